Background: an optimization exercise with open tools, aiming at small area. Do not read the settings as production practice.
Where RTL was checked, it was by simulation tests only, not by an equivalence proof against the original.
Runs are listed by start time; runs that overlapped did not see each other's results, and the first one shown may already differ from the original design.
The series may have gaps, and a smaller design here may also do less where the tests do not look.
For runs 6 and 7, only the layout was checked, not whether the RTL still works. The clock port is modelled as an ideal driver; clocking choices that lean on that would not hold on a real chip.

==> flow/design.v <==
module geq_decoder (
    input  wire         clk,
    input  wire         rst,               
    input  wire         in_valid,          
    input  wire [7:0]   in_byte,
    output reg          frame_valid,       
    output reg  [7:0]   frame_board_id,
    output reg  [7:0]   frame_seq,
    output reg  [7:0]   frame_brightness,
    output reg  [423:0] frame_bars,        
    output reg  [423:0] frame_scope,       
    output reg  [31:0]  frame_vu           
);
    localparam integer BODY_LEN = 113;
    localparam [1:0] S_SYNC0 = 2'd0,
                     S_SYNC1 = 2'd1,
                     S_BODY  = 2'd2;
    reg [1:0]  st;
    reg [6:0]  cur;                        
    reg [8*BODY_LEN-1:0] body;             
    reg [7:0] body_xor;
    integer k;
    always @* begin
        body_xor = 8'h00;
        for (k = 0; k < BODY_LEN; k = k + 1)
            body_xor = body_xor ^ body[8*k +: 8];
    end
    wire in_body     = in_valid && (st == S_BODY);
    wire body_byte   = in_body && (cur != BODY_LEN);
    wire check_byte  = in_body && (cur == BODY_LEN);
    wire good_packet = check_byte && (body_xor == in_byte);
    always @(posedge clk) begin
        if (rst) begin
            st          <= S_SYNC0;
            cur         <= 7'd0;
            frame_valid <= 1'b0;
        end else begin
            frame_valid <= good_packet;
            if (in_valid) begin
                case (st)
                    S_SYNC0:
                        if (in_byte == 8'hAA)
                            st <= S_SYNC1;
                    S_SYNC1:
                        if (in_byte == 8'h55) begin
                            st  <= S_BODY;
                            cur <= 7'd0;
                        end else if (in_byte != 8'hAA) begin
                            st <= S_SYNC0;
                        end
                    S_BODY:
                        if (cur == BODY_LEN)
                            st <= S_SYNC0;
                        else
                            cur <= cur + 7'd1;
                    default:
                        st <= S_SYNC0;
                endcase
            end
        end
    end
    always @(posedge clk) begin
        if (body_byte)
            body[8*cur +: 8] <= in_byte;
    end
    always @(posedge clk) begin
        if (good_packet) begin
            frame_board_id   <= body[8*0 +: 8];
            frame_seq        <= body[8*1 +: 8];
            frame_brightness <= body[8*2 +: 8];
            frame_bars       <= body[8*3   +: 424];
            frame_scope      <= body[8*56  +: 424];
            frame_vu         <= body[8*109 +: 32];
        end
    end
endmodule
==> flow/run.sh <==
#!/bin/bash
# synth_recipe.tcl (not shown) runs the flow's synth.tcl, then flattens the netlist and writes it again
# the make line also repeats each setting of config.mk as NAME=value (left out here)
make -C /OpenROAD-flow-scripts/flow DESIGN_CONFIG=/design/flow/config.mk WORK_HOME=/design/flow/orfs CLKGATE_MAP_FILE= SYNTH_SCRIPT=/design/flow/synth_recipe.tcl finish
==> flow/config.mk <==
export PLATFORM = sky130hd
export DESIGN_NAME = geq_decoder
export DESIGN_NICKNAME = geq_decoder
export VERILOG_FILES = /design/flow/design.v
export SDC_FILE = /design/flow/constraint.sdc
export NUM_CORES = 4
export LEC_CHECK = 0
export CAP_MARGIN = 20
export CORE_MARGIN = 2
export CORE_UTILIZATION = 40
export SLEW_MARGIN = 20
==> flow/constraint.sdc <==
create_clock -name core_clock -period 8.0 [get_ports {clk}]
set_input_delay 1.6000 -clock core_clock [delete_from_list [all_inputs] [get_ports {clk}]]
set_output_delay 1.6000 -clock core_clock [all_outputs]
set_load 0.01 [all_outputs]
==> reports/results.tsv, run 1 <==
metric	value	unit
grt_max_degree	189	
antenna_found_initial	4	
yosysUniqueCellTypes	43	
cts_buffers	190	
design.core.area	185000	µm²
tritoncts	built	
clock-sinks	1818	
endpoint_kind	flip-flop	
grt_use_total	25.4	%
clock_latency	0.84	ns
tns	0	ns
drive_above_1_share	24.9	%
wire_per_inst	32.3	µm
rsz0062_at_grt	no	
fp.dieW	436	µm
syn-num-nets	3997	
grt_pass1_wl	330	mm
relSlewSlack	22.0	%
cts_buffer_depth	3	
final_common_cell	edfxtp_1	
drv_slew	0	
pin_count	916	
initial_core_util	40.3	%
cp.required	8.44	ns
fp-row-count	158	
nets	5033	
drcViolationCount	0	
synth_area	74700	µm²
synthFlopType	edfxtp_1	
start_kind	flip-flop	
dp_hpwl	174	mm
post_cts_buffers	0	
skew	0.0380	ns
final_cell_mix	edfxtp_1 (1808), clkdlybuf4s50_1 (907), mux2_2 (903)	
drt_wl_total	248	mm
maxCapViolations	0	
postCtsResizedCells	0	
io_buffer_count	915	
yosysTopAreaCell	edfxtp_1	
hold_path_class	flip-flop to flip-flop	
tightest_slew	1.17	ns
async_flop_share	0	%
ant_nets	0	
vias	39600	
gp_congestion	0.849	
arrival	5.47	ns
h-tree-depth	4	
drtPass1Iterations	5	
via_per_inst	5.17	
crit_fanout	148	
synth_area_per_cell	18.8	µm²
setup_viol	0	
gr-total-overflow	0	
synth-edff-count	1808	
path_clk_slew	0.06	ns
first_global_vias	38900	
ctsHoldBuffers	0	
synth_cells	3979	
synth_area_leaders	edfxtp_1 (73%), mux2_2 (14%), xnor2_1 (8.8%)	
clock.fmax	199	MHz
dieArea	190000	µm²
yosys_warnings	1	
path_class	flip-flop to flip-flop	
ys_seq_elements	1818	
yosys.area.top_type_share	72.7	%
nFillCells	15400	
period_share	62.9	%
area_delta_synth_final	24.6	%
ys_seq_area_share	73.0	%
die_h	436	µm
status	no timing/DRC/antenna violations	
finalHoldViolations	0	
period_needed	5.03	ns
first_iter_violations	3749	
cts-root-buf	clkbuf_16	
[flip-flops by register name (all words and copies together) (netlist names)]
| register | flops |
|---|---|
| body | 904 |
| frame_bars | 424 |
| frame_scope | 424 |
| frame_vu | 32 |
| frame_board_id | 8 |
| frame_brightness | 8 |
| frame_seq | 8 |
| cur | 7 |
| st | 2 |
| frame_valid | 1 |
[critical path, stage by stage, from the launching register on]
cell	delay [ns]
edfxtp_1	0.42
xnor2_1	0.48
xnor3_1	0.69
xnor3_1	0.26
xnor3_1	0.36
xnor3_1	0.46
xnor3_2	0.22
nand4_1	0.18
nor3_4	0.27
buf_12	0.41
buf_12	0.57
[metrics by stage]
step                      setup WS, ns  util (%)  area, µm²  hold slack (ns)  std cells
after floorplan                 -16.94         -      74800            0.443       3979
after global placement            2.60      47.0      87100            0.457       7303
after detailed placement          2.67      47.0      87100            0.470       7303
after CTS                         3.02      50.2      93000            0.468       7655
after global routing              2.90      50.2      93000            0.482       7657
final                             2.97      50.2      93000            0.460       7659
[area by class of cell]
| cell class | count | area, µm² | area share, % |
|---|---|---|---|
| clock buffer | 249 | 5040 | 5.42 |
| antenna | 4 | 10.0 | 0.0108 |
| timing repair buffer | 974 | 9740 | 10.5 |
| multi-input combinational | 2021 | 19700 | 21.2 |
| clock inverter | 103 | 885 | 0.951 |
| tap | 2480 | 3100 | 3.34 |
| inverter | 10 | 37.5 | 0.0403 |
| sequential | 1818 | 54500 | 58.6 |
[synthesized netlist by cell type (2+ instances only)]
library cell and n:
dfxtp_1 10, nor4bb_1 4, ha_1 7, edfxtp_1 1808, o22a_1 2, inv_1 10
mux2i_1 2, a21oi_1 6, nand2_1 66, nor3_1 6, nand2b_1 5, mux2_2 903
nand4_1 5, nor2_1 51, xnor3_2 3, nor2_2 30, nor2b_1 2, nand3_1 5
xnor2_1 749, nor3_4 2, xor2_1 94, or2_1 3, nor4_2 2, or3_1 7
and3_1 3, nor2_4 5, a21o_1 2, or2_2 10, buf_2 8, clkbuf_1 122
xnor3_1 30, o21ai_0 6
[final timing paths]
kind	start	slack, ns	end	cells after the start
max	body[129]$_DFFE_PP_	2.97	frame_scope[403]$_DFFE_PP_	10
max reg2reg	body[129]$_DFFE_PP_	2.97	frame_scope[403]$_DFFE_PP_	10
min	body[636]$_DFFE_PP_	0.46	frame_scope[188]$_DFFE_PP_	0
min reg2reg	body[636]$_DFFE_PP_	0.46	frame_scope[188]$_DFFE_PP_	0
[logic make-up (layout without fill, tap and decap cells)]
family,after synthesis,in the layout,synth area share [%]
muxes,906,906,13.7
buffers and inverters,140,1336,0.717
and+or+nand+nor,209,209,1.44
xor gates and xnor gates,877,877,10.9
AOI/OAI and AO/OA,22,22,0.186
other,0,4,0
DFF,1818,1818,73.0
adders and majority gates,7,7,0.117
[routing by layer]
layer | GRT usage [%] | wire (µm) | vias up
li1 | - | - | 17000
met1 | 31.7 | 98300 | 20800
met2 | 43.1 | 124000 | 1422
met3 | 4.76 | 14000 | 313
met4 | 11.0 | 11300 | 0
met5 | 0 | 0 | -
Power of run 1 is not shown: the default activity estimate is doubtful for this run.
==> run 2: changes to the inputs <==
--- a/flow/design.v
+++ b/flow/design.v
@@ -4,12 +4,12 @@
     input  wire         in_valid,          
     input  wire [7:0]   in_byte,
     output reg          frame_valid,       
-    output reg  [7:0]   frame_board_id,
-    output reg  [7:0]   frame_seq,
-    output reg  [7:0]   frame_brightness,
-    output reg  [423:0] frame_bars,        
-    output reg  [423:0] frame_scope,       
-    output reg  [31:0]  frame_vu           
+    output wire [7:0]   frame_board_id,
+    output wire [7:0]   frame_seq,
+    output wire [7:0]   frame_brightness,
+    output wire [423:0] frame_bars,        
+    output wire [423:0] frame_scope,       
+    output wire [31:0]  frame_vu           
 );
     localparam integer BODY_LEN = 113;
     localparam [1:0] S_SYNC0 = 2'd0,
@@ -17,14 +17,8 @@
                      S_BODY  = 2'd2;
     reg [1:0]  st;
     reg [6:0]  cur;                        
+    reg [7:0]  body_xor;                   
     reg [8*BODY_LEN-1:0] body;             
-    reg [7:0] body_xor;
-    integer k;
-    always @* begin
-        body_xor = 8'h00;
-        for (k = 0; k < BODY_LEN; k = k + 1)
-            body_xor = body_xor ^ body[8*k +: 8];
-    end
     wire in_body     = in_valid && (st == S_BODY);
     wire body_byte   = in_body && (cur != BODY_LEN);
     wire check_byte  = in_body && (cur == BODY_LEN);
@@ -60,17 +54,19 @@
         end
     end
     always @(posedge clk) begin
-        if (body_byte)
-            body[8*cur +: 8] <= in_byte;
+        if (in_valid && st == S_SYNC1)
+            body_xor <= 8'h00;
+        else if (body_byte)
+            body_xor <= body_xor ^ in_byte;
     end
     always @(posedge clk) begin
-        if (good_packet) begin
-            frame_board_id   <= body[8*0 +: 8];
-            frame_seq        <= body[8*1 +: 8];
-            frame_brightness <= body[8*2 +: 8];
-            frame_bars       <= body[8*3   +: 424];
-            frame_scope      <= body[8*56  +: 424];
-            frame_vu         <= body[8*109 +: 32];
-        end
+        if (body_byte)
+            body <= {in_byte, body[8*BODY_LEN-1:8]};
     end
+    assign frame_board_id   = body[8*0 +: 8];
+    assign frame_seq        = body[8*1 +: 8];
+    assign frame_brightness = body[8*2 +: 8];
+    assign frame_bars       = body[8*3   +: 424];
+    assign frame_scope      = body[8*56  +: 424];
+    assign frame_vu         = body[8*109 +: 32];
 endmodule
==> run 2 against run 1 <==
- critical endpoint is now body[182]$_DFFE_PP_
- via count decreased by 63%
- critical path type is now primary input to flip-flop
- global-route usage decreased by 3.0 points
- register-to-register slack improved by 1.6 ns
- largest cell class unchanged
- design area decreased by 55%
==> reports/results.tsv, run 2 <==
metric	value	unit	change
antenna_cells	0		-4
cts_buffers	93		-51%
io_buffer_count	915		unchanged
yosys.area.top_type_share	96.1	%	+23 points
drt_wl_total	84.5	mm	-66%
drcViolationCount	0		unchanged
drtPass1Iterations	5		unchanged
arrival	4.20	ns	-1.27 ns
start_kind	primary input		
antenna_found_initial	0		-4
die_h	270	µm	-38%
clock.fmax	253	MHz	+27%
period_share	49.4	%	-13 points
final_common_cell	clkdlybuf4s50_1		
initial_core_util	40.3	%	+0.068 points
cts_buffer_depth	3		unchanged
yosysMostFrequentCell	edfxtp_1		
endpoint_kind	flip-flop		
tns	0	ns	unchanged
synth_cells	1032		-74%
nets	2060		-59%
grt_use_total	22.4	%	-3.0 points
relSlewSlack	24.8	%	+2.7 points
hold_path_class	flip-flop to flip-flop		
status	no timing/DRC/antenna violations		
first_iter_violations	1479		-61%
first_global_vias	14600		-62%
top_register	body		
post_cts_buffers	0		unchanged
grt_pass1_wl	115	mm	-65%
final_cell_mix	clkdlybuf4s50_1 (915), edfxtp_1 (904), clkbuf_16 (94)		
ant_nets	0		unchanged
cts-root-buf	clkbuf_16		
yosys_warnings	1		unchanged
ctsHoldBuffers	0		unchanged
ys_seq_elements	922		-49%
crit_fanout	164		+11%
async_flop_share	0	%	unchanged
path_clk_slew	0.06	ns	about the same
design.core.area	70000	µm²	-62%
yosysTopAreaCell	edfxtp_1		
dp_hpwl	62.9	mm	-64%
drive_above_1_share	6.51	%	-18 points
syn-num-nets	1048		-74%
dieArea	72800	µm²	-62%
wire_per_inst	27.6	µm	-15%
drv_slew	0		unchanged
ys_seq_area_share	97.4	%	+24 points
synth_area	28200	µm²	-62%
via_per_inst	4.75		-8.2%
synth-edff-count	904		-50%
synth_common_cells	edfxtp_1 (904), dfxtp_1 (18), xor2_1 (16)		
postCtsResizedCells	0		unchanged
maxCapViolations	0		unchanged
fp.dieW	270	µm	-38%
yosysUniqueCellTypes	31		-28%
vias	14500		-63%
clock-sinks	922		-49%
gp_congestion	0.872		+2.7%
clock_latency	0.64	ns	-0.20 ns
pin_count	916		unchanged
period_needed	3.95	ns	-1.08 ns
largest_reg_flops	904		unchanged
largestRegisters	body (904), body_xor (8), cur (7)		
tightest_slew	1.13	ns	-0.0408 ns
tritoncts	built		
cp.required	8.25	ns	-0.19 ns
finalHoldViolations	0		unchanged
path_class	primary input to flip-flop		
grt_max_degree	195		+3.2%
fp-row-count	97		-39%
gr-total-overflow	0		unchanged
h-tree-depth	3		-1
setup_viol	0		unchanged
rsz0062_at_grt	no		
synthFlopType	edfxtp_1		
area_delta_synth_final	47.1	%	
synth_area_per_cell	27.4	µm²	+46%
synth_area_leaders	edfxtp_1 (96%), dfxtp_1 (1.3%), xor2_1 (0.50%)		
skew	0.0234	ns	-0.0146 ns
## run 2: cell types whose count changed after synthesis, moves of 30 or more
cell,previous run,this run
nor2_2,30,0
nor2_1,51,11
edfxtp_1,1808,904
xnor3_1,30,0
xor2_1,94,16
mux2_2,903,0
clkbuf_1,122,3
nand2_1,66,9
xnor2_1,749,0
## run 2: worst max-delay path, cell delays in order
cell,delay [ns]
clkdlybuf4s50_1,0.63
nand2_4,0.09
nor2_4,0.47
buf_12,0.51
buf_12,0.60
## run 2: area by class of cell
cell class              count  area (µm²)
fillers                  5102       28500
flip-flops and latches    922       27500
repair buffers            923        9280
clock buffers             125        2490
well taps                 940        1180
multi-input cells          98         711
clock inverters            47         377
inverters                   6        22.5
## run 2: cell families after synthesis
group	after synthesis	synth area share [%]
AND/OR/NAND/NOR	47	0.926
AO/OA/AOI/OAI	29	0.784
XOR/XNOR	16	0.496
buffers and inverters	12	0.168
multiplexers	1	0.0354
adder cells (fa/ha/maj)	5	0.221
flip-flops	922	97.4
## run 2: path summary, 6_finish.rpt
check	from	end	slack, ns	cells after the start
setup / recovery	in_valid	body[182]$_DFFE_PP_	4.05	5
hold / removal	body[197]$_DFFE_PP_	body[189]$_DFFE_PP_	0.44	0
setup reg to reg	cur[1]$_SDFFE_PP0P_	body[182]$_DFFE_PP_	4.54	7
hold reg to reg	body[197]$_DFFE_PP_	body[189]$_DFFE_PP_	0.44	0
## run 2: metrics by stage
| stage | instances | utilization [%] | area [µm²] | worst slack (ns) | hold WS (ns) |
|---|---|---|---|---|---|
| 6_report | 3061 | 59.4 | 41600 | 4.05 | 0.435 |
| 5_1_grt | 3061 | 59.4 | 41600 | 4.01 | 0.447 |
| 4_1_cts | 3061 | 59.4 | 41600 | 4.18 | 0.433 |
| 3_5_place_dp | 2889 | 55.3 | 38700 | 3.47 | 0.431 |
| 3_3_place_gp | 2889 | 55.3 | 38700 | 3.56 | 0.431 |
| 2_1_floorplan | 1032 | - | 28300 | -7.47 | 0.452 |
## run 2: metal layers
layer  global-route usage [%]  up-vias  part of all wire [%]
met1                     24.1     7522                    35
li1                         -     6225                     -
met5                        0        -                     0
met2                     40.6      686                    53
met4                     5.67        0                   2.2
met3                     9.43       93                   9.6
Power of run 2 is not shown: the default activity estimate is doubtful for this run.
==> run 3: changes to the inputs <==
==> flow/flow/run.sh (new file) <==
#!/bin/bash
set -euo pipefail
export BUFFER_PORTS_ARGS="-buffer_cell sky130_fd_sc_hd__buf_1"
bash standard.sh > standard.log 2>&1
==> flow/standard.sh (new file) <==
#!/bin/bash
# synth_recipe.tcl (not shown) runs the flow's synth.tcl, then flattens the netlist and writes it again
# the make line also repeats each setting of config.mk as NAME=value (left out here)
make -C /OpenROAD-flow-scripts/flow DESIGN_CONFIG=/design/flow/config.mk WORK_HOME=/design/flow/orfs CLKGATE_MAP_FILE= SYNTH_SCRIPT=/design/flow/synth_recipe.tcl "${@:-finish}"
removed: flow/run.sh
==> run 3 against run 2 <==
- still clean on timing, DRC and antenna
- sequential share of layout area grew 10 points
- worst setup slack better by 0.21 ns
- non-clock buffer count rose by 8
- critical path depth unchanged
- first-iteration DRC count decreased by 3.2%
- routed wire length shrank 11%
- count of clock-buffer cells in the layout fell by 12
- critical endpoint is now body[709]$_DFFE_PP_
==> reports/results.tsv, run 3 <==
metric	value	unit	change
status	no timing/DRC/antenna violations		
final_common_cell	buf_1		
drv_slew	0		unchanged
post_cts_buffers	0		unchanged
grt_max_degree	195		unchanged
async_flop_share	0	%	unchanged
start_kind	primary input		
holdWs	0.434	ns	-0.00121 ns
ant_nets	0		unchanged
pin_count	916		unchanged
clock.fmax	267	MHz	+5.7%
yosys_warnings	1		unchanged
vias	14600		+0.77%
first_iter_violations	1431		-3.2%
nets	2068		+0.39%
drtPass1Iterations	5		unchanged
period_share	46.7	%	-2.7 points
synth_cells	1032		unchanged
design.core.area	70000	µm²	unchanged
synth_area	28200	µm²	unchanged
dp_slack	3.56	ns	+0.0916 ns
first_global_vias	14300		-2.2%
drt_wl_total	75.0	mm	-11%
antenna_found_initial	0		unchanged
largest_reg_flops	904		unchanged
r2r-start	cur[1]$_SDFFE_PP0P_		
synth_common_cells	edfxtp_1 (904), dfxtp_1 (18), xor2_1 (16)		
postCtsResizedCells	0		unchanged
rsz0062_at_grt	no		
crit_fanout	55		-66%
grt_pass1_wl	105	mm	-9.4%
gr-total-overflow	0		unchanged
crit_slowest_cell	nor2_4		
fp.dieW	270	µm	unchanged
synth_area_leaders	edfxtp_1 (96%), dfxtp_1 (1.3%), xor2_1 (0.50%)		
crit_chain	buf_1, nand2_4, nor2_4, buf_4, buf_4		
area_delta_synth_final	27.5	%	
final_cell_mix	buf_1 (915), edfxtp_1 (904), clkbuf_16 (95)		
startpoint	in_valid		
period_needed	3.74	ns	-0.213 ns
yosysMostFrequentCell	edfxtp_1		
tns	0	ns	unchanged
yosysTopAreaCell	edfxtp_1		
wire_per_inst	24.5	µm	-11%
syn-num-nets	1048		unchanged
synthFlopType	edfxtp_1		
tritoncts	built		
h-tree-depth	3		unchanged
synth_area_per_cell	27.4	µm²	unchanged
path_class	primary input to flip-flop		
ys_seq_area_share	97.4	%	unchanged
maxCapViolations	0		unchanged
cts_buffer_depth	3		unchanged
drcViolationCount	0		unchanged
hold_path_class	flip-flop to flip-flop		
io_buffer_count	915		unchanged
yosysUniqueCellTypes	31		unchanged
nFillCells	5771		+13%
arrival	3.99	ns	-0.21 ns
via_per_inst	4.78		+0.80%
max_stage_delay	0.71	ns	+0.08 ns
finalHoldViolations	0		unchanged
tightest_slew	1.11	ns	-0.0173 ns
yosys.area.top_type_share	96.1	%	unchanged
synth-edff-count	904		unchanged
dieArea	72800	µm²	unchanged
gp_congestion	0.937		+7.5%
dp_hpwl	55.2	mm	-12%
path_clk_slew	0.06	ns	about the same
setup_viol	0		unchanged
fp-row-count	97		unchanged
ys_seq_elements	922		unchanged
cp.required	8.25	ns	about the same
relSlewSlack	25.9	%	+1.2 points
clock_latency	0.64	ns	about the same
endpoint_kind	flip-flop		
clock-sinks	922		unchanged
top_register	body		
setup_slack	4.26	ns	+0.213 ns
die_h	270	µm	unchanged
largestRegisters	body (904), body_xor (8), cur (7)		
cts-root-buf	clkbuf_16		
grt_use_total	19.9	%	-2.6 points
min_from	body[183]$_DFFE_PP_		
initial_core_util	40.3	%	unchanged
ctsHoldBuffers	0		unchanged
cts_buffers	93		unchanged
cp_common_cell	buf_4		
drive_above_1_share	7.03	%	+0.53 points
skew	0.0253	ns	+0.00189 ns
[run 3: cell counts after synthesis]
Identical to the previous run, type by type.
[run 3: worst paths after layout]
kind,end,slack [ns],cells past startpoint
setup / recovery,body[709]$_DFFE_PP_,4.26,5
hold / removal,body[175]$_DFFE_PP_,0.43,0
setup reg to reg,body[709]$_DFFE_PP_,4.40,7
hold reg to reg,body[175]$_DFFE_PP_,0.43,0
[run 3: cells by family after synthesis]
kind of cell / count (synthesis) / share of synthesized area (%)
AOI/OAI and AO/OA: 29 / 0.784
xor gates and xnor gates: 16 / 0.496
adders and majority gates: 5 / 0.221
buffers and inverters: 12 / 0.168
DFF: 922 / 97.4
muxes: 1 / 0.0354
and+or+nand+nor: 47 / 0.926
[run 3: layer usage]
| metal | share of wire [%] | GRT usage, % |
|---|---|---|
| met5 | 0 | 0 |
| met3 | 9.4 | 7.25 |
| met2 | 50 | 33.3 |
| met1 | 34 | 21.5 |
| met4 | 6.4 | 12.1 |
[run 3: critical path: cells and delay by family]
family / cells / cell delay [ns]
buf+inv: 3 / 1.54
simple gates: 2 / 0.80
[run 3: per-stage QoR]
step | std cells | utilization, % | instance area, µm²
5_1_grt | 3059 | 51.4 | 36000
2_1_floorplan | 1032 | - | 28300
3_5_place_dp | 2897 | 47.1 | 33000
6_report | 3060 | 51.4 | 36000
3_3_place_gp | 2897 | 47.1 | 33000
4_1_cts | 3059 | 51.4 | 36000
[run 3: final cells by class]
cell class	instances	area [µm²]	area share, %
multi-input cells	98	711	1.97
repair buffers	931	3580	9.94
clock buffers	113	2440	6.79
well taps	940	1180	3.26
diodes	1	2.50	0.00695
inverters	6	22.5	0.0625
flip-flops and latches	922	27500	76.3
clock inverters	49	584	1.62
Power of run 3 is not shown: the default activity estimate is doubtful for this run.
==> run 4: changes to the inputs <==
==> flow/flow/run.sh (replaced) <==
#!/bin/bash
set -euo pipefail
export BUFFER_PORTS_ARGS="-buffer_cell sky130_fd_sc_hd__buf_1"
export CTS_ARGS="-sink_clustering_enable -repair_clock_nets -dont_use_dummy_load -buf_list {sky130_fd_sc_hd__clkbuf_4 sky130_fd_sc_hd__clkbuf_8}"
bash standard.sh > standard.log 2>&1
--- a/flow/config.mk
+++ b/flow/config.mk
@@ -7,5 +7,5 @@
 export LEC_CHECK = 0
 export CAP_MARGIN = 20
 export CORE_MARGIN = 2
-export CORE_UTILIZATION = 40
+export CORE_UTILIZATION = 55
 export SLEW_MARGIN = 20
==> run 4 against run 3 <==
- the run now fails in I/O pin placement
- area after synthesis unchanged
- synthesized cell count unchanged
==> reports/results.tsv, run 4 <==
metric	value	unit	change
status	stopped before the end		
synth_area_per_cell	27.4	µm²	unchanged
synth_area	28200	µm²	unchanged
ys_seq_elements	922		unchanged
synth_common_cells	edfxtp_1 (904), dfxtp_1 (18), xor2_1 (16)		
synth_area_leaders	edfxtp_1 (96%), dfxtp_1 (1.3%), xor2_1 (0.50%)		
yosysMostFrequentCell	edfxtp_1		
yosysUniqueCellTypes	31		unchanged
initial_core_util	55.3	%	+15 points
synth_cells	1032		unchanged
syn-num-nets	1048		unchanged
lastStage	I/O pin placement		
yosys_warnings	1		unchanged
synthFlopType	edfxtp_1		
fp.dieW	231	µm	-15%
error	[ERROR PPL-0024] Number of IO pins (916) exceeds maximum number of available positions (830). Increase the die perimeter from 922.54um to 1245.76um.		
ys_seq_area_share	97.4	%	unchanged
async_flop_share	0	%	unchanged
die_h	231	µm	-15%
fp-row-count	83		-14%
synth-edff-count	904		unchanged
yosys.area.top_type_share	96.1	%	unchanged
yosysTopAreaCell	edfxtp_1		
[run 4: cell families after synthesis]
family / count (synthesis) / synth area share [%]
adders and majority gates: 5 / 0.221
and+or+nand+nor: 47 / 0.926
DFF: 922 / 97.4
buffers and inverters: 12 / 0.168
AOI/OAI and AO/OA: 29 / 0.784
muxes: 1 / 0.0354
xor gates and xnor gates: 16 / 0.496
==> run 5: changes to the inputs <==
--- a/flow/config.mk
+++ b/flow/config.mk
@@ -6,6 +6,6 @@
 export NUM_CORES = 4
 export LEC_CHECK = 0
 export CAP_MARGIN = 20
-export CORE_MARGIN = 2
-export CORE_UTILIZATION = 55
+export CORE_AREA = 3 3 317 317
+export DIE_AREA = 0 0 320 320
 export SLEW_MARGIN = 20
==> run 5 against run 4 <==
- now clean on timing, DRC and antenna
- area after synthesis is the same
- synthesized cell count is the same
==> reports/results.tsv, run 5 <==
metric	value	unit	change
largest_reg_flops	904		
path_clk_slew	0.06	ns	
status	no timing/DRC/antenna violations		
synth_area_leaders	edfxtp_1 (96%), dfxtp_1 (1.3%), xor2_1 (0.50%)		
io_buffer_count	915		
initial_core_util	29.0	%	-26 points
grt_max_degree	179		
tritoncts	built		
clock-sinks	922		
nets	2124		
tightest_slew	1.02	ns	
period_needed	3.46	ns	
yosysUniqueCellTypes	31		unchanged
crit_fanout	178		
r2r-end	body[404]$_DFFE_PP_		
holdWs	0.393	ns	
crit_path_end	body[404]$_DFFE_PP_		
synth-edff-count	904		unchanged
rsz0062_at_grt	no		
synth_cells	1032		unchanged
drt_wl_total	73.7	mm	
design.core.area	97300	µm²	
async_flop_share	0	%	unchanged
vias	14600		
r2r_setup_slack	4.54	ns	
largestRegisters	body (904), body_xor (8), cur (7)		
grt_pass1_wl	105	mm	
via_per_inst	4.32		
first_iter_violations	1376		
top_register	body		
ant_nets	0		
wire_per_inst	21.8	µm	
cts_buffers	148		
setup_slack	4.54	ns	
period_share	43.2	%	
arrival	3.78	ns	
h-tree-depth	4		
dp_hpwl	54.1	mm	
drv_slew	0		
die_h	320	µm	+39%
final_cell_mix	buf_1 (915), edfxtp_1 (904), clkbuf_8 (148)		
path_class	flip-flop to flip-flop		
yosys_warnings	1		unchanged
cts-root-buf	clkbuf_8		
synth_area	28200	µm²	unchanged
ys_seq_area_share	97.4	%	unchanged
fp.dieW	320	µm	+39%
yosysTopAreaCell	edfxtp_1		
fp-row-count	114		+37%
clock.fmax	289	MHz	
r2r-start	cur[1]$_SDFFE_PP0P_		
pin_count	916		
synth_common_cells	edfxtp_1 (904), dfxtp_1 (18), xor2_1 (16)		
maxCapViolations	0		
hold_path_class	flip-flop to flip-flop		
antenna_found_initial	2		
dp_slack	3.82	ns	
grt_use_total	13.8	%	
r2r_cells	7		
syn-num-nets	1048		unchanged
setup_viol	0		
cp.required	8.32	ns	
finalHoldViolations	0		
synth_area_per_cell	27.4	µm²	unchanged
gr-total-overflow	0		
relSlewSlack	31.7	%	
synthFlopType	edfxtp_1		
first_global_vias	14900		
dieArea	102000	µm²	
endpoint_kind	flip-flop		
clock_latency	0.77	ns	
post_cts_buffers	0		
final_common_cell	buf_1		
yosys.area.top_type_share	96.1	%	unchanged
postCtsResizedCells	0		
yosysMostFrequentCell	edfxtp_1		
skew	0.0760	ns	
nFillCells	9019		
drive_above_1_share	8.07	%	
cts_buffer_depth	3		
startpoint	cur[1]$_SDFFE_PP0P_		
drcViolationCount	0		
ys_seq_elements	922		unchanged
gp_congestion	0.831		
ctsHoldBuffers	0		
area_delta_synth_final	25.6	%	
drtPass1Iterations	5		
start_kind	flip-flop		
run 5: cell counts after synthesis:
No cell type changed its count.
run 5: metal layers:
layer	GRT usage [%]	wire length (µm)
met4	5.32	2100
met1	15.1	25600
met3	6.11	8190
met5	0	0
met2	23.6	37700
run 5: worst min-delay path by stage:
stage | cells past startpoint | from | slack (ns) | endpoint
2_1_floorplan | 2 | st[0]$_SDFFE_PP0P_ | 0.45 | st[0]$_SDFFE_PP0P_
3_3_place_gp | 0 | body[371]$_DFFE_PP_ | 0.43 | body[363]$_DFFE_PP_
3_5_place_dp | 0 | body[515]$_DFFE_PP_ | 0.43 | body[507]$_DFFE_PP_
4_1_cts | 0 | body[573]$_DFFE_PP_ | 0.40 | body[565]$_DFFE_PP_
5_1_grt | 0 | body[737]$_DFFE_PP_ | 0.42 | body[729]$_DFFE_PP_
6_report | 0 | body[93]$_DFFE_PP_ | 0.39 | body[85]$_DFFE_PP_
run 5: metrics by stage:
| stage | instances | util (%) | setup TNS (ns) | instance area [µm²] |
|---|---|---|---|---|
| 5_1_grt | 3382 | 36.5 | 0 | 35500 |
| 3_3_place_gp | 3234 | 34.4 | 0 | 33400 |
| 3_5_place_dp | 3234 | 34.4 | 0 | 33400 |
| 6_report | 3383 | 36.5 | 0 | 35500 |
| 2_1_floorplan | 1032 | - | -6751.07 | 28300 |
| 4_1_cts | 3382 | 36.5 | 0 | 35500 |
run 5: worst max-delay path, stage by stage (launching register included):
cell	delay [ns]
dfxtp_1	0.37
inv_1	0.06
ha_1	0.18
nand4bb_1	0.45
nor2_1	0.17
nor2_4	0.53
buf_12	0.35
buf_12	0.59
run 5: area by class of cell:
cell class,count,area (µm²),area share (%)
sequential,922,27500,77.5
timing repair buffer,932,3610,10.2
inverter,6,22.5,0.0635
multi-input combinational,98,711,2.00
clock buffer,148,2040,5.74
tap,1276,1600,4.50
antenna,1,2.50,0.00705
run 5: cells by family (layout without fill, tap and decap cells):
| group | after synthesis | after routing | synth area share, % |
|---|---|---|---|
| buf+inv | 12 | 1086 | 0.168 |
| fa+ha+maj | 5 | 5 | 0.221 |
| simple gates | 47 | 47 | 0.926 |
| compound gates | 29 | 29 | 0.784 |
| other cells | 0 | 1 | 0 |
| xor+xnor | 16 | 16 | 0.496 |
| mux | 1 | 1 | 0.0354 |
| flops | 922 | 922 | 97.4 |
Power of run 5 is not shown: the default activity estimate is doubtful for this run.
==> run 6: changes to the inputs <==
==> flow/design.v (replaced) <==
module geq_decoder (
    input  wire         clk,
    input  wire         rst,               
    input  wire         in_valid,          
    input  wire [7:0]   in_byte,
    output wire         frame_valid,       
    output wire [7:0]   frame_board_id,
    output wire [7:0]   frame_seq,
    output wire [7:0]   frame_brightness,
    output wire [423:0] frame_bars,        
    output wire [423:0] frame_scope,       
    output wire [31:0]  frame_vu           
);
    localparam integer BODY_LEN = 113;
    localparam [6:0] LFSR_FULL = 7'd25;
    reg        s1;                         
    reg        s2;                         
    reg [6:0]  cur;                        
    reg [7:0]  sum;                        
    reg        chk;                        
    reg [8*BODY_LEN-1:0] body;             
    wire is_aa      = (in_byte == 8'hAA);
    wire is_55      = (in_byte == 8'h55);
    wire full       = (cur == LFSR_FULL);
    wire body_byte  = in_valid && s2 && !full;
    wire check_byte = in_valid && s2 && full;
    always @(posedge clk) begin
        if (rst) begin
            s1  <= 1'b0;
            s2  <= 1'b0;
            chk <= 1'b0;
        end else begin
            chk <= check_byte;
            if (in_valid) begin
                if (s2) begin
                    if (full)
                        s2 <= 1'b0;
                end else if (s1) begin
                    s1 <= is_aa;
                    s2 <= is_55;
                end else begin
                    s1 <= is_aa;
                end
            end
        end
    end
    always @(posedge clk) begin
        if (!s2)
            cur <= 7'd0;
        else if (body_byte)
            cur <= {cur[5:0], ~(cur[6] ^ cur[5])};
    end
    always @(posedge clk) begin
        if (!s2)
            sum <= 8'h00;
        else if (in_valid)
            sum <= sum ^ in_byte;
    end
    assign frame_valid = chk && (sum == 8'h00);
    always @(posedge clk) begin
        if (body_byte)
            body <= {in_byte, body[8*BODY_LEN-1:8]};
    end
    assign frame_board_id   = body[8*0 +: 8];
    assign frame_seq        = body[8*1 +: 8];
    assign frame_brightness = body[8*2 +: 8];
    assign frame_bars       = body[8*3   +: 424];
    assign frame_scope      = body[8*56  +: 424];
    assign frame_vu         = body[8*109 +: 32];
endmodule
==> flow/flow/run.sh (replaced) <==
#!/bin/bash
set -euo pipefail
export BUFFER_PORTS_ARGS="-buffer_cell sky130_fd_sc_hd__buf_1"
export CTS_ARGS="-sink_clustering_enable -repair_clock_nets -dont_use_dummy_load -sink_clustering_size 30 -sink_clustering_max_diameter 100 -buf_list {sky130_fd_sc_hd__clkbuf_8 sky130_fd_sc_hd__clkbuf_16}"
bash standard.sh > standard.log 2>&1
--- a/flow/config.mk
+++ b/flow/config.mk
@@ -6,6 +6,6 @@
 export NUM_CORES = 4
 export LEC_CHECK = 0
 export CAP_MARGIN = 20
-export CORE_AREA = 3 3 317 317
-export DIE_AREA = 0 0 320 320
+export CORE_AREA = 3 3 277 277
+export DIE_AREA = 0 0 280 280
 export SLEW_MARGIN = 20
==> run 6 against run 5 <==
- maximum frequency fell by 16%
- register-to-register slack improved by 0.44 ns
- sequential cell count did not move
- core utilization rose by 9.2 points
- final cell count fell by 14%
- synthesized cell count fell by 4.7%
- die area fell by 23%
- worst hold slack improved by 0.013 ns
- critical path depth fell by 4
- routed wire length fell by 3.5%
- via count fell by 7.2%
- critical path type is now primary input to flip-flop
==> reports/results.tsv, run 6 <==
metric	value	unit	change
drive_above_1_share	2.92	%	-5.1 points
wire_per_inst	24.4	µm	+12%
drt_wl_total	71.0	mm	-3.5%
relSlewSlack	25.9	%	-5.8 points
final_cell_mix	buf_1 (915), edfxtp_1 (904), clkbuf_16 (39)		
crit_slowest_cell	and3_4		
dieArea	78400	µm²	-23%
clock-sinks	922		unchanged
synth_area_leaders	edfxtp_1 (97%), dfxtp_1 (1.3%), xor2_1 (0.25%)		
via_per_inst	4.66		+7.9%
setup_viol	0		unchanged
rsz0062_at_grt	no		
finalHoldViolations	0		unchanged
ant_nets	0		unchanged
arrival	4.24	ns	+0.46 ns
nFillCells	6277		-30%
synthFlopType	edfxtp_1		
area_delta_synth_final	20.6	%	
fp.dieW	280	µm	-13%
min_from	body[514]$_DFFE_PP_		
status	no timing/DRC/antenna violations		
skew	0.0813	ns	+0.00525 ns
r2r-start	cur[5]$_SDFFE_PN0P_		
r2r_setup_slack	4.98	ns	+0.44 ns
min_to	body[506]$_DFFE_PP_		
max_stage_delay	0.96	ns	+0.37 ns
synthAdderAreaFrac	0	%	-0.22 points
period_needed	4.10	ns	+0.644 ns
tightest_slew	1.11	ns	+0.0872 ns
clock_latency	0.60	ns	-0.17 ns
path_class	primary input to flip-flop		
syn-num-nets	995		-5.1%
maxCapViolations	0		unchanged
crit_chain	buf_1, and3_4, buf_12		
ys_seq_elements	922		unchanged
drtPass1Iterations	5		unchanged
synthMuxAreaShare	0.179	%	+0.14 points
yosysMostFrequentCell	edfxtp_1		
io_buffer_count	915		unchanged
yosysTopAreaCell	edfxtp_1		
design.core.area	73700	µm²	-24%
r2r-end	body[652]$_DFFE_PP_		
nets	1962		-7.6%
drcViolationCount	0		unchanged
finalInstanceArea	33700	µm²	-5.1%
crit_fanout	205		+15%
hold_path_class	flip-flop to flip-flop		
synth_xor_xnor_area_share	0.282	%	-0.21 points
cp.required	8.14	ns	-0.18 ns
multi_input_area	400	µm²	-44%
cts_buffers	39		-74%
grt_pass1_wl	97.5	mm	-7.1%
final_common_cell	buf_1		
start_kind	primary input		
fp-row-count	99		-13%
ys_seq_area_share	98.5	%	+1.1 points
synth_area	27900	µm²	-1.1%
pin_count	916		unchanged
seqCellArea	27500	µm²	unchanged
cts_buffer_depth	3		unchanged
async_flop_share	0	%	unchanged
clock.fmax	244	MHz	-16%
top_register	body		
grt_max_degree	206		+15%
synth_cells	984		-4.7%
largestRegisters	body (904), sum (8), cur (7)		
synth_common_cells	edfxtp_1 (904), dfxtp_1 (18), nor2_1 (12)		
synth-compound-area-share	0.211	%	-0.57 points
whs_path_depth	0		unchanged
postCtsResizedCells	0		unchanged
yosys.area.top_type_share	97.2	%	+1.1 points
h-tree-depth	2		-2
gp_congestion	0.860		+3.5%
endpoint_kind	flip-flop		
yosysUniqueCellTypes	26		-16%
grt_use_total	17.0	%	+3.2 points
first_iter_violations	1086		-21%
vias	13600		-7.2%
gr-total-overflow	0		unchanged
synth_comb_area_leader	simple AND/OR/NAND/NOR gates		
r2r_cells	4		-3
post_cts_buffers	0		unchanged
tritoncts	built		
synth-edff-count	904		unchanged
largest_reg_flops	904		unchanged
antenna_found_initial	2		unchanged
dpl_cell_area	32700	µm²	-2.2%
synth-simple-area-share	0.744	%	-0.18 points
period_share	51.3	%	+8.1 points
cts-root-buf	clkbuf_16		
first_global_vias	13400		-10%
yosys_warnings	1		unchanged
synth_area_per_cell	28.4	µm²	+3.7%
die_h	280	µm	-13%
drv_slew	0		unchanged
path_clk_slew	0.11	ns	+0.05 ns
initial_core_util	37.9	%	+8.9 points
dp_hpwl	54.0	mm	about the same
ctsHoldBuffers	0		unchanged
[run 6: cell count changes after synthesis, moves of 4 or more]
cell,before,now
inv_1,6,2
xor2_1,16,8
o211ai_1,10,0
nand3_1,8,0
nor3_1,4,0
mux2i_1,1,5
a32o_1,5,1
ha_1,5,0
[run 6: worst max-delay path by stage]
stage / start / endpoint / cells past startpoint
after floorplan: in_valid / body[0]$_DFFE_PP_ / 3
after global placement: in_valid / body[143]$_DFFE_PP_ / 4
after detailed placement: in_valid / body[2]$_DFFE_PP_ / 4
after CTS: in_valid / body[852]$_DFFE_PP_ / 3
after global routing: in_valid / body[894]$_DFFE_PP_ / 3
final: in_valid / body[652]$_DFFE_PP_ / 3
[run 6: kinds of logic after synthesis]
| logic type | Yosys count |
|---|---|
| AND/OR/NAND/NOR | 35 |
| multiplexers | 5 |
| flip-flops | 922 |
| XOR/XNOR | 9 |
| buffers and inverters | 5 |
| AO/OA/AOI/OAI | 8 |
[run 6: cell type report]
class | instances | area share (%)
diodes | 2 | 0.0149
clock buffers | 39 | 2.90
inverters | 2 | 0.0223
multi-input cells | 57 | 1.19
flip-flops and latches | 922 | 81.7
well taps | 959 | 3.56
repair buffers | 929 | 10.7
[run 6: metal layers]
layer,share of wire [%],track usage (%),vias up
li1,-,-,5865
met1,33,18.0,6924
met2,54,31.2,672
met3,9.2,5.81,96
met4,3.6,6.18,0
met5,0,0,-
[run 6: worst max-delay path, delay by kind of cell]
kind                   cells  cell delay, ns
and+or+nand+nor            1            0.96
buffers and inverters      2            1.39
[run 6: per-stage QoR]
stage | util (%) | TNS (ns) | cells | hold slack, ns | setup WS [ns]
finish | 45.7 | 0 | 2910 | 0.407 | 3.90
global route | 45.7 | 0 | 2910 | 0.414 | 3.77
CTS | 45.7 | 0 | 2908 | 0.415 | 4.00
detailed placement | 44.4 | 0 | 2869 | 0.430 | 3.38
global placement | 44.4 | 0 | 2869 | 0.431 | 3.48
floorplan | - | -586.09 | 984 | 0.442 | -0.648
Power of run 6 is not shown: the default activity estimate is doubtful for this run.
==> run 7: changes to the inputs <==
==> flow/flow/run.sh (replaced) <==
#!/bin/bash
set -euo pipefail
export BUFFER_PORTS_ARGS="-buffer_cell sky130_fd_sc_hd__buf_1"
export CTS_ARGS="-sink_clustering_enable -repair_clock_nets -dont_use_dummy_load -sink_clustering_size 18 -sink_clustering_max_diameter 60 -buf_list {sky130_fd_sc_hd__clkbuf_4 sky130_fd_sc_hd__clkbuf_8}"
bash standard.sh > standard.log 2>&1
==> run 7 against run 6 <==
- design area fell by 0.12%
- worst setup slack improved by 0.11 ns
- routed wire length rose by 1.3%
- clock skew rose by 0.052 ns
- worst hold slack got worse by 0.064 ns
- via count rose by 0.78%
- maximum frequency rose by 2.7%
- die area did not move
==> reports/results.tsv, run 7 <==
metric	value	unit	change
status	no timing/DRC/antenna violations		
wire_per_inst	24.5	µm	+0.26%
post_cts_buffers	0		unchanged
clock.fmax	250	MHz	+2.7%
drtPass1Iterations	5		unchanged
min_to	body[544]$_DFFE_PP_		
postCtsResizedCells	0		unchanged
start_kind	primary input		
design.core.area	73700	µm²	unchanged
crit_chain	buf_1, and3_4, buf_12		
tightest_slew	1.13	ns	+0.0172 ns
final_common_cell	buf_1		
synth_cells	984		unchanged
max_stage_delay	0.96	ns	about the same
dp_hpwl	54.0	mm	unchanged
r2r-end	body[807]$_DFFE_PP_		
holdWs	0.342	ns	-0.0642 ns
skew	0.133	ns	+0.0515 ns
h-tree-depth	3		+1
endpoint_kind	flip-flop		
fp.dieW	280	µm	unchanged
drive_above_1_share	4.35	%	+1.4 points
grt_use_total	17.3	%	+0.33 points
path_class	primary input to flip-flop		
vias	13700		+0.78%
clock-sinks	922		unchanged
cts_buffers	68		+74%
grt_pass1_wl	98.9	mm	+1.4%
synth_common_cells	edfxtp_1 (904), dfxtp_1 (18), nor2_1 (12)		
dpl_cell_area	32700	µm²	unchanged
tritoncts	built		
cp.required	8.26	ns	+0.12 ns
first_iter_violations	1153		+6.2%
r2r_setup_slack	5.03	ns	+0.05 ns
min_from	body[552]$_DFFE_PP_		
initial_core_util	37.9	%	unchanged
pin_count	916		unchanged
synthFlopType	edfxtp_1		
gp_congestion	0.860		unchanged
whs_path_depth	0		unchanged
dieArea	78400	µm²	unchanged
critPathBufInv	2		unchanged
synth-edff-count	904		unchanged
clock_latency	0.68	ns	+0.08 ns
grt_max_degree	206		unchanged
yosysUniqueCellTypes	26		unchanged
final_util	45.6	%	-0.054 points
r2r-start	cur[5]$_SDFFE_PN0P_		
first_global_vias	13700		+2.1%
yosys_warnings	1		unchanged
nets	1991		+1.5%
drv_slew	0		unchanged
async_flop_share	0	%	unchanged
period_share	49.9	%	-1.3 points
gr-total-overflow	0		unchanged
top_register	body		
arrival	4.25	ns	about the same
crit_slowest_cell	and3_4		
cts-root-buf	clkbuf_8		
yosys.area.top_type_share	97.2	%	unchanged
ctsHoldBuffers	0		unchanged
cts_buffer_depth	3		unchanged
synth_area	27900	µm²	unchanged
finalInstanceArea	33600	µm²	-0.12%
ant_nets	0		unchanged
crit_fanout	205		unchanged
via_per_inst	4.65		-0.21%
ys_seq_elements	922		unchanged
ys_seq_area_share	98.5	%	unchanged
path_clk_slew	0.11	ns	about the same
path_delay_family	buffers and inverters		
finalHoldViolations	0		unchanged
r2r_cells	4		unchanged
rsz0062_at_grt	no		
period_needed	4.00	ns	-0.107 ns
fp-row-count	99		unchanged
synth_area_per_cell	28.4	µm²	unchanged
io_buffer_count	915		unchanged
drt_wl_total	71.9	mm	+1.3%
tns	0	ns	unchanged
area_delta_synth_final	20.5	%	
final_cell_mix	buf_1 (915), edfxtp_1 (904), clkbuf_8 (68)		
relSlewSlack	24.7	%	-1.1 points
yosysMostFrequentCell	edfxtp_1		
maxCapViolations	0		unchanged
antenna_found_initial	2		unchanged
drcViolationCount	0		unchanged
largestRegisters	body (904), sum (8), cur (7)		
synth_area_leaders	edfxtp_1 (97%), dfxtp_1 (1.3%), xor2_1 (0.25%)		
yosysTopAreaCell	edfxtp_1		
hold_path_class	flip-flop to flip-flop		
setup_viol	0		unchanged
largest_reg_flops	904		unchanged
syn-num-nets	995		unchanged
die_h	280	µm	unchanged
==> run 7: cell counts after synthesis <==
No cell type changed its count.
==> run 7: logic make-up after synthesis <==
group / share of synthesized area [%]
multiplexers: 0.179
XOR/XNOR: 0.282
AO/OA/AOI/OAI: 0.211
buffers and inverters: 0.0896
AND/OR/NAND/NOR: 0.744
flip-flops: 98.5
==> run 7: stage by stage <==
stage	worst slack, ns	instances
floorplan	-0.648	984
global placement	3.48	2869
detailed placement	3.38	2869
CTS	4.09	2937
global route	3.87	2939
finish	4.00	2939
==> run 7: how the worst max path moves through the flow <==
| stage | startpoint | end | slack (ns) | cells past startpoint |
|---|---|---|---|---|
| finish | in_valid | body[807]$_DFFE_PP_ | 4.00 | 3 |
| global route | in_valid | body[431]$_DFFE_PP_ | 3.87 | 3 |
| CTS | in_valid | body[343]$_DFFE_PP_ | 4.09 | 4 |
| detailed placement | in_valid | body[2]$_DFFE_PP_ | 3.38 | 4 |
| global placement | in_valid | body[143]$_DFFE_PP_ | 3.48 | 4 |
| floorplan | in_valid | body[0]$_DFFE_PP_ | -0.65 | 3 |
==> run 7: routing by layer <==
| metal | global-route usage (%) | wire length [µm] | part of all wire [%] |
|---|---|---|---|
| met5 | 0 | 0 | 0 |
| met4 | 7.14 | 2890 | 4.0 |
| met3 | 6.48 | 6860 | 9.5 |
| met2 | 31.2 | 38200 | 53 |
| met1 | 18.1 | 24000 | 33 |
==> run 7: cell type report <==
class | instances | area, µm²
tap | 959 | 1200
inverter | 2 | 7.51
clock buffer | 68 | 936
timing repair buffer | 929 | 3590
multi-input combinational | 57 | 400
fill | 6275 | 40100
antenna | 2 | 5.00
sequential | 922 | 27500
Power of run 7 is not shown: the default activity estimate is doubtful for this run.
==> run 8: changes to the inputs <==
==> flow/design.v (replaced) <==
module geq_decoder (
    input  wire         clk,
    input  wire         rst,               
    input  wire         in_valid,          
    input  wire [7:0]   in_byte,
    output wire         frame_valid,       
    output wire [7:0]   frame_board_id,
    output wire [7:0]   frame_seq,
    output wire [7:0]   frame_brightness,
    output wire [423:0] frame_bars,        
    output wire [423:0] frame_scope,       
    output wire [31:0]  frame_vu           
);
    localparam integer BODY_LEN = 113;
    localparam integer NB = 8 * BODY_LEN;
    localparam [6:0] LFSR_LAST = 7'd12;
    reg        s1;                         
    reg        body_st;                    
    reg        body_stn;                   
    reg        ck;                         
    reg [6:0]  cur;                        
    reg [7:0]  sum;                        
    reg        chk;                        
    reg [NB-1:0] body;                     
    wire is_aa = (in_byte == 8'hAA);
    wire is_55 = (in_byte == 8'h55);
    wire last  = (cur == LFSR_LAST);
    wire sync  = in_valid && s1 && is_55;
    always @(posedge clk) begin
        if (rst) begin
            s1       <= 1'b0;
            body_st  <= 1'b0;
            body_stn <= 1'b1;
            ck       <= 1'b0;
            chk      <= 1'b0;
        end else begin
            chk <= in_valid && ck;
            if (in_valid) begin
                if (body_st) begin
                    if (last) begin
                        body_st  <= 1'b0;
                        body_stn <= 1'b1;
                        ck       <= 1'b1;
                    end
                end else if (ck) begin
                    ck <= 1'b0;
                end else begin
                    s1       <= is_aa;
                    body_st  <= s1 && is_55;
                    body_stn <= !(s1 && is_55);
                end
            end
        end
    end
    always @(posedge clk) begin
        if (!body_st)
            cur <= 7'd0;
        else if (in_valid)
            cur <= {cur[5:0], ~(cur[6] ^ cur[5])};
    end
    always @(posedge clk) begin
        if (!(body_st || ck))
            sum <= 8'h00;
        else if (in_valid)
            sum <= sum ^ in_byte;
    end
    assign frame_valid = chk && (sum == 8'h00);
    wire shift = in_valid && body_st;
    wire hold  = !in_valid || body_stn;
    always @(posedge clk)
        body <= ({NB{shift}} & {in_byte, body[NB-1:8]}) | ({NB{hold}} & body);
    assign frame_board_id   = body[8*0 +: 8];
    assign frame_seq        = body[8*1 +: 8];
    assign frame_brightness = body[8*2 +: 8];
    assign frame_bars       = body[8*3   +: 424];
    assign frame_scope      = body[8*56  +: 424];
    assign frame_vu         = body[8*109 +: 32];
endmodule
==> run 8 against run 7 <==
- area after synthesis is 1.2% higher
- critical path type unchanged
- count of clock-buffer cells in the layout increased by 1
- core utilization fell by 1.3 points
- critical path depth increased by 3
- sequential share of layout area down 25 points
- register-to-register slack improved by 0.32 ns
- global-route usage up 5.2 points
- still clean
- routed wire length is 31% higher
- non-clock buffer count increased by 11
==> reports/results.tsv, run 8 <==
metric	value	unit	change
path_class	primary input to flip-flop		
clock-sinks	924		+0.22%
postCtsResizedCells	0		unchanged
vias	21300		+56%
final_cell_mix	dfxtp_1 (924), buf_1 (915), a22o_1 (904)		
async_flop_share	0	%	unchanged
cts_buffer_depth	3		unchanged
fp-row-count	99		unchanged
finalHoldViolations	0		unchanged
ys_seq_elements	924		+0.22%
cts_buffers	69		+1.5%
dpl_cell_area	31800	µm²	-2.9%
die_h	280	µm	unchanged
ctsHoldBuffers	0		unchanged
gr-total-overflow	0		unchanged
grt_use_total	22.5	%	+5.2 points
drtPass1Iterations	5		unchanged
endpoint_kind	flip-flop		
synth_cells	2098		+110%
r2r_cells	4		unchanged
path_clk_slew	0.11	ns	about the same
drive_above_1_share	3.38	%	-0.97 points
drv_slew	0		unchanged
period_share	45.1	%	-4.8 points
synth_common_cells	dfxtp_1 (924), a22o_1 (904), buf_2 (121)		
syn-num-nets	2109		+110%
synth_area_per_cell	13.5	µm²	-53%
hold_path_class	flip-flop to flip-flop		
tns	0	ns	unchanged
synth-edff-count	0		-100%
via_per_inst	5.51		+18%
yosysTopAreaCell	dfxtp_1		
skew	0.0909	ns	-0.0419 ns
yosysUniqueCellTypes	29		+12%
final_cells	3864		+31%
r2r-start	body_stn$_SDFFE_PP1P_		
initial_core_util	38.4	%	+0.46 points
fp.dieW	280	µm	unchanged
first_global_vias	20200		+48%
synth_area	28300	µm²	+1.2%
r2r_setup_slack	5.35	ns	+0.32 ns
h-tree-depth	3		unchanged
seqCellArea	18500	µm²	-33%
antenna_found_initial	3		+1
nets	2915		+46%
post_cts_buffers	0		unchanged
clock.fmax	277	MHz	+11%
pin_count	916		unchanged
nFillCells	6971		+11%
grt_pass1_wl	136	mm	+37%
gp_congestion	0.913		+6.1%
dieArea	78400	µm²	unchanged
first_iter_violations	1720		+49%
placed_cells	3792		+32%
largestRegisters	body (904), sum (8), cur (7)		
clock_latency	0.69	ns	about the same
yosys_warnings	1		unchanged
start_kind	primary input		
io_buffer_count	915		unchanged
synthFlopType	dfxtp_1		
startpoint	in_valid		
cp.required	8.52	ns	+0.26 ns
tightest_slew	1.27	ns	+0.144 ns
r2r-end	body[258]$_DFF_P_		
cts-root-buf	clkbuf_8		
design.core.area	73700	µm²	unchanged
status	no timing/DRC/antenna violations		
yosysMostFrequentCell	dfxtp_1		
setup_viol	0		unchanged
period_needed	3.61	ns	-0.385 ns
crit_fanout	212		+3.4%
final_common_cell	dfxtp_1		
maxCapViolations	0		unchanged
top_register	body		
ys_seq_area_share	65.4	%	-33 points
dr_wl_met2	45.3	mm	+19%
area_delta_synth_final	15.7	%	
wl_met3	7.17	mm	+4.6%
crit_path_end	body[258]$_DFF_P_		
highest_layer	met4		
min_from	body[215]$_DFF_P_		
wl_met1	37.6	mm	+57%
wire_per_inst	24.4	µm	-0.46%
multi_input_area	8350	µm²	+2000%
arrival	4.13	ns	-0.12 ns
ant_nets	0		unchanged
dp_hpwl	68.6	mm	+27%
synth_area_leaders	dfxtp_1 (65%), a22o_1 (28%), buf_6 (2.6%)		
rsz0062_at_grt	no		
finalInstanceArea	32700	µm²	-2.8%
largest_reg_flops	904		unchanged
relSlewSlack	15.1	%	-9.6 points
tritoncts	built		
yosys.area.top_type_share	65.4	%	-32 points
grt_max_degree	232		+13%
drt_wl_total	94.2	mm	+31%
drcViolationCount	0		unchanged
-- run 8: critical path, stage by stage --
cell and delay, ns:
buf_1 0.07, buf_4 0.21, nand2b_4 0.66, buf_4 0.46
buf_12 0.59, a22o_1 0.26
-- run 8: metrics by stage --
stage          worst slack, ns  hold slack, ns  util (%)
2_1_floorplan             5.40           0.456         -
3_3_place_gp              3.95           0.462      43.1
3_5_place_dp              3.85           0.469      43.1
4_1_cts                   4.43           0.450      44.4
5_1_grt                   4.33           0.466      44.4
6_report                  4.39           0.447      44.4
-- run 8: worst min path at each step --
stage | endpoint | slack, ns | depth (start not counted)
6_report | body[207]$_DFF_P_ | 0.45 | 1
5_1_grt | body[647]$_DFF_P_ | 0.47 | 1
4_1_cts | body[566]$_DFF_P_ | 0.45 | 1
3_5_place_dp | body[5]$_DFF_P_ | 0.47 | 1
3_3_place_gp | body[1]$_DFF_P_ | 0.46 | 1
2_1_floorplan | ck$_SDFFE_PP0P_ | 0.46 | 1
-- run 8: area by class of cell --
type                       count  share of cell area [%]
antenna                        3                  0.0230
inverter                       1                  0.0115
multi-input combinational    968                    25.5
clock buffer                  69                    2.90
sequential                   924                    56.6
tap                          959                    3.67
timing repair buffer         940                    11.3
-- run 8: cell families after synthesis --
logic type	Yosys count	share of synthesized area [%]
flip-flops	924	65.4
AO/OA/AOI/OAI	911	28.2
buffers and inverters	206	5.05
AND/OR/NAND/NOR	41	0.779
multiplexers	7	0.248
XOR/XNOR	9	0.279
-- run 8: layer usage --
layer | GRT usage (%) | vias up
met2 | 37.8 | 848
met5 | 0 | -
met3 | 5.94 | 186
met4 | 9.62 | 0
met1 | 27.2 | 10600
li1 | - | 9629
Power of run 8 is not shown: the default activity estimate is doubtful for this run.
==> run 9: changes to the inputs <==
--- a/flow/config.mk
+++ b/flow/config.mk
@@ -8,4 +8,5 @@
 export CAP_MARGIN = 20
 export CORE_AREA = 3 3 277 277
 export DIE_AREA = 0 0 280 280
+export PLACE_DENSITY = 0.75
 export SLEW_MARGIN = 20
==> run 9 against run 8 <==
- worst hold slack worse by 0.0058 ns
- area after synthesis stayed put
- global-route usage fell by 1.5 points
- final cell count is 0.39% lower
- sequential share of layout area rose by 0.28 points
- via count decreased by 1.6%
- die area unchanged
- design area is 0.49% lower
- synthesized cell count stayed put
==> reports/results.tsv, run 9 <==
metric	value	unit	change
cts-root-buf	clkbuf_8		
fp.dieW	280	µm	unchanged
tightest_slew	1.12	ns	-0.153 ns
antenna_found_initial	4		+1
pin_count	916		unchanged
top_register	body		
gp_congestion	0.933		+2.2%
path_clk_slew	0.10	ns	about the same
h-tree-depth	2		-1
dieArea	78400	µm²	unchanged
first_global_vias	18700		-7.3%
tritoncts	built		
largest_reg_flops	904		unchanged
crit_fanout	221		+4.2%
ctsHoldBuffers	0		unchanged
relSlewSlack	25.4	%	+10 points
yosys.area.top_type_share	65.4	%	unchanged
fp-row-count	99		unchanged
tns	0	ns	unchanged
multi_input_area	8350	µm²	unchanged
die_h	280	µm	unchanged
postCtsResizedCells	0		unchanged
period_needed	3.46	ns	-0.146 ns
async_flop_share	0	%	unchanged
skew	0.0623	ns	-0.0286 ns
use_met1	28.0	%	+0.87 points
cts_buffer_depth	3		unchanged
use_met3	4.28	%	-1.7 points
cp.required	8.55	ns	+0.03 ns
syn-num-nets	2109		unchanged
synth_common_cells	dfxtp_1 (924), a22o_1 (904), buf_2 (121)		
dp_hpwl	64.3	mm	-6.3%
wire_per_inst	23.1	µm	-5.3%
final_cell_mix	dfxtp_1 (924), buf_1 (915), a22o_1 (904)		
first_iter_violations	1950		+13%
rsz0062_at_grt	no		
grt.busiest_layer	met2		
ys_seq_area_share	65.4	%	unchanged
clock.fmax	289	MHz	+4.2%
seqCellArea	18500	µm²	unchanged
vias	21000		-1.6%
yosys_warnings	1		unchanged
dp_slack	3.89	ns	+0.0353 ns
synth_area_leaders	dfxtp_1 (65%), a22o_1 (28%), buf_6 (2.6%)		
final_cells	3849		-0.39%
drv_slew	0		unchanged
nets	2899		-0.55%
drcViolationCount	0		unchanged
grt_max_degree	227		-2.2%
nFillCells	6963		-0.11%
synth_area_per_cell	13.5	µm²	unchanged
ys_seq_elements	924		unchanged
via_per_inst	5.44		-1.2%
setup_viol	0		unchanged
maxCapViolations	0		unchanged
synth_area	28300	µm²	unchanged
arrival	4.02	ns	-0.11 ns
drive_above_1_share	2.84	%	-0.54 points
yosysMostFrequentCell	dfxtp_1		
period_share	43.3	%	-1.8 points
clock-sinks	924		unchanged
largestRegisters	body (904), sum (8), cur (7)		
finalHoldViolations	0		unchanged
hold_path_class	flip-flop to flip-flop		
placed_cells	3783		-0.24%
design.core.area	73700	µm²	unchanged
start_kind	primary input		
synthFlopType	dfxtp_1		
drt_wl_total	88.8	mm	-5.7%
status	no timing/DRC/antenna violations		
drtPass1Iterations	5		unchanged
grtUsageMet2	33.8	%	-4.0 points
yosysTopAreaCell	dfxtp_1		
area_delta_synth_final	15.1	%	
io_buffer_count	915		unchanged
final_common_cell	dfxtp_1		
path_class	primary input to flip-flop		
synth-edff-count	0		unchanged
clock_latency	0.67	ns	-0.02 ns
final_util	44.2	%	-0.22 points
setup_slack	4.54	ns	+0.146 ns
gr-total-overflow	0		unchanged
grt_pass1_wl	128	mm	-6.1%
synth_cells	2098		unchanged
ant_nets	0		unchanged
cts_buffers	61		-12%
post_cts_buffers	0		unchanged
yosysUniqueCellTypes	29		unchanged
grt_use_total	21.0	%	-1.5 points
initial_core_util	38.4	%	unchanged
endpoint_kind	flip-flop		
[run 9: cell counts after synthesis]
No cell type changed its count.
[run 9: layer usage]
| layer | share of wire [%] | vias to the layer above |
|---|---|---|
| li1 | - | 9609 |
| met1 | 42 | 10300 |
| met2 | 48 | 870 |
| met3 | 7.3 | 155 |
| met4 | 3.4 | 0 |
| met5 | 0 | - |
[run 9: layout make-up]
class / count / area share, %
Tap cell: 959 / 3.69
Multi-Input combinational cell: 968 / 25.7
Clock buffer: 61 / 2.58
Inverter: 1 / 0.0115
Sequential cell: 924 / 56.8
Antenna cell: 4 / 0.0308
Timing Repair Buffer: 932 / 11.2
[run 9: path summary, 6_finish.rpt]
kind | from | endpoint | slack (ns) | depth (start not counted)
setup reg to reg | body_st$_SDFFE_PP0P_ | body[229]$_DFF_P_ | 5.50 | 3
setup / recovery | in_valid | body[229]$_DFF_P_ | 4.54 | 5
hold / removal | body[230]$_DFF_P_ | body[222]$_DFF_P_ | 0.44 | 1
hold reg to reg | body[230]$_DFF_P_ | body[222]$_DFF_P_ | 0.44 | 1
[run 9: kinds of logic (layout without fill, tap and decap cells)]
family | count (synthesis) | after routing | share of synthesized area (%)
xor+xnor | 9 | 9 | 0.279
mux | 7 | 7 | 0.248
buf+inv | 206 | 994 | 5.05
compound gates | 911 | 911 | 28.2
other cells | 0 | 4 | 0
flops | 924 | 924 | 65.4
simple gates | 41 | 41 | 0.779
[run 9: stage by stage]
stage | hold slack (ns) | cell area, µm²
after global routing | 0.462 | 32500
after global placement | 0.461 | 31700
final | 0.441 | 32500
after CTS | 0.452 | 32500
after detailed placement | 0.466 | 31700
after floorplan | 0.456 | 28300
[run 9: critical path, cell delays in order]
cell and delay, ns:
buf_1 0.07, buf_4 0.28, and2_4 0.88, buf_12 0.72, a22o_1 0.24
Power of run 9 is not shown: the default activity estimate is doubtful for this run.
==> run 10: changes to the inputs <==
==> flow/flow/run.sh (replaced) <==
#!/bin/bash
set -euo pipefail
export BUFFER_PORTS_ARGS="-buffer_cell sky130_fd_sc_hd__buf_1"
export CTS_ARGS="-sink_clustering_enable -repair_clock_nets -dont_use_dummy_load -sink_clustering_size 18 -sink_clustering_max_diameter 120 -buf_list {sky130_fd_sc_hd__clkbuf_4 sky130_fd_sc_hd__clkbuf_8}"
bash standard.sh > standard.log 2>&1
--- a/flow/config.mk
+++ b/flow/config.mk
@@ -8,5 +8,4 @@
 export CAP_MARGIN = 20
 export CORE_AREA = 3 3 277 277
 export DIE_AREA = 0 0 280 280
-export PLACE_DENSITY = 0.75
 export SLEW_MARGIN = 20
==> run 10 against run 9 <==
- still clean
- register-to-register slack lost 0.20 ns
- sequential cell count is the same
- routed wire length grew 5.6%
- first-iteration DRC count shrank 15%
- critical endpoint is now body[422]$_DFF_P_
==> reports/results.tsv, run 10 <==
metric	value	unit	change
largestRegisters	body (904), sum (8), cur (7)		
tritoncts	built		
tns	0	ns	unchanged
max_stage_delay	0.67	ns	-0.21 ns
arrival	4.17	ns	+0.15 ns
drive_above_1_share	2.98	%	+0.13 points
h-tree-depth	2		unchanged
hold_path_class	flip-flop to flip-flop		
cp_common_cell	buf_4		
status	no timing/DRC/antenna violations		
drv_slew	0		unchanged
ctsHoldBuffers	0		unchanged
wire_per_inst	24.3	µm	+5.5%
fp.dieW	280	µm	unchanged
endpoint_kind	flip-flop		
yosys.area.top_type_share	65.4	%	unchanged
grt_max_degree	232		+2.2%
rsz0062_at_grt	no		
cts-root-buf	clkbuf_8		
critPathBufInv	4		+1
finalHoldViolations	0		unchanged
skew	0.0308	ns	-0.0315 ns
crit_chain	buf_1, buf_4, nand2b_4, buf_4, buf_12, a22o_1		
via_per_inst	5.50		+1.1%
die_h	280	µm	unchanged
ys_seq_area_share	65.4	%	unchanged
drtPass1Iterations	5		unchanged
synth_cells	2098		unchanged
design.core.area	73700	µm²	unchanged
dieArea	78400	µm²	unchanged
crit_fanout	212		-4.1%
nFillCells	6989		+0.37%
final_util	44.2	%	about the same
async_flop_share	0	%	unchanged
period_needed	3.57	ns	+0.104 ns
path_delay_family	buffers and inverters		
post_cts_buffers	0		unchanged
clock_latency	0.69	ns	+0.02 ns
antenna_found_initial	3		-1
drt_wl_total	93.8	mm	+5.6%
start_kind	primary input		
clock-sinks	924		unchanged
first_global_vias	20200		+7.9%
setup_viol	0		unchanged
synth_area	28300	µm²	unchanged
gr-total-overflow	0		unchanged
synth_area_per_cell	13.5	µm²	unchanged
ys_seq_elements	924		unchanged
dp_slack	3.85	ns	-0.0353 ns
area_delta_synth_final	15.1	%	about the same
tightest_slew	1.22	ns	+0.0972 ns
initial_core_util	38.4	%	unchanged
synth_area_leaders	dfxtp_1 (65%), a22o_1 (28%), buf_6 (2.6%)		
yosys_warnings	1		unchanged
cts_buffer_depth	3		unchanged
synth-edff-count	0		unchanged
grt_pass1_wl	136	mm	+6.2%
final_cell_mix	dfxtp_1 (924), buf_1 (915), a22o_1 (904)		
cp.required	8.60	ns	+0.05 ns
path_clk_slew	0.11	ns	about the same
pin_count	916		unchanged
cts_buffers	57		-6.6%
io_buffer_count	915		unchanged
synth_common_cells	dfxtp_1 (924), a22o_1 (904), buf_2 (121)		
path_class	primary input to flip-flop		
postCtsResizedCells	0		unchanged
synthFlopType	dfxtp_1		
relSlewSlack	18.9	%	-6.5 points
first_iter_violations	1654		-15%
nets	2903		+0.14%
clock.fmax	280	MHz	-2.9%
yosysMostFrequentCell	dfxtp_1		
syn-num-nets	2109		unchanged
period_share	44.6	%	+1.3 points
dp_hpwl	68.6	mm	+6.7%
top_register	body		
drcViolationCount	0		unchanged
largest_reg_flops	904		unchanged
maxCapViolations	0		unchanged
gp_congestion	0.913		-2.2%
final_common_cell	dfxtp_1		
grt_use_total	22.3	%	+1.3 points
fp-row-count	99		unchanged
vias	21200		+1.2%
crit_slowest_cell	nand2b_4		
yosysUniqueCellTypes	29		unchanged
ant_nets	0		unchanged
setup_slack	4.43	ns	-0.104 ns
yosysTopAreaCell	dfxtp_1		
run 10: cell types whose count changed in the layout (fill, tap and decap cells not counted):
cell      before  now
buf_12         5    6
buf_16         1    0
buf_4         11   19
clkbuf_8      61   57
run 10: layout make-up:
cell class / instances / area (µm²) / area share (%)
multi-input combinational: 968 / 8350 / 25.7
sequential: 924 / 18500 / 56.8
timing repair buffer: 940 / 3700 / 11.4
tap: 959 / 1200 / 3.69
inverter: 1 / 3.75 / 0.0115
antenna: 4 / 10.0 / 0.0308
clock buffer: 57 / 785 / 2.41
run 10: per-layer routing:
metal / track usage (%) / up-vias / routed length [µm] / part of all wire, %
met5: 0 / - / 0 / 0
met2: 37.8 / 845 / 45200 / 48
met1: 27.1 / 10500 / 37400 / 40
met3: 5.48 / 195 / 6880 / 7.3
li1: - / 9613 / - / -
met4: 9.43 / 0 / 4290 / 4.6
run 10: worst paths after layout:
path / from / to / slack (ns) / depth (start not counted)
min: body[4]$_DFF_P_ / body[4]$_DFF_P_ / 0.49 / 1
max reg2reg: body_stn$_SDFFE_PP1P_ / body[422]$_DFF_P_ / 5.30 / 4
min reg2reg: body[4]$_DFF_P_ / body[4]$_DFF_P_ / 0.49 / 1
max: in_valid / body[422]$_DFF_P_ / 4.43 / 6
run 10: cells by family (layout without fill, tap and decap cells):
group / count (synthesis) / after routing / share of synthesized area (%)
and+or+nand+nor: 41 / 41 / 0.779
DFF: 924 / 924 / 65.4
buffers and inverters: 206 / 998 / 5.05
AOI/OAI and AO/OA: 911 / 911 / 28.2
xor gates and xnor gates: 9 / 9 / 0.279
other: 0 / 4 / 0
muxes: 7 / 7 / 0.248
run 10: worst register-to-register path, stage by stage, from the launching register on:
cell	delay (ns)
dfxtp_1	0.34
nand2b_4	0.69
buf_4	0.48
buf_12	0.61
a22o_1	0.52
run 10: through the flow:
stage | area (µm²) | std cells | hold WS, ns
after floorplan | 28300 | 2098 | 0.456
after global placement | 31800 | 3792 | 0.462
after detailed placement | 31800 | 3792 | 0.469
after CTS | 32500 | 3849 | 0.496
after global routing | 32500 | 3852 | 0.505
final | 32500 | 3853 | 0.493
Power of run 10 is not shown: the default activity estimate is doubtful for this run.
==> run 11: changes to the inputs <==
==> flow/flow/run.sh (replaced) <==
#!/bin/bash
set -euo pipefail
export BUFFER_PORTS_ARGS="-buffer_cell sky130_fd_sc_hd__buf_1"
export CTS_ARGS="-sink_clustering_enable -repair_clock_nets -dont_use_dummy_load -sink_clustering_size 32 -sink_clustering_max_diameter 150 -buf_list {sky130_fd_sc_hd__clkbuf_8 sky130_fd_sc_hd__clkbuf_16}"
bash standard.sh > standard.log 2>&1
==> run 11 against run 10 <==
- clock skew grew 0.0056 ns
- register-to-register slack about the same
- critical path type unchanged
- sequential share of layout area is 0.11 points lower
- critical path depth unchanged
- non-clock buffer count unchanged
- highest routed layer unchanged
- via count fell by 0.45%
- count of clock-buffer cells in the layout down 23
- sequential cell count unchanged
- critical endpoint unchanged
- core utilization is 0.083 points higher
==> reports/results.tsv, run 11 <==
metric	value	unit	change
hold_path_class	flip-flop to flip-flop		
via_per_inst	5.51		+0.20%
start_kind	primary input		
initial_core_util	38.4	%	unchanged
h-tree-depth	2		unchanged
ctsHoldBuffers	0		unchanged
syn-num-nets	2109		unchanged
r2r_cells	4		unchanged
crit_fanout	212		unchanged
yosys.area.top_type_share	65.4	%	unchanged
setup_slack	4.35	ns	-0.0855 ns
yosysMostFrequentCell	dfxtp_1		
top_register	body		
clock_latency	0.60	ns	-0.09 ns
die_h	280	µm	unchanged
synth_area_leaders	dfxtp_1 (65%), a22o_1 (28%), buf_6 (2.6%)		
final_cell_mix	dfxtp_1 (924), buf_1 (915), a22o_1 (904)		
gr-total-overflow	0		unchanged
synthFlopType	dfxtp_1		
fp.dieW	280	µm	unchanged
crit_slowest_cell	nand2b_4		
path_class	primary input to flip-flop		
drt_wl_total	93.3	mm	-0.54%
dp_hpwl	68.6	mm	unchanged
grt_pass1_wl	135	mm	-0.69%
arrival	4.17	ns	about the same
post_cts_buffers	0		unchanged
clock.fmax	274	MHz	-2.3%
yosysTopAreaCell	dfxtp_1		
fp-row-count	99		unchanged
r2r-start	body_stn$_SDFFE_PP1P_		
status	no timing/DRC/antenna violations		
cp_common_cell	buf_4		
yosysUniqueCellTypes	29		unchanged
io_buffer_count	915		unchanged
largest_reg_flops	904		unchanged
tritoncts	built		
ant_nets	0		unchanged
dieArea	78400	µm²	unchanged
postCtsResizedCells	0		unchanged
maxCapViolations	0		unchanged
cp.required	8.52	ns	-0.08 ns
cts-root-buf	clkbuf_16		
async_flop_share	0	%	unchanged
first_iter_violations	1670		+0.97%
tns	0	ns	unchanged
final_common_cell	dfxtp_1		
clock-sinks	924		unchanged
design.core.area	73700	µm²	unchanged
synth_area	28300	µm²	unchanged
crit_chain	buf_1, buf_4, nand2b_4, buf_4, buf_12, a22o_1		
skew	0.0364	ns	+0.00557 ns
nets	2880		-0.79%
vias	21100		-0.45%
drv_slew	0		unchanged
first_global_vias	19900		-1.1%
antenna_found_initial	2		-1
r2r-end	body[422]$_DFF_P_		
grt_use_total	22.2	%	-0.13 points
synth_cells	2098		unchanged
min_from	body[4]$_DFF_P_		
cts_buffers	34		-40%
grt_max_degree	232		unchanged
ys_seq_area_share	65.4	%	unchanged
area_delta_synth_final	15.4	%	
r2r_setup_slack	5.31	ns	about the same
endpoint_kind	flip-flop		
relSlewSlack	17.1	%	-1.8 points
synth_area_per_cell	13.5	µm²	unchanged
synth_common_cells	dfxtp_1 (924), a22o_1 (904), buf_2 (121)		
period_needed	3.65	ns	+0.0855 ns
rsz0062_at_grt	no		
wire_per_inst	24.4	µm	+0.11%
path_clk_slew	0.12	ns	about the same
dp_slack	3.85	ns	unchanged
tightest_slew	1.24	ns	+0.0267 ns
crit_path_end	body[422]$_DFF_P_		
synth-edff-count	0		unchanged
drcViolationCount	0		unchanged
max_stage_delay	0.66	ns	about the same
finalHoldViolations	0		unchanged
drive_above_1_share	2.20	%	-0.78 points
cts_buffer_depth	3		unchanged
startpoint	in_valid		
largestRegisters	body (904), sum (8), cur (7)		
yosys_warnings	1		unchanged
gp_congestion	0.913		unchanged
pin_count	916		unchanged
period_share	45.7	%	+1.1 points
drtPass1Iterations	6		+1
setup_viol	0		unchanged
ys_seq_elements	924		unchanged
run 11: cell counts after synthesis:
No cell type changed its count.
run 11: worst min path at each step:
stage	to	slack, ns	cells past startpoint
floorplan	ck$_SDFFE_PP0P_	0.46	1
global placement	body[1]$_DFF_P_	0.46	1
detailed placement	body[5]$_DFF_P_	0.47	1
CTS	body[587]$_DFF_P_	0.49	1
global route	body[4]$_DFF_P_	0.51	1
finish	body[4]$_DFF_P_	0.50	1
run 11: logic make-up (layout without fill, tap and decap cells):
group                     after synthesis  after routing  share of synthesized area [%]
and+or+nand+nor                        41             41                          0.779
other                                   0              2                              0
DFF                                   924            924                           65.4
xor gates and xnor gates                9              9                          0.279
muxes                                   7              7                          0.248
AOI/OAI and AO/OA                     911            911                           28.2
buffers and inverters                 206            975                           5.05
run 11: per-stage QoR:
step	util [%]	instances	hold slack (ns)	instance area, µm²
CTS	44.2	3826	0.494	32600
global placement	43.1	3792	0.462	31800
detailed placement	43.1	3792	0.469	31800
global route	44.2	3828	0.506	32600
floorplan	-	2098	0.456	28300
finish	44.2	3828	0.496	32600
run 11: area by class of cell:
cell class                      instances  area, µm²
Multi-Input combinational cell        968       8350
Sequential cell                       924      18500
Fill cell                            6965      41100
Inverter                                1       3.75
Tap cell                              959       1200
Timing Repair Buffer                  940       3700
Antenna cell                            2       5.00
Clock buffer                           34        851
run 11: critical path, delay by kind of cell:
kind / cells / cell delay [ns]
buffers and inverters: 4 / 1.33
AOI/OAI and AO/OA: 1 / 0.28
and+or+nand+nor: 1 / 0.66
run 11: layer usage:
metal | global-route usage, % | vias to the layer above | share of wire (%)
li1 | - | 9586 | -
met1 | 27.0 | 10500 | 39
met2 | 37.6 | 843 | 49
met3 | 5.51 | 161 | 7.4
met4 | 8.92 | 0 | 4.4
met5 | 0 | - | 0
Power of run 11 is not shown: the default activity estimate is doubtful for this run.
==> run 12: changes to the inputs <==
==> flow/flow/run.sh (replaced) <==
#!/bin/bash
set -euo pipefail
export BUFFER_PORTS_ARGS="-buffer_cell sky130_fd_sc_hd__buf_1"
export CTS_ARGS="-sink_clustering_enable -repair_clock_nets -dont_use_dummy_load -sink_clustering_size 18 -sink_clustering_max_diameter 60 -buf_list {sky130_fd_sc_hd__clkbuf_4 sky130_fd_sc_hd__clkbuf_8}"
bash standard.sh > standard.log 2>&1
--- a/flow/config.mk
+++ b/flow/config.mk
@@ -8,4 +8,5 @@
 export CAP_MARGIN = 20
 export CORE_AREA = 3 3 277 277
 export DIE_AREA = 0 0 280 280
+export PLACE_DENSITY = 0.9
 export SLEW_MARGIN = 20
==> run 12 against run 11 <==
- sequential share of layout area up 0.059 points
- critical path depth down 2
- global-route usage down 0.62 points
- maximum frequency down 4.7%
- worst setup slack worse by 0.18 ns
- core utilization about the same
- die area unchanged
- clock skew up 0.030 ns
- synthesized cell count unchanged
- via count up 2.7%
- final cell count up 0.57%
==> reports/results.tsv, run 12 <==
metric	value	unit	change
grt_max_degree	240		+3.4%
ant_nets	0		unchanged
min_from	body[670]$_DFF_P_		
first_iter_violations	2088		+25%
maxCapViolations	0		unchanged
final_common_cell	dfxtp_1		
max_stage_delay	0.55	ns	-0.11 ns
tightest_slew	1.18	ns	-0.0661 ns
relSlewSlack	21.5	%	+4.4 points
clock.fmax	261	MHz	-4.7%
tritoncts	built		
ys_seq_elements	924		unchanged
initial_core_util	38.4	%	unchanged
drt_wl_total	91.5	mm	-1.9%
grt.busiest_layer	met2		
hold_path_class	flip-flop to flip-flop		
async_flop_share	0	%	unchanged
path_delay_family	simple AND/OR/NAND/NOR gates		
synth_area_per_cell	13.5	µm²	unchanged
via_per_inst	5.63		+2.1%
synth_area_leaders	dfxtp_1 (65%), a22o_1 (28%), buf_6 (2.6%)		
gr-total-overflow	0		unchanged
crit_slowest_cell	nor4_1		
cts_buffers	61		+79%
io_buffer_count	915		unchanged
drcViolationCount	0		unchanged
syn-num-nets	2109		unchanged
synth-compound-area-share	28.2	%	unchanged
drtPass1Iterations	5		-1
path_class	flip-flop to primary output		
yosysMostFrequentCell	dfxtp_1		
r2r-start	body_stn$_SDFFE_PP1P_		
clock_latency	0.71	ns	+0.11 ns
pin_count	916		unchanged
synthFlopType	dfxtp_1		
final_cell_mix	dfxtp_1 (924), buf_1 (915), a22o_1 (904)		
synth_cells	2098		unchanged
vias	21700		+2.7%
synth_xor_xnor_area_share	0.279	%	unchanged
grt_pass1_wl	131	mm	-2.8%
cp.required	6.40	ns	-2.12 ns
fp.dieW	280	µm	unchanged
h-tree-depth	2		unchanged
largestRegisters	body (904), sum (8), cur (7)		
crit_fanout	2		-99%
cts-root-buf	clkbuf_8		
tns	0	ns	unchanged
rsz0062_at_grt	no		
synth-edff-count	0		unchanged
area_delta_synth_final	15.2	%	
antenna_found_initial	5		+3
top_register	body		
wire_per_inst	23.8	µm	-2.4%
cp_common_cell	nor4_1		
fp-row-count	99		unchanged
cts_buffer_depth	3		unchanged
post_cts_buffers	0		unchanged
drive_above_1_share	2.87	%	+0.68 points
postCtsResizedCells	0		unchanged
ys_seq_area_share	65.4	%	unchanged
clock-sinks	924		unchanged
start_kind	flip-flop		
drv_slew	0		unchanged
arrival	2.23	ns	-1.94 ns
critPathBufInv	1		-3
grtUsageMet2	34.6	%	-3.0 points
multi_input_area	8350	µm²	unchanged
endpoint_kind	primary output		
synth_comb_area_leader	compound AO/OA/AOI/OAI gates		
startpoint	sum[2]$_SDFFE_PN0P_		
finalHoldViolations	0		unchanged
synthAdderAreaFrac	0	%	unchanged
die_h	280	µm	unchanged
dp_hpwl	67.6	mm	-1.4%
skew	0.0665	ns	+0.0301 ns
use_met1	25.8	%	-1.2 points
nFillCells	6575		-5.6%
status	no timing/DRC/antenna violations		
synth_common_cells	dfxtp_1 (924), a22o_1 (904), buf_2 (121)		
seqCellArea	18500	µm²	unchanged
yosys_warnings	1		unchanged
synth-simple-area-share	0.779	%	unchanged
first_global_vias	19700		-1.2%
period_needed	3.83	ns	+0.181 ns
gp_congestion	0.971		+6.4%
grt_use_total	21.6	%	-0.62 points
synth_area	28300	µm²	unchanged
largest_reg_flops	904		unchanged
setup_viol	0		unchanged
nets	2900		+0.69%
yosys.area.top_type_share	65.4	%	unchanged
synthMuxAreaShare	0.248	%	unchanged
yosysUniqueCellTypes	29		unchanged
use_met3	4.92	%	-0.59 points
ctsHoldBuffers	0		unchanged
design.core.area	73700	µm²	unchanged
dieArea	78400	µm²	unchanged
path_clk_slew	0.11	ns	about the same
period_share	47.9	%	+2.3 points
yosysTopAreaCell	dfxtp_1		
crit_chain	nor4_1, nand3b_1, nor4_1, buf_1		
run 12: path summary, 6_finish.rpt:
path,to,slack [ns],cells past startpoint
worst max-delay path,frame_valid,4.17,4
worst max register to register,body[279]$_DFF_P_,5.17,4
worst min register to register,body[662]$_DFF_P_,0.44,1
worst min-delay path,body[662]$_DFF_P_,0.44,1
run 12: metrics by stage:
step / hold WS [ns] / instances / cell area, µm² / setup slack [ns] / util, %
after floorplan: 0.456 / 2098 / 28300 / 5.40 / -
after global placement: 0.463 / 3785 / 31700 / 3.85 / 43.0
after detailed placement: 0.467 / 3785 / 31700 / 3.77 / 43.0
after CTS: 0.439 / 3846 / 32600 / 3.85 / 44.2
after global routing: 0.470 / 3850 / 32600 / 3.88 / 44.2
final: 0.444 / 3850 / 32600 / 4.17 / 44.2
run 12: final cells by class:
cell class / count / area share, %
well taps: 959 / 3.68
diodes: 4 / 0.0307
multi-input cells: 968 / 25.6
flip-flops and latches: 924 / 56.8
repair buffers: 933 / 11.3
clock buffers: 61 / 2.58
inverters: 1 / 0.0115
run 12: kinds of logic (layout without fill, tap and decap cells):
family | count (synthesis) | count (layout)
simple gates | 41 | 41
other cells | 0 | 4
compound gates | 911 | 911
buf+inv | 206 | 995
mux | 7 | 7
xor+xnor | 9 | 9
flops | 924 | 924
run 12: layer usage:
metal,vias up,part of all wire (%)
li1,9618,-
met1,10500,37
met2,1286,46
met3,242,9.2
met4,0,7.6
met5,-,0
Power of run 12 is not shown: the default activity estimate is doubtful for this run.
==> run 13: changes to the inputs <==
--- a/flow/config.mk
+++ b/flow/config.mk
@@ -5,8 +5,8 @@
 export SDC_FILE = /design/flow/constraint.sdc
 export NUM_CORES = 4
 export LEC_CHECK = 0
-export CAP_MARGIN = 20
+export CAP_MARGIN = 0
 export CORE_AREA = 3 3 277 277
 export DIE_AREA = 0 0 280 280
 export PLACE_DENSITY = 0.9
-export SLEW_MARGIN = 20
+export SLEW_MARGIN = 0
==> run 13 against run 12 <==
- still clean
- register-to-register slack about the same
- routed wire length did not move
- design area did not move
- via count did not move
- area after synthesis unchanged
- highest routed layer unchanged
- maximum frequency unchanged
- die area unchanged
- worst setup slack stayed put
==> reports/results.tsv, run 13 <==
metric	value	unit	change
status	no timing/DRC/antenna violations		
design.core.area	73700	µm²	unchanged
whs_path_depth	1		unchanged
yosys.area.top_type_share	65.4	%	unchanged
tns	0	ns	unchanged
cts-root-buf	clkbuf_8		
fp.dieW	280	µm	unchanged
grt_pass1_wl	131	mm	unchanged
tritoncts	built		
min_to	body[662]$_DFF_P_		
r2r-end	body[279]$_DFF_P_		
yosysUniqueCellTypes	29		unchanged
largest_reg_flops	904		unchanged
r2r_setup_slack	5.17	ns	about the same
drcViolationCount	0		unchanged
via_per_inst	5.63		unchanged
clock_latency	0.71	ns	about the same
cts_buffer_depth	3		unchanged
drv_slew	0		unchanged
synth_common_cells	dfxtp_1 (924), a22o_1 (904), buf_2 (121)		
cts_buffers	61		unchanged
gr-total-overflow	0		unchanged
yosysTopAreaCell	dfxtp_1		
grt_use_total	21.6	%	unchanged
drtPass1Iterations	5		unchanged
ant_nets	0		unchanged
final_cell_mix	dfxtp_1 (924), buf_1 (915), a22o_1 (904)		
async_flop_share	0	%	unchanged
antenna_found_initial	5		unchanged
synth_cells	2098		unchanged
initial_core_util	38.4	%	unchanged
wire_per_inst	23.8	µm	unchanged
r2r_cells	4		unchanged
synthFlopType	dfxtp_1		
synth-edff-count	0		unchanged
maxCapViolations	0		unchanged
min_from	body[670]$_DFF_P_		
nFillCells	6575		unchanged
final_common_cell	dfxtp_1		
arrival	2.23	ns	about the same
ctsHoldBuffers	0		unchanged
rsz0062_at_grt	no		
io_buffer_count	915		unchanged
relSlewSlack	21.5	%	unchanged
top_register	body		
ys_seq_elements	924		unchanged
nets	2900		unchanged
dp_hpwl	67.6	mm	unchanged
area_delta_synth_final	15.2	%	unchanged
drt_wl_total	91.5	mm	unchanged
fp-row-count	99		unchanged
synth_area_per_cell	13.5	µm²	unchanged
period_needed	3.83	ns	unchanged
h-tree-depth	2		unchanged
grt_max_degree	240		unchanged
synth_area_leaders	dfxtp_1 (65%), a22o_1 (28%), buf_6 (2.6%)		
r2r-start	body_stn$_SDFFE_PP1P_		
yosysMostFrequentCell	dfxtp_1		
crit_fanout	2		unchanged
path_clk_slew	0.11	ns	about the same
tightest_slew	1.18	ns	unchanged
gp_congestion	0.971		unchanged
first_global_vias	19700		unchanged
path_class	flip-flop to primary output		
ys_seq_area_share	65.4	%	unchanged
synth_area	28300	µm²	unchanged
yosys_warnings	1		unchanged
hold_path_class	flip-flop to flip-flop		
syn-num-nets	2109		unchanged
skew	0.0665	ns	unchanged
vias	21700		unchanged
endpoint_kind	primary output		
period_share	47.9	%	unchanged
postCtsResizedCells	0		unchanged
finalHoldViolations	0		unchanged
post_cts_buffers	0		unchanged
clock.fmax	261	MHz	unchanged
pin_count	916		unchanged
drive_above_1_share	2.87	%	unchanged
cp.required	6.40	ns	about the same
die_h	280	µm	unchanged
dieArea	78400	µm²	unchanged
clock-sinks	924		unchanged
first_iter_violations	2088		unchanged
largestRegisters	body (904), sum (8), cur (7)		
setup_viol	0		unchanged
start_kind	flip-flop		
run 13: critical path, stage by stage (launching register included):
cell	delay, ns
dfxtp_1	0.34
nor4_1	0.30
nand3b_1	0.12
nor4_1	0.55
buf_1	0.26
run 13: logic make-up after synthesis:
logic type	Yosys count	synth area share [%]
AOI/OAI and AO/OA	911	28.2
xor gates and xnor gates	9	0.279
buffers and inverters	206	5.05
DFF	924	65.4
muxes	7	0.248
and+or+nand+nor	41	0.779
run 13: cell type report:
type	count	area (µm²)	area share, %
clock buffers	61	840	2.58
flip-flops and latches	924	18500	56.8
repair buffers	933	3670	11.3
multi-input cells	968	8350	25.6
inverters	1	3.75	0.0115
diodes	4	10.0	0.0307
well taps	959	1200	3.68
run 13: through the flow:
| stage | utilization [%] | instances | hold slack (ns) | cell area, µm² | worst slack [ns] |
|---|---|---|---|---|---|
| after floorplan | - | 2098 | 0.456 | 28300 | 5.40 |
| after detailed placement | 43.0 | 3785 | 0.467 | 31700 | 3.77 |
| after CTS | 44.2 | 3846 | 0.439 | 32600 | 3.85 |
| final | 44.2 | 3850 | 0.444 | 32600 | 4.17 |
| after global placement | 43.0 | 3785 | 0.463 | 31700 | 3.85 |
| after global routing | 44.2 | 3850 | 0.470 | 32600 | 3.88 |
run 13: worst max path at each step:
| stage | end | depth (start not counted) | start | slack [ns] |
|---|---|---|---|---|
| final | frame_valid | 4 | sum[2]$_SDFFE_PN0P_ | 4.17 |
| after global routing | frame_valid | 4 | sum[2]$_SDFFE_PN0P_ | 3.88 |
| after CTS | frame_valid | 4 | sum[2]$_SDFFE_PN0P_ | 3.85 |
| after detailed placement | body[279]$_DFF_P_ | 6 | in_valid | 3.77 |
| after global placement | body[272]$_DFF_P_ | 6 | in_valid | 3.85 |
| after floorplan | frame_valid | 3 | sum[2]$_SDFFE_PN0P_ | 5.40 |
run 13: metal layers:
metal  GRT usage (%)  vias up  wire [µm]
met3            4.92      242       8450
met5               0        -          0
met4            14.8        0       6970
met1            25.8    10500      33600
met2            34.6     1286      42500
li1                -     9618          -
Power of run 13 is not shown: the default activity estimate is doubtful for this run.
==> run 14: changes to the inputs <==
==> flow/flow/run.sh (replaced) <==
#!/bin/bash
set -euo pipefail
export BUFFER_PORTS_ARGS="-buffer_cell sky130_fd_sc_hd__buf_1"
export CTS_ARGS="-sink_clustering_enable -repair_clock_nets -dont_use_dummy_load -sink_clustering_size 18 -sink_clustering_max_diameter 120 -buf_list {sky130_fd_sc_hd__clkbuf_4 sky130_fd_sc_hd__clkbuf_8}"
bash standard.sh > standard.log 2>&1
--- a/flow/config.mk
+++ b/flow/config.mk
@@ -5,8 +5,8 @@
 export SDC_FILE = /design/flow/constraint.sdc
 export NUM_CORES = 4
 export LEC_CHECK = 0
-export CAP_MARGIN = 0
+export CAP_MARGIN = 20
 export CORE_AREA = 3 3 277 277
 export DIE_AREA = 0 0 280 280
-export PLACE_DENSITY = 0.9
-export SLEW_MARGIN = 0
+export PLACE_DENSITY = 0.8
+export SLEW_MARGIN = 20
==> run 14 against run 13 <==
- still clean on timing, DRC and antenna
- count of clock-buffer cells in the layout shrank 4
- via count fell by 2.3%
- critical path depth did not move
- non-clock buffer count rose by 2
- sequential cell count unchanged
- global-route usage down 0.73 points
- synthesized cell count unchanged
- final cell count is essentially flat
- critical endpoint unchanged
- largest cell class unchanged
==> reports/results.tsv, run 14 <==
metric	value	unit	change
drtPass1Iterations	5		unchanged
cts_buffers	57		-6.6%
synth_common_cells	dfxtp_1 (924), a22o_1 (904), buf_2 (121)		
synth_area_per_cell	13.5	µm²	unchanged
tns	0	ns	unchanged
endpoint_kind	primary output		
setup_viol	0		unchanged
drv_slew	0		unchanged
rsz0062_at_grt	no		
finalHoldViolations	0		unchanged
antenna_found_initial	3		-2
max_stage_delay	0.34	ns	-0.21 ns
synth-edff-count	0		unchanged
yosysMostFrequentCell	dfxtp_1		
design.core.area	73700	µm²	unchanged
relSlewSlack	22.5	%	+0.98 points
status	no timing/DRC/antenna violations		
clock.fmax	285	MHz	+9.5%
finalInstanceArea	32500	µm²	-0.21%
largestRegisters	body (904), sum (8), cur (7)		
ys_seq_elements	924		unchanged
fp.dieW	280	µm	unchanged
grt_max_degree	250		+4.2%
tritoncts	built		
dpl_cell_area	31700	µm²	about the same
top_register	body		
gp_congestion	0.918		-5.4%
ctsHoldBuffers	0		unchanged
nFillCells	6778		+3.1%
synth_area_leaders	dfxtp_1 (65%), a22o_1 (28%), buf_6 (2.6%)		
holdWs	0.475	ns	+0.0311 ns
h-tree-depth	2		unchanged
nets	2898		-0.069%
arrival	1.90	ns	-0.33 ns
syn-num-nets	2109		unchanged
grt_pass1_wl	127	mm	-2.7%
drcViolationCount	0		unchanged
clock_latency	0.69	ns	-0.02 ns
synth_cells	2098		unchanged
tightest_slew	1.16	ns	-0.0147 ns
post_cts_buffers	0		unchanged
cts_buffer_depth	3		unchanged
pin_count	916		unchanged
postCtsResizedCells	0		unchanged
crit_fanout	2		unchanged
yosysTopAreaCell	dfxtp_1		
maxCapViolations	0		unchanged
period_needed	3.50	ns	-0.331 ns
hold_path_class	flip-flop to flip-flop		
vias	21200		-2.3%
cts-root-buf	clkbuf_8		
clock-sinks	924		unchanged
yosysUniqueCellTypes	29		unchanged
skew	0.0460	ns	-0.0204 ns
cp.required	6.40	ns	about the same
synth_area	28300	µm²	unchanged
ant_nets	0		unchanged
yosys_warnings	1		unchanged
io_buffer_count	915		unchanged
initial_core_util	38.4	%	unchanged
die_h	280	µm	unchanged
crit_chain	nor4_1, nand3b_1, nor4_1, buf_1		
cp_common_cell	nor4_1		
final_cell_mix	dfxtp_1 (924), buf_1 (915), a22o_1 (904)		
yosys.area.top_type_share	65.4	%	unchanged
wire_per_inst	22.9	µm	-3.5%
fp-row-count	99		unchanged
largest_reg_flops	904		unchanged
grt_use_total	20.8	%	-0.73 points
path_clk_slew	0.11	ns	about the same
period_share	43.8	%	-4.1 points
via_per_inst	5.51		-2.2%
path_class	flip-flop to primary output		
dp_hpwl	64.8	mm	-4.2%
synthFlopType	dfxtp_1		
start_kind	flip-flop		
dieArea	78400	µm²	unchanged
drive_above_1_share	2.81	%	-0.067 points
gr-total-overflow	0		unchanged
area_delta_synth_final	15.0	%	
final_common_cell	dfxtp_1		
async_flop_share	0	%	unchanged
drt_wl_total	88.2	mm	-3.6%
crit_slowest_cell	dfxtp_1		
first_global_vias	19000		-3.5%
first_iter_violations	2221		+6.4%
ys_seq_area_share	65.4	%	unchanged
-- run 14: worst paths after layout --
| path | startpoint | endpoint | slack, ns | depth (start not counted) |
|---|---|---|---|---|
| min reg2reg | body[676]$_DFF_P_ | body[668]$_DFF_P_ | 0.47 | 1 |
| max reg2reg | body_stn$_SDFFE_PP1P_ | body[39]$_DFF_P_ | 5.54 | 4 |
| min | body[676]$_DFF_P_ | body[668]$_DFF_P_ | 0.47 | 1 |
| max | sum[2]$_SDFFE_PN0P_ | frame_valid | 4.50 | 4 |
-- run 14: metal layers --
layer | global-route usage, % | wire (µm) | up-vias
met4 | 10.6 | 4890 | 0
met2 | 34.0 | 41600 | 1056
li1 | - | - | 9619
met3 | 4.81 | 7490 | 211
met1 | 25.8 | 34200 | 10300
met5 | 0 | 0 | -
-- run 14: cells by family (layout without fill, tap and decap cells) --
logic type / after synthesis / after routing / share of synthesized area [%]
AND/OR/NAND/NOR: 41 / 41 / 0.779
AO/OA/AOI/OAI: 911 / 911 / 28.2
other: 0 / 3 / 0
XOR/XNOR: 9 / 9 / 0.279
flip-flops: 924 / 924 / 65.4
multiplexers: 7 / 7 / 0.248
buffers and inverters: 206 / 993 / 5.05
-- run 14: final cells by class --
cell class / count / area [µm²] / area share (%)
diodes: 3 / 7.51 / 0.0231
clock buffers: 57 / 785 / 2.41
inverters: 1 / 3.75 / 0.0115
multi-input cells: 968 / 8350 / 25.7
flip-flops and latches: 924 / 18500 / 56.9
well taps: 959 / 1200 / 3.69
repair buffers: 935 / 3660 / 11.3
-- run 14: stage by stage --
stage          utilization (%)  worst slack (ns)  cells
2_1_floorplan                -              5.40   2098
3_3_place_gp              43.0              3.91   3787
3_5_place_dp              43.0              3.92   3787
4_1_cts                   44.1              4.41   3844
5_1_grt                   44.1              4.32   3846
6_report                  44.1              4.50   3847
-- run 14: worst max-delay path: cells and delay by family, from the launching register on --
kind / cells / cell delay [ns]
AND/OR/NAND/NOR: 3 / 0.69
flip-flops: 1 / 0.34
buffers and inverters: 1 / 0.22
Power of run 14 is not shown: the default activity estimate is doubtful for this run.
==> run 15: changes to the inputs <==
==> flow/flow/run.sh (replaced) <==
#!/bin/bash
set -euo pipefail
export BUFFER_PORTS_ARGS="-buffer_cell sky130_fd_sc_hd__buf_1"
export CTS_ARGS="-sink_clustering_enable -repair_clock_nets -dont_use_dummy_load -sink_clustering_size 20 -sink_clustering_max_diameter 150 -buf_list {sky130_fd_sc_hd__clkbuf_4 sky130_fd_sc_hd__clkbuf_8}"
bash standard.sh > standard.log 2>&1
==> run 15 against run 14 <==
- core utilization is 0.090 points lower
- design area is 0.20% lower
- synthesized cell count stayed put
- clock skew is 0.020 ns higher
- count of clock-buffer cells in the layout is 5 lower
- sequential cell count stayed put
- worst hold slack worse by 0.015 ns
- global-route usage hardly changed
- sequential share of layout area is 0.12 points higher
- area after synthesis stayed put
- critical path depth stayed put
- largest cell class unchanged
- highest routed layer unchanged
==> reports/results.tsv, run 15 <==
metric	value	unit	change
status	no timing/DRC/antenna violations		
first_iter_violations	2081		-6.3%
setup_slack	4.46	ns	-0.0357 ns
path_class	flip-flop to primary output		
design.core.area	73700	µm²	unchanged
wire_per_inst	22.9	µm	about the same
post_cts_buffers	0		unchanged
nets	2893		-0.17%
h-tree-depth	2		unchanged
drv_slew	0		unchanged
ys_seq_elements	924		unchanged
io_buffer_count	915		unchanged
synth_area	28300	µm²	unchanged
dp_hpwl	64.8	mm	unchanged
tns	0	ns	unchanged
placed_cells	3787		unchanged
largestRegisters	body (904), sum (8), cur (7)		
drive_above_1_share	2.64	%	-0.17 points
cp_common_cell	nor4_1		
pin_count	916		unchanged
synth-edff-count	0		unchanged
clock_latency	0.67	ns	-0.02 ns
via_per_inst	5.51		about the same
yosys.area.top_type_share	65.4	%	unchanged
ys_seq_area_share	65.4	%	unchanged
drcViolationCount	0		unchanged
relSlewSlack	22.5	%	+0.051 points
gr-total-overflow	0		unchanged
tightest_slew	1.16	ns	-0.000768 ns
yosysTopAreaCell	dfxtp_1		
final_cells	3843		-0.10%
synth_common_cells	dfxtp_1 (924), a22o_1 (904), buf_2 (121)		
antenna_found_initial	3		unchanged
final_cell_mix	dfxtp_1 (924), buf_1 (915), a22o_1 (904)		
initial_core_util	38.4	%	unchanged
period_share	44.2	%	+0.45 points
maxCapViolations	0		unchanged
top_register	body		
period_needed	3.54	ns	+0.0357 ns
finalInstanceArea	32400	µm²	-0.20%
syn-num-nets	2109		unchanged
postCtsResizedCells	0		unchanged
vias	21200		-0.028%
rsz0062_at_grt	no		
largest_reg_flops	904		unchanged
dieArea	78400	µm²	unchanged
synth_area_per_cell	13.5	µm²	unchanged
tritoncts	built		
cts_buffers	52		-8.8%
grt_pass1_wl	127	mm	about the same
final_common_cell	dfxtp_1		
crit_fanout	2		unchanged
crit_chain	nor4_1, nand3b_1, nor4_1, buf_1		
clock-sinks	924		unchanged
cp.required	6.40	ns	about the same
cts-root-buf	clkbuf_8		
seqCellArea	18500	µm²	unchanged
arrival	1.94	ns	+0.04 ns
path_clk_slew	0.12	ns	about the same
die_h	280	µm	unchanged
path_delay_family	simple AND/OR/NAND/NOR gates		
dp_slack	3.92	ns	unchanged
grt_max_degree	250		unchanged
yosys_warnings	1		unchanged
crit_slowest_cell	dfxtp_1		
endpoint_kind	primary output		
fp.dieW	280	µm	unchanged
clock.fmax	283	MHz	-1.0%
drt_wl_total	88.2	mm	about the same
grt_use_total	20.8	%	+0.025 points
synth_area_leaders	dfxtp_1 (65%), a22o_1 (28%), buf_6 (2.6%)		
gp_congestion	0.918		unchanged
yosysMostFrequentCell	dfxtp_1		
multi_input_area	8350	µm²	unchanged
hold_path_class	flip-flop to flip-flop		
nFillCells	6797		+0.28%
async_flop_share	0	%	unchanged
ctsHoldBuffers	0		unchanged
synthFlopType	dfxtp_1		
first_global_vias	19000		-0.089%
cts_buffer_depth	3		unchanged
yosysUniqueCellTypes	29		unchanged
setup_viol	0		unchanged
dpl_cell_area	31700	µm²	unchanged
start_kind	flip-flop		
ant_nets	0		unchanged
max_stage_delay	0.35	ns	about the same
area_delta_synth_final	14.8	%	
skew	0.0657	ns	+0.0197 ns
fp-row-count	99		unchanged
finalHoldViolations	0		unchanged
critPathBufInv	1		unchanged
drtPass1Iterations	5		unchanged
synth_cells	2098		unchanged
==> run 15: cell types whose count changed in the layout (fill, tap and decap cells not counted) <==
cell      delta
clkbuf_8     -5
diode_2      +1
==> run 15: final timing paths <==
| path | slack [ns] | end | from | cells after the start |
|---|---|---|---|---|
| setup / recovery | 4.46 | frame_valid | sum[2]$_SDFFE_PN0P_ | 4 |
| hold / removal | 0.46 | body[825]$_DFF_P_ | body[833]$_DFF_P_ | 1 |
| setup reg to reg | 5.50 | body[556]$_DFF_P_ | body_stn$_SDFFE_PP1P_ | 4 |
| hold reg to reg | 0.46 | body[825]$_DFF_P_ | body[833]$_DFF_P_ | 1 |
==> run 15: area by class of cell <==
cell class,instances,share of cell area [%]
Sequential cell,924,57.0
Multi-Input combinational cell,968,25.7
Timing Repair Buffer,935,11.3
Tap cell,959,3.70
Clock buffer,52,2.21
Antenna cell,4,0.0309
Inverter,1,0.0116
==> run 15: metal layers <==
metal,vias up,track usage (%),wire length [µm]
met1,10400,25.9,34200
met3,173,4.80,7360
li1,9606,-,-
met5,-,0,0
met4,0,9.87,4210
met2,1020,34.3,42400
==> run 15: cells by family after synthesis <==
kind of cell    Yosys count  synth area share (%)
buf+inv                 206                  5.05
flops                   924                  65.4
xor+xnor                  9                 0.279
mux                       7                 0.248
compound gates          911                  28.2
simple gates             41                 0.779
==> run 15: stage by stage <==
stage | utilization [%] | hold WS [ns]
2_1_floorplan | - | 0.456
4_1_cts | 44.0 | 0.454
3_5_place_dp | 43.0 | 0.464
3_3_place_gp | 43.0 | 0.466
5_1_grt | 44.0 | 0.471
6_report | 44.0 | 0.460
Power of run 15 is not shown: the default activity estimate is doubtful for this run.
==> run 16: changes to the inputs <==
==> flow/flow/run.sh (replaced) <==
#!/bin/bash
set -euo pipefail
export BUFFER_PORTS_ARGS="-buffer_cell sky130_fd_sc_hd__buf_1"
export CTS_ARGS="-sink_clustering_enable -repair_clock_nets -dont_use_dummy_load -sink_clustering_size 19 -sink_clustering_max_diameter 150 -buf_list {sky130_fd_sc_hd__clkbuf_4 sky130_fd_sc_hd__clkbuf_8}"
bash standard.sh > standard.log 2>&1
==> run 16 against run 15 <==
- register-to-register slack lost 0.02 ns
- sequential cell count is the same
- critical endpoint unchanged
- die area is the same
- via count is essentially flat
- non-clock buffer count is the same
- count of clock-buffer cells in the layout grew 2
- first-iteration DRC count shrank 4.3%
- routed wire length shrank 0.12%
- worst setup slack gained 0.023 ns
- core utilization is essentially flat
- global-route usage shrank 0.056 points
==> reports/results.tsv, run 16 <==
metric	value	unit	change
vias	21200		+0.024%
tightest_slew	1.18	ns	+0.0198 ns
period_share	43.9	%	-0.29 points
drcViolationCount	0		unchanged
yosysMostFrequentCell	dfxtp_1		
holdWs	0.485	ns	+0.0244 ns
tns	0	ns	unchanged
ys_seq_area_share	65.4	%	unchanged
period_needed	3.52	ns	-0.0232 ns
yosysUniqueCellTypes	29		unchanged
final_util	44.1	%	about the same
antenna_found_initial	3		unchanged
ys_seq_elements	924		unchanged
tritoncts	built		
ctsHoldBuffers	0		unchanged
h-tree-depth	2		unchanged
cts_buffer_depth	3		unchanged
maxCapViolations	0		unchanged
cp.required	6.40	ns	about the same
r2r_cells	4		unchanged
skew	0.0386	ns	-0.0271 ns
relSlewSlack	21.2	%	-1.3 points
setup_viol	0		unchanged
path_delay_family	simple AND/OR/NAND/NOR gates		
synth_cells	2098		unchanged
io_buffer_count	915		unchanged
pin_count	916		unchanged
first_iter_violations	1991		-4.3%
status	no timing/DRC/antenna violations		
async_flop_share	0	%	unchanged
cts-root-buf	clkbuf_8		
endpoint_kind	primary output		
whs_path_depth	1		unchanged
postCtsResizedCells	0		unchanged
synth-edff-count	0		unchanged
wire_per_inst	22.9	µm	-0.17%
via_per_inst	5.51		about the same
drtPass1Iterations	7		+2
die_h	280	µm	unchanged
fp-row-count	99		unchanged
grt_pass1_wl	127	mm	-0.26%
path_clk_slew	0.12	ns	about the same
min_to	body[174]$_DFF_P_		
yosysTopAreaCell	dfxtp_1		
yosys_warnings	1		unchanged
path_class	flip-flop to primary output		
top_register	body		
dp_hpwl	64.8	mm	unchanged
crit_chain	nor4_1, nand3b_1, nor4_1, buf_1		
r2r-start	body_stn$_SDFFE_PP1P_		
first_global_vias	19000		-0.12%
r2r-end	body[556]$_DFF_P_		
clock.fmax	284	MHz	+0.66%
hold_path_class	flip-flop to flip-flop		
dieArea	78400	µm²	unchanged
max_stage_delay	0.35	ns	about the same
arrival	1.92	ns	-0.02 ns
crit_slowest_cell	dfxtp_1		
grt_use_total	20.8	%	-0.056 points
gp_congestion	0.918		unchanged
post_cts_buffers	0		unchanged
clock_latency	0.67	ns	about the same
ant_nets	0		unchanged
fp.dieW	280	µm	unchanged
area_delta_synth_final	14.9	%	about the same
cp_common_cell	nor4_1		
rsz0062_at_grt	no		
final_cell_mix	dfxtp_1 (924), buf_1 (915), a22o_1 (904)		
crit_fanout	2		unchanged
drive_above_1_share	2.71	%	+0.068 points
drt_wl_total	88.1	mm	-0.12%
synth_area	28300	µm²	unchanged
yosys.area.top_type_share	65.4	%	unchanged
min_from	body[182]$_DFF_P_		
synth_common_cells	dfxtp_1 (924), a22o_1 (904), buf_2 (121)		
gr-total-overflow	0		unchanged
synthFlopType	dfxtp_1		
start_kind	flip-flop		
synth_area_per_cell	13.5	µm²	unchanged
initial_core_util	38.4	%	unchanged
grt_max_degree	250		unchanged
final_common_cell	dfxtp_1		
synth_area_leaders	dfxtp_1 (65%), a22o_1 (28%), buf_6 (2.6%)		
finalHoldViolations	0		unchanged
nets	2895		+0.069%
r2r_setup_slack	5.48	ns	-0.02 ns
cts_buffers	54		+3.8%
design.core.area	73700	µm²	unchanged
largestRegisters	body (904), sum (8), cur (7)		
clock-sinks	924		unchanged
syn-num-nets	2109		unchanged
critPathBufInv	1		unchanged
largest_reg_flops	904		unchanged
drv_slew	0		unchanged
==> run 16: cells by family after synthesis <==
| family | after synthesis | share of synthesized area, % |
|---|---|---|
| DFF | 924 | 65.4 |
| AOI/OAI and AO/OA | 911 | 28.2 |
| buffers and inverters | 206 | 5.05 |
| and+or+nand+nor | 41 | 0.779 |
| xor gates and xnor gates | 9 | 0.279 |
| muxes | 7 | 0.248 |
==> run 16: layout make-up <==
cell class	count	area, µm²
diodes	4	10.0
clock buffers	54	743
fillers	6780	41200
inverters	1	3.75
multi-input cells	968	8350
flip-flops and latches	924	18500
well taps	959	1200
repair buffers	935	3660
==> run 16: layer usage <==
| layer | up-vias | part of all wire (%) | GRT usage, % |
|---|---|---|---|
| li1 | 9613 | - | - |
| met1 | 10400 | 39 | 25.8 |
| met4 | 0 | 5.4 | 10.8 |
| met3 | 202 | 7.8 | 4.78 |
| met5 | - | 0 | 0 |
| met2 | 1003 | 47 | 33.8 |
==> run 16: worst max path at each step <==
stage | startpoint | depth (start not counted) | end | slack (ns)
after global routing | sum[2]$_SDFFE_PN0P_ | 4 | frame_valid | 4.32
after floorplan | sum[2]$_SDFFE_PN0P_ | 3 | frame_valid | 5.40
after detailed placement | in_valid | 6 | body[556]$_DFF_P_ | 3.92
after global placement | in_valid | 6 | body[83]$_DFF_P_ | 3.91
final | sum[2]$_SDFFE_PN0P_ | 4 | frame_valid | 4.48
after CTS | sum[2]$_SDFFE_PN0P_ | 4 | frame_valid | 4.39
==> run 16: per-stage QoR <==
| stage | instances | cell area, µm² | worst slack, ns |
|---|---|---|---|
| floorplan | 2098 | 28300 | 5.40 |
| global placement | 3787 | 31700 | 3.91 |
| detailed placement | 3787 | 31700 | 3.92 |
| CTS | 3841 | 32500 | 4.39 |
| global route | 3844 | 32500 | 4.32 |
| finish | 3845 | 32500 | 4.48 |
Power of run 16 is not shown: the default activity estimate is doubtful for this run.

-- what the ideal ports hide --
In the flow no input, the clock included, has a driving cell. The finished layouts below were timed again as built, in two steps.
Step 1, drivers: a clkbuf_16 drives clk and a buf_2 each remaining input, both assumed.
Step 2 also shifts input and output timing later by t, the mid clock arrival at the registers, as if the neighbouring blocks saw the same clock.
a / b / c = ideal / step 1 / step 2; a / b = the first two.
| run | t (ns) | setup slack, ns | latest minus earliest clock arrival (ns) |
|---|---|---|---|
| run 1 | 0.910 | 2.972 / 2.972 / 2.576 | 0.038 / 0.038 |
| run 2 | 0.690 | 4.048 / 4.005 / 3.315 | 0.031 / 0.030 |
| run 3 | 0.680 | 4.261 / 4.229 / 3.549 | 0.030 / 0.030 |
| run 5 | 0.787 | 4.541 / 4.541 / 3.768 | 0.078 / 0.078 |
| run 6 | 0.617 | 3.897 / 3.856 / 3.238 | 0.081 / 0.081 |
| run 7 | 0.673 | 4.004 / 3.963 / 3.290 | 0.149 / 0.150 |
| run 8 | 0.692 | 4.390 / 4.401 / 3.709 | 0.116 / 0.115 |
| run 9 | 0.709 | 4.536 / 4.534 / 3.826 | 0.076 / 0.077 |
| run 10 | 0.728 | 4.431 / 4.406 / 3.711 | 0.045 / 0.045 |
| run 11 | 0.639 | 4.346 / 4.358 / 3.719 | 0.046 / 0.047 |
| run 12 | 0.719 | 4.165 / 4.105 / 3.642 | 0.113 / 0.112 |
| run 13 | 0.719 | 4.165 / 4.105 / 3.642 | 0.113 / 0.112 |
| run 14 | 0.728 | 4.497 / 4.432 / 3.915 | 0.063 / 0.062 |
| run 15 | 0.712 | 4.461 / 4.396 / 3.927 | 0.079 / 0.079 |
| run 16 | 0.717 | 4.484 / 4.420 / 3.888 | 0.040 / 0.040 |
After both steps setup and hold are still met in every run listed. For run 5, which loses most, drivers alone change the setup slack by 0.000 ns; drivers and shift together by -0.773 ns.
